This is an optimization exercise on Yosys and OpenROAD, whose aim is small area, a short achievable clock period and few clock cycles per item, not a production implementation.
RTL that was checked went through simulation tests only; none was proved equivalent to the original.
Order is by start time. A run may have started before the one above it ended, and the first run may already hold edits.
Not every run is shown, and edits may drop behaviour that the tests do not exercise.
No functional check of the RTL was part of run 2.
No activity file was given, so power comes from the tool's default toggle rates.

### design/flow/design.v
module qyuqyu_f64op (
    input  wire        clk,
    input  wire        rst,
    input  wire        req_valid,
    output wire        req_ready,
    input  wire [3:0]  req_op,
    input  wire [63:0] req_a,
    input  wire [63:0] req_b,
    output wire        rsp_valid,
    input  wire        rsp_ready,
    output wire [63:0] rsp_y,
    output wire [63:0] rsp_z,
    output wire        rsp_ill
);
    localparam [1:0] IDLE = 2'd0, BUSY = 2'd1, DONE = 2'd2;
    localparam [3:0] OP_ABS = 4'h0, OP_MIN = 4'h1, OP_MAX = 4'h2, OP_MODF = 4'h3,
                     OP_FLOOR = 4'h4, OP_CEIL = 4'h5, OP_TRUNC = 4'h6,
                     OP_ROUND = 4'h7, OP_SQRT = 4'h8;
    localparam [63:0] PINF = 64'h7FF0000000000000;
    localparam [63:0] NINF = 64'hFFF0000000000000;
    localparam [63:0] ONE  = 64'h3FF0000000000000;
    localparam [63:0] QNAN = 64'h7FF8000000000001;
    reg  [1:0]  phase;
    reg  [3:0]  op_q;
    reg  [63:0] a_q, b_q;
    reg  [63:0] y_q, z_q;
    reg         ill_q;
    assign req_ready = (phase == IDLE);
    assign rsp_valid = (phase == DONE);
    assign rsp_y     = y_q;
    assign rsp_z     = z_q;
    assign rsp_ill   = ill_q;
    wire        a_s    = a_q[63];
    wire [10:0] a_e    = a_q[62:52];
    wire [51:0] a_m    = a_q[51:0];
    wire [63:0] a_sgn  = {a_s, 63'd0};          
    wire        a_zero = (a_q[62:0] == 63'd0);
    wire        a_nonf = (a_e == 11'h7FF);      
    wire        a_nan  = a_nonf && (a_m != 52'd0);
    wire        b_zero = (b_q[62:0] == 63'd0);
    wire        b_nan  = (b_q[62:52] == 11'h7FF) && (b_q[51:0] != 52'd0);
    wire        e_lt1   = (a_e < 11'd1023);     
    wire        e_frac  = !e_lt1 && (a_e <= 11'd1074);   
    wire [10:0] n_full  = 11'd1075 - a_e;
    wire [5:0]  n       = n_full[5:0];           
    wire [63:0] fmask   = ~(64'hFFFFFFFFFFFFFFFF << n);
    wire [63:0] a_int   = a_q & ~fmask;          
    wire [51:0] fbits   = a_m & fmask[51:0];     
    wire        f_nz    = (fbits != 52'd0);
    wire [63:0] trunc_fin = e_lt1 ? a_sgn : (e_frac ? a_int : a_q);
    wire [63:0] int_mag = {1'b0, a_int[62:0]};
    wire [63:0] inc_mag = e_lt1 ? ONE : (int_mag + (64'd1 << n));
    wire        has_frac = e_lt1 || (e_frac && f_nz);
    reg  [5:0]  f_lz;
    integer     i;
    always @(*) begin
        f_lz = 6'd52;
        for (i = 0; i < 52; i = i + 1)
            if (fbits[i]) f_lz = 6'd51 - i[5:0];
    end
    wire [52:0] f_shift = {1'b0, fbits} << (f_lz + 6'd1);
    wire [10:0] f_exp   = a_e - 11'd1 - {5'd0, f_lz};
    wire [63:0] frac_w  = f_nz ? {a_s, f_exp, f_shift[51:0]} : a_sgn;
    wire [63:0] abs_y = {1'b0, a_q[62:0]};
    wire signed [63:0] key_a = a_s      ? -$signed({1'b0, a_q[62:0]}) : $signed({1'b0, a_q[62:0]});
    wire signed [63:0] key_b = b_q[63]  ? -$signed({1'b0, b_q[62:0]}) : $signed({1'b0, b_q[62:0]});
    wire a_gt_b = (key_a > key_b);
    wire a_lt_b = (key_a < key_b);
    reg [63:0] max_y, min_y;
    always @(*) begin
        if (a_q == PINF || b_q == PINF)  max_y = PINF;
        else if (a_nan || b_nan)         max_y = QNAN;
        else if (a_zero && b_zero)       max_y = b_q;
        else if (a_gt_b)                 max_y = a_q;
        else                             max_y = b_q;
        if (a_q == NINF || b_q == NINF)  min_y = NINF;
        else if (a_nan || b_nan)         min_y = QNAN;
        else if (a_zero && b_zero)       min_y = b_q;
        else if (a_lt_b)                 min_y = a_q;
        else                             min_y = b_q;
    end
    reg [63:0] modf_y, modf_z;
    always @(*) begin
        if (a_nonf)      begin modf_y = a_q;   modf_z = QNAN;   end
        else if (e_lt1)  begin modf_y = a_sgn; modf_z = a_q;    end
        else if (e_frac) begin modf_y = a_int; modf_z = frac_w; end
        else             begin modf_y = a_q;   modf_z = a_sgn;  end
    end
    wire        pass_a  = a_zero || a_nonf;
    wire [63:0] trunc_y = pass_a ? a_q : trunc_fin;
    wire [63:0] floor_y = pass_a ? a_q :
                          (a_s && has_frac) ? {1'b1, inc_mag[62:0]} : trunc_fin;
    wire [63:0] ceil_y  = pass_a ? a_q :
                          (!a_s && has_frac) ? {1'b0, inc_mag[62:0]} : trunc_fin;
    wire [63:0] rnd_add = (64'd1 << (n - 6'd1)) - 64'd1 + {63'd0, a_q[n]};
    wire [63:0] rnd_sum = a_q + rnd_add;
    reg  [63:0] round_y;
    always @(*) begin
        if (a_e >= 11'd1075)                       round_y = a_q;
        else if (a_e >= 11'd1023)                  round_y = rnd_sum & ~fmask;
        else if (a_e == 11'd1022 && a_m != 52'd0)  round_y = {a_s, ONE[62:0]};
        else                                       round_y = a_sgn;
    end
    reg  [5:0]  m_lz;
    always @(*) begin
        m_lz = 6'd52;
        for (i = 0; i < 52; i = i + 1)
            if (a_m[i]) m_lz = 6'd51 - i[5:0];
    end
    wire        a_sub   = (a_e == 11'd0);
    wire [52:0] sub_m   = {1'b0, a_m} << (m_lz + 6'd1);
    wire [52:0] norm_m  = a_sub ? sub_m : {1'b1, a_m};
    wire signed [12:0] norm_e = a_sub ? (-13'sd1023 - $signed({7'd0, m_lz}))
                                      : ($signed({2'b00, a_e}) - 13'sd1023);
    wire        e_odd   = norm_e[0];
    wire signed [12:0] half_e = norm_e >>> 1;
    wire [53:0] m2      = e_odd ? {norm_m, 1'b0} : {1'b0, norm_m};
    wire [12:0] res_e_w = half_e + 13'sd1022;
    reg  [5:0]  cnt;           
    reg  [57:0] sq_rem;
    reg  [56:0] sq_s;
    reg  [53:0] sq_q;
    reg  [53:0] sq_r;
    reg  [10:0] sq_exp;        
    wire [56:0] sq_t    = sq_s + {3'd0, sq_r};
    wire        sq_take = ({1'b0, sq_t} <= sq_rem);
    wire [57:0] sq_diff = sq_rem - {1'b0, sq_t};
    wire [53:0] sq_qr   = (sq_rem != 58'd0) ? (sq_q + {53'd0, sq_q[0]}) : sq_q;
    wire [63:0] sq_res  = {11'd0, sq_qr[53:1]} + {1'b0, sq_exp, 52'd0};
    reg [63:0] sqrt_y;
    always @(*) begin
        if (a_zero || a_nan || a_q == PINF) sqrt_y = a_q;
        else if (a_s)                      sqrt_y = QNAN;
        else                               sqrt_y = sq_res;
    end
    reg [63:0] exec_y, exec_z;
    reg        exec_ill;
    always @(*) begin
        exec_y   = QNAN;
        exec_z   = 64'd0;
        exec_ill = 1'b0;
        case (op_q)
            OP_ABS:   exec_y = abs_y;
            OP_MIN:   exec_y = min_y;
            OP_MAX:   exec_y = max_y;
            OP_MODF:  begin exec_y = modf_y; exec_z = modf_z; end
            OP_FLOOR: exec_y = floor_y;
            OP_CEIL:  exec_y = ceil_y;
            OP_TRUNC: exec_y = trunc_y;
            OP_ROUND: exec_y = round_y;
            OP_SQRT:  exec_y = sqrt_y;
            default:  begin exec_y = QNAN; exec_z = QNAN; exec_ill = 1'b1; end
        endcase
    end
    wire sqrt_last = (cnt == 6'd55);
    wire complete  = (phase == BUSY) && ((op_q != OP_SQRT) || sqrt_last);
    always @(posedge clk) begin
        if (rst) begin
            phase <= IDLE;
            ill_q <= 1'b0;
        end else begin
            case (phase)
                IDLE: if (req_valid) phase <= BUSY;
                BUSY: if (complete)  phase <= DONE;
                DONE: if (rsp_ready) phase <= IDLE;
                default:             phase <= IDLE;
            endcase
            if (complete) ill_q <= exec_ill;
        end
    end
    always @(posedge clk) begin
        if (!rst && phase == IDLE && req_valid) begin
            op_q <= req_op;
            a_q  <= req_a;
            b_q  <= req_b;
            cnt  <= 6'd0;
        end
        if (!rst && complete) begin
            y_q <= exec_y;
            z_q <= exec_z;
        end
        if (phase == BUSY && op_q == OP_SQRT) begin
            cnt <= cnt + 6'd1;
            if (cnt == 6'd0) begin
                sq_rem <= {3'd0, m2, 1'b0};
                sq_s   <= 57'd0;
                sq_q   <= 54'd0;
                sq_r   <= 54'h20000000000000;    
                sq_exp <= res_e_w[10:0];
            end else if (!sqrt_last) begin
                if (sq_take) begin
                    sq_s   <= sq_t + {3'd0, sq_r};
                    sq_rem <= sq_diff << 1;
                    sq_q   <= sq_q + sq_r;
                end else begin
                    sq_rem <= sq_rem << 1;
                end
                sq_r <= sq_r >> 1;
            end
        end
    end
endmodule
### design/flow/run.sh
#!/bin/bash
# synth_recipe.tcl (not shown) runs the flow's synth.tcl, then flattens the netlist and writes it again
# the make line also repeats each setting of config.mk as NAME=value (left out here)
make -C /OpenROAD-flow-scripts/flow DESIGN_CONFIG=/design/flow/config.mk WORK_HOME=/design/flow/orfs CLKGATE_MAP_FILE= SYNTH_SCRIPT=/design/flow/synth_recipe.tcl finish
### design/flow/config.mk
export PLATFORM = sky130hd
export DESIGN_NAME = qyuqyu_f64op
export DESIGN_NICKNAME = qyuqyu_f64op
export VERILOG_FILES = /design/flow/design.v
export SDC_FILE = /design/flow/constraint.sdc
export NUM_CORES = 4
export LEC_CHECK = 0
export CAP_MARGIN = 20
export CORE_MARGIN = 2
export CORE_UTILIZATION = 40
export PLACE_DENSITY = 0.6
export SLEW_MARGIN = 20
### design/flow/constraint.sdc
create_clock -name core_clock -period 10.0 [get_ports {clk}]
set_input_delay 2.0000 -clock core_clock [delete_from_list [all_inputs] [get_ports {clk}]]
set_output_delay 2.0000 -clock core_clock [all_outputs]
set_load 0.01 [all_outputs]
==> results of run 1 <==
flip-flops by register name, summed over array words and instances (netlist names), 4 cells and up:
| signal | cells |
|---|---|
| sq_rem | 57 |
| op_q | 4 |
| sq_exp | 11 |
| a_q | 64 |
| b_q | 64 |
| sq_s | 57 |
| z_q | 64 |
| sq_q | 54 |
| cnt | 6 |
| y_q | 64 |
| sq_r | 54 |
through the flow:
step                      utilization  hold WS (ps)  total power (W)  cell area, sq um  instances
after floorplan                     -           536          0.00425             62100       7718
after global placement          0.442           488          0.00542             68000       9883
after detailed placement        0.442           500          0.00541             68100       9886
after CTS                       0.457           516          0.00816             70500      10000
after global routing            0.458           547          0.00850             70600      10000
final                           0.458           513          0.00835             70600      10000
worst max-delay path, stage by stage, from the launching register on:
cell	delay, ps
edfxtp_1	380
inv_1	330
ha_1	830
xor2_2	520
mux4_2	580
mux4_2	510
inv_1	260
ha_1	290
inv_1	60
ha_1	200
inv_1	80
fa_1	440
nor2b_1	180
o21ai_0	140
a2111oi_0	630
nor4b_1	220
a21o_1	260
a211oi_1	940
nor2_1	310
o21ai_0	250
buf_4	170
a221oi_1	120
o32ai_1	330
buf_4	180
o41ai_1	140
xor2_1	200
o311ai_0	430
final cells by class:
cell class | count | share of cell area
inverters | 425 | 0.0227
multi-input cells | 6345 | 0.622
flip-flops and latches | 502 | 0.213
well taps | 2044 | 0.0362
clock inverters | 44 | 0.00898
diodes | 27 | 0.000957
clock buffers | 81 | 0.0251
repair buffers | 573 | 0.0712
synth_stat cells (85+ instances only):
library cell  count  area, sq um
nand2_1         654         2450
xor2_1          215         1880
a22oi_1         119          893
a21o_1          241         1810
o21ai_0         578         2890
inv_1           413         1550
nand2b_1         95          594
mux2i_1         169         1690
a211oi_1         95          713
ha_1            558         6980
and2_1          107          669
nor3_1          172          861
o211ai_1         86          646
nand3_1         234         1170
nor2_1          657         2470
a21oi_1         641         3210
xnor2_1         292         2560
o22ai_1          85          532
clkbuf_1        363         1360
edfxtp_1        499        15000
cells by family after synthesis:
logic type | count (synthesis) | synth area share
simple gates | 2377 | 0.182
fa+ha+maj | 565 | 0.115
flops | 502 | 0.242
compound gates | 2621 | 0.276
mux | 271 | 0.0574
xor+xnor | 511 | 0.0726
buf+inv | 871 | 0.0551
power by group through the flow:
| stage | logic (W) | registers [W] | clock network, W |
|---|---|---|---|
| global route | 0.00318 | 0.00246 | 0.00285 |
| floorplan | 0.00178 | 0.00246 | 0 |
| CTS | 0.00292 | 0.00246 | 0.00278 |
| detailed placement | 0.00291 | 0.00250 | 0 |
| global placement | 0.00291 | 0.00250 | 0 |
| finish | 0.00311 | 0.00247 | 0.00277 |
metal layers:
metal / vias up / GRT usage / share of wire
met5: - / 0 / 0.00089
met3: 1648 / 0.174 / 0.13
met4: 50 / 0.364 / 0.098
met2: 5364 / 0.691 / 0.41
met1: 33600 / 0.549 / 0.36
li1: 29300 / - / -
final timing paths:
| kind | startpoint | end | cells past startpoint |
|---|---|---|---|
| setup reg to reg | a_q[55]$_DFFE_PP_ | y_q[58]$_DFFE_PP_ | 26 |
| hold reg to reg | ill_q$_SDFFE_PP0P_ | ill_q$_SDFFE_PP0P_ | 2 |
| hold / removal | ill_q$_SDFFE_PP0P_ | ill_q$_SDFFE_PP0P_ | 2 |
| setup / recovery | a_q[55]$_DFFE_PP_ | y_q[58]$_DFFE_PP_ | 26 |
==> summary.txt, run 1 <==
Status
  • Status: finished clean

Cells and area
  • Share of layout cells above drive strength 1: 0.0836
  • FF+latch area: about 15,000 sq um
  • Multi-input gate area: 43,900 sq um
  • NumNets Final: roughly 8,600
  • Layout area overhead: 13.7%
  • Most common cell after layout, fill and taps aside: nand2_1
  • FILL cells: between 15,000 and 20,000
  • Most frequent cells in the layout: 651 x nand2_1, 649 x nor2_1, 639 x a21oi_1

Global routing
  • First-pass GRT wire length: between 500 and 600 mm
  • Total grt overflow: 0
  • Largest net degree at the start of global routing: roughly 120
  • Vias in the first global route: 64,100
  • Initial antenna violation count: between 60 and 70
  • Total global-route track usage: 0.469

Yosys
  • Post-synthesis cell count: ~7,700
  • Top FF cell, synth: edfxtp_1
  • Seq cells post-synth: around 500
  • Synth cell types: 116
  • EDFF count, synth: between 400 and 500
  • Sequential fraction of the synthesis area: 0.242
  • Syn nets: between 8,000 and 9,000
  • Mapped Area: ~62,000 sq um
  • Mean Syn Cell Area: between 8 and 9 sq um
  • Async SR Flop Fraction: 0
  • Count of warnings emitted by yosys: 1

Timing
  • Worst slew margin: 0.112
  • Total negative slack for setup checks: 0 ps
  • Skew final: ~48 ps
  • Final worst setup slack: around 800 ps
  • Fmax: roughly 0.11 GHz
  • Final Cycle Share: 0.920
  • Endpoints failing setup: 0
  • Final max-slew violation count: 0
  • RSZ-0062 raised after global routing: no
  • Worst-Margin Slew: 1330 ps
  • Final hold vios: 0
  • Period minus WS final: approximately 9200 ps

Placed design
  • Dpl hpwl: between 200 and 300 mm
  • Final Wtd Congestion: about 1.2
  • Dpl ws: ~1200 ps
  • I/O Buffers: about 270

Worst setup path
  • Crit path DAT: about 10000 ps
  • Crit-path max FO: 14
  • CP required: roughly 11,000 ps
  • Crit. End Element: flop
  • Nature of the critical path startpoint: flop
  • CP Class: flop to flop
  • Flop-to-flop setup slack: 800 ps

Clock network
  • Clock latency on the worst-skew pair: about 740 ps
  • Root buf cell: clkbuf_16
  • Post-CTS Resized: 0
  • Clock transition at the registers of the reported paths: ~60 ps
  • Clock buffer count from CTS: 68
  • Setup repair bufs after CTS: 0
  • CTS H-tree depth: 3
  • CTS Buffer Depth: 3
  • CTS tree: done
  • Hold Buf Count CTS: 0
  • Clock sink count: 502

Power and ir drop
  • P_sw: around 0.0034 W
  • Worst ir drop on vdd: 162 uV
  • Sw frac: 0.404
  • Pwr/cell area: approximately 120 nW/um^2
  • Sequential share of power: 0.295
  • Clock network fraction of total power: 0.332
  • LEAKAGE: 28.2 nW
  • Cell Int Power: around 0.005 W
  • Gate power share: 0.372

Drt
  • Routed wire length: 384 mm
  • Via density: approximately 7
  • DR pass1 iterations: 9
  • DRC: 0
  • Initial DRC count: between 10,000 and 15,000
  • Detail Route Antenna Nets: 0
  • Routed len/inst: 38.3 microns
  • Vias: approximately 70,000

Floorplanning
  • Die width: between 300 and 400 microns
  • Ports: around 270
  • # rows: ~140
  • Core area: around 150,000 sq um
  • Initial Util: 0.403
  • Total Die Area: 158,000 sq um
  • Die Y: just under 400 microns

Hold path
  • Worst hold path class: flop to flop

Flow run
  • Max-cap viol count: 0
Testbench counts, summed over its fixed seeds: cycles 219,070, items 24,000.
==> run 2, diff against run 1 <==
==> design/flow/design.v (replaced) <==
module qyuqyu_f64op (
    input  wire        clk,
    input  wire        rst,
    input  wire        req_valid,
    output wire        req_ready,
    input  wire [3:0]  req_op,
    input  wire [63:0] req_a,
    input  wire [63:0] req_b,
    output wire        rsp_valid,
    input  wire        rsp_ready,
    output wire [63:0] rsp_y,
    output wire [63:0] rsp_z,
    output wire        rsp_ill
);
    localparam integer SQ_K = 4;                       
    localparam integer SQ_M = (54 + SQ_K - 1) / SQ_K;  
    localparam integer SQ_N = SQ_K * SQ_M;             
    localparam integer SQ_W = SQ_N + 4;                
    localparam [3:0] OP_ABS = 4'h0, OP_MIN = 4'h1, OP_MAX = 4'h2, OP_MODF = 4'h3,
                     OP_FLOOR = 4'h4, OP_CEIL = 4'h5, OP_TRUNC = 4'h6,
                     OP_ROUND = 4'h7, OP_SQRT = 4'h8;
    localparam [63:0] PINF = 64'h7FF0000000000000;
    localparam [63:0] NINF = 64'hFFF0000000000000;
    localparam [63:0] ONE  = 64'h3FF0000000000000;
    localparam [63:0] QNAN = 64'h7FF8000000000001;
    reg         rdy_q;       
    reg         busy_q;      
    reg         vld_q;       
    reg         f_abs, f_mm, f_max, f_modf, f_floor, f_ceil, f_round, f_sqrt, f_res;
    reg  [63:0] a_q, b_q;
    reg  [63:0] y_q, z_q;
    reg         ill_q;
    reg  [SQ_M+1:0] ph;      
    assign req_ready = rdy_q;
    assign rsp_valid = vld_q;
    assign rsp_y     = y_q;
    assign rsp_z     = z_q;
    assign rsp_ill   = ill_q;
    wire is_sqrt = f_sqrt;
    wire [10:0] r_e     = req_a[62:52];
    wire [51:0] r_m     = req_a[51:0];
    wire [10:0] r_nf    = 11'd1075 - r_e;
    wire [63:0] r_fmask = ~(64'hFFFFFFFFFFFFFFFF << r_nf[5:0]);
    wire [63:0] r_hmask = r_fmask >> 1;
    wire        r_lt1   = (r_e < 11'd1023);
    wire        r_big   = (r_e > 11'd1074);
    wire        r_rbit  = |(r_m & r_fmask[51:0] & ~r_hmask[51:0]);
    wire        r_rstk  = |(r_m & r_hmask[51:0]);
    wire        r_rlsb  = |(req_a[52:0] & {r_fmask[51:0], 1'b0} & ~r_fmask[52:0]);
    wire        r_mm    = (req_op == OP_MIN) || (req_op == OP_MAX);
    wire        r_bnf   = (req_b[62:52] == 11'h7FF);
    wire        r_bmz   = (req_b[51:0] == 52'd0);
    reg         a_mz, a_ez, a_nonf, e_lt1, e_big, e_1022, f_nz, rnd_up;
    reg         b_zero, b_nan, b_inf, m_lt, m_eq;
    wire        a_s    = a_q[63];
    wire [10:0] a_e    = a_q[62:52];
    wire [51:0] a_m    = a_q[51:0];
    wire [63:0] a_sgn  = {a_s, 63'd0};
    wire        a_zero = a_ez && a_mz;
    wire        a_nan  = a_nonf && !a_mz;
    wire        a_inf  = a_nonf && a_mz;
    wire        b_s    = b_q[63];
    wire        e_frac = !e_lt1 && !e_big;
    wire [63:0] fmask  = b_q;
    wire [63:0] a_int  = a_q & ~fmask;
    wire [51:0] fbits  = a_m & fmask[51:0];
    wire [62:0] inc_int   = (a_q[62:0] | fmask[62:0]) + 63'd1;
    wire [51:0] nz_in = is_sqrt ? a_m : fbits;
    wire [63:0] nv0 = {nz_in, 12'd0};
    wire        ns5 = (nv0[63:32] == 32'd0);
    wire [63:0] nv1 = ns5 ? {nv0[31:0], 32'd0} : nv0;
    wire        ns4 = (nv1[63:48] == 16'd0);
    wire [63:0] nv2 = ns4 ? {nv1[47:0], 16'd0} : nv1;
    wire        ns3 = (nv2[63:56] == 8'd0);
    wire [63:0] nv3 = ns3 ? {nv2[55:0], 8'd0} : nv2;
    wire        ns2 = (nv3[63:60] == 4'd0);
    wire [63:0] nv4 = ns2 ? {nv3[59:0], 4'd0} : nv3;
    wire        ns1 = (nv4[63:62] == 2'd0);
    wire [63:0] nv5 = ns1 ? {nv4[61:0], 2'd0} : nv4;
    wire        ns0 = !nv5[63];
    wire [63:0] nv6 = ns0 ? {nv5[62:0], 1'b0} : nv5;
    wire [5:0]  lz  = {ns5, ns4, ns3, ns2, ns1, ns0};
    wire [51:0] nfrac = nv6[62:11];      
    wire        m_gt   = !m_lt && !m_eq;
    wire        is_max = f_max;
    wire        sel_a  = (a_s != b_s) ? (is_max ? b_s : a_s)
                                      : ((a_s ^ is_max) ? m_gt : m_lt);
    wire [63:0] ext_v  = is_max ? PINF : NINF;
    wire        ext_hit = (a_inf && (a_s != is_max)) || (b_inf && (b_s != is_max));
    reg  [63:0] mm_y;
    always @(*) begin
        if (ext_hit)               mm_y = ext_v;
        else if (a_nan || b_nan)   mm_y = QNAN;
        else if (a_zero && b_zero) mm_y = b_q;
        else if (sel_a)            mm_y = a_q;
        else                       mm_y = b_q;
    end
    wire        up_frac = (f_floor && a_s && f_nz) || (f_ceil && !a_s && f_nz) || (f_round && rnd_up);
    wire        up_lt1  = (f_floor && a_s && !a_zero) || (f_ceil && !a_s && !a_zero)
                       || (f_round && e_1022 && !a_mz);
    wire        pass_a  = f_abs || e_big;
    reg  [62:0] int_mag;
    always @(*) begin
        if (pass_a)       int_mag = a_q[62:0];
        else if (e_lt1)   int_mag = up_lt1 ? ONE[62:0] : 63'd0;
        else if (up_frac) int_mag = inc_int;
        else              int_mag = a_int[62:0];
    end
    wire [63:0] int_y = {a_s && !f_abs, int_mag};
    wire [10:0] f_exp  = a_e - 11'd1 - {5'd0, lz};
    wire [63:0] frac_w = f_nz ? {a_s, f_exp, nfrac} : a_sgn;
    reg [63:0] modf_z;
    always @(*) begin
        if (a_nonf)      modf_z = QNAN;
        else if (e_lt1)  modf_z = a_q;
        else if (e_frac) modf_z = frac_w;
        else             modf_z = a_sgn;
    end
    wire [52:0] norm_m = {1'b1, a_ez ? nfrac : a_m};
    wire [11:0] e_sum  = {1'b0, a_e} + 12'd1023;
    wire [10:0] sq_e1n = e_sum[11:1];
    wire [10:0] sq_e1s = {2'b00, 4'b1111, ~lz[5:1]};
    wire        e_odd  = a_ez ? !lz[0] : !a_e[0];
    wire [53:0] m2     = e_odd ? {norm_m, 1'b0} : {1'b0, norm_m};
    wire [10:0] sq_e1w = a_ez ? sq_e1s : sq_e1n;
    wire [SQ_N:0]   sq_s  = y_q[SQ_N:0];
    wire [SQ_N:0]   sq_sm = a_q[SQ_N:0];
    wire [SQ_W-1:0] sq_ws = z_q[SQ_W-1:0];
    wire [SQ_W-1:0] sq_wc = b_q[SQ_W-1:0];
    reg  [10:0]     sq_e1;
    reg             sq_sp;       
    reg  [SQ_N:0] sq_u0;
    integer c;
    always @(*) begin
        sq_u0 = {(SQ_N+1){1'b0}};
        for (c = 1; c <= SQ_M; c = c + 1)
            sq_u0[SQ_N - 1 - (c - 1) * SQ_K] = ph[c];
    end
    function [1:0] sq_sel;
        input [SQ_W-1:0] ws, wc;
        reg   [4:0] y;
        begin
            y = ws[SQ_W-2:SQ_N-2] + wc[SQ_W-2:SQ_N-2];
            sq_sel = {y[4] && (y != 5'h1F), !y[4]};
        end
    endfunction
    function [SQ_W-1:0] sq_f;
        input [1:0]    d;
        input [SQ_N:0] s, sm, u;
        begin
            if (d[0])      sq_f = ~({{(SQ_W-SQ_N-2){1'b0}}, s, 1'b0} | {{(SQ_W-SQ_N-1){1'b0}}, u});
            else if (d[1]) sq_f = {{(SQ_W-SQ_N-2){1'b0}}, sm, 1'b0} | {{(SQ_W-SQ_N-2){1'b0}}, u, 1'b0}
                                | {{(SQ_W-SQ_N-1){1'b0}}, u};
            else           sq_f = {SQ_W{1'b0}};
        end
    endfunction
    function [1:0] sq_next;
        input [1:0]      d;
        input [SQ_W-1:0] ws, wc;
        input [SQ_N:0]   s, sm, u;
        reg   [SQ_W-1:0] a, b, f;
        begin
            a = {ws[SQ_W-2:0], 1'b0};
            b = {wc[SQ_W-2:0], 1'b0};
            f = sq_f(d, s, sm, u);
            sq_next = sq_sel(a ^ b ^ f, {((a & b) | (a & f) | (b & f)), d[0]});
        end
    endfunction
    reg  [SQ_N:0]   st_s  [0:SQ_K];
    reg  [SQ_N:0]   st_sm [0:SQ_K];
    reg  [SQ_W-1:0] st_ws [0:SQ_K];
    reg  [SQ_W-1:0] st_wc [0:SQ_K];
    reg  [1:0]      st_d  [0:SQ_K];
    reg  [1:0]      st_np, st_nz, st_nn;
    reg  [SQ_N:0]   st_u;
    reg  [SQ_W-1:0] st_f, st_a, st_b;
    integer j;
    always @(*) begin
        st_s[0]  = sq_s;
        st_sm[0] = sq_sm;
        st_ws[0] = sq_ws;
        st_wc[0] = sq_wc;
        st_d[0]  = sq_sel(sq_ws, sq_wc);
        for (j = 0; j < SQ_K; j = j + 1) begin
            st_u = sq_u0 >> j;
            st_f = sq_f(st_d[j], st_s[j], st_sm[j], st_u);
            st_a = {st_ws[j][SQ_W-2:0], 1'b0};
            st_b = {st_wc[j][SQ_W-2:0], 1'b0};
            st_ws[j+1] = st_a ^ st_b ^ st_f;
            st_wc[j+1] = {((st_a & st_b) | (st_a & st_f) | (st_b & st_f)), st_d[j][0]};
            st_s[j+1]  = (st_d[j][1] ? st_sm[j] : st_s[j])
                       | ((st_d[j][0] || st_d[j][1]) ? st_u : {(SQ_N+1){1'b0}});
            st_sm[j+1] = st_d[j][0] ? st_s[j]
                       : (st_sm[j] | ((st_d[j][0] || st_d[j][1]) ? {(SQ_N+1){1'b0}} : st_u));
            st_np = sq_next(2'b01, st_ws[j], st_wc[j], st_s[j], st_sm[j], st_u);
            st_nz = sq_next(2'b00, st_ws[j], st_wc[j], st_s[j], st_sm[j], st_u);
            st_nn = sq_next(2'b10, st_ws[j], st_wc[j], st_s[j], st_sm[j], st_u);
            st_d[j+1] = st_d[j][0] ? st_np : (st_d[j][1] ? st_nn : st_nz);
        end
    end
    wire [SQ_W-1:0] sq_w   = sq_ws + sq_wc;
    wire [SQ_N:0]   sq_qf  = sq_w[SQ_W-1] ? sq_sm : sq_s;
    wire [53:0]     q54    = sq_qf[SQ_N-1 -: 54];
    wire [63:0]     sq_res = {1'b0, sq_e1, q54[52:1]} + {63'd0, q54[0]};
    reg [63:0] sqrt_y;
    always @(*) begin
        if (!sq_sp)                               sqrt_y = sq_res;
        else if (a_zero || a_nan || !a_s)         sqrt_y = a_q;
        else                                      sqrt_y = QNAN;
    end
    reg [63:0] exec_y, exec_z;
    reg        exec_ill;
    always @(*) begin
        exec_y   = QNAN;
        exec_z   = 64'd0;
        exec_ill = 1'b0;
        if (f_res) begin
            exec_y   = QNAN;
            exec_z   = QNAN;
            exec_ill = 1'b1;
        end else begin
            exec_y   = f_mm ? mm_y : (f_sqrt ? sqrt_y : int_y);
            exec_z   = f_modf ? modf_z : 64'd0;
        end
    end
    wire sqrt_last = ph[SQ_M+1];
    wire complete  = busy_q && (!is_sqrt || sqrt_last);
    wire accept    = rdy_q && req_valid;
    always @(posedge clk) begin
        if (rst) begin
            rdy_q  <= 1'b1;
            busy_q <= 1'b0;
            vld_q  <= 1'b0;
        end else begin
            if (accept) begin
                rdy_q  <= 1'b0;
                busy_q <= 1'b1;
            end
            if (complete) begin
                busy_q <= 1'b0;
                vld_q  <= 1'b1;
            end
            if (vld_q && rsp_ready) begin
                vld_q  <= 1'b0;
                rdy_q  <= 1'b1;
            end
        end
    end
    always @(posedge clk) begin
        if (busy_q && is_sqrt) begin
            ph <= {ph[SQ_M:0], 1'b0};
            if (ph[0]) begin
                y_q[SQ_N:0]   <= {1'b1, {SQ_N{1'b0}}};
                if (!(a_zero || a_nonf || a_s))
                    a_q[SQ_N:0] <= {(SQ_N+1){1'b0}};
                z_q[SQ_W-1:0] <= {4'b1111, m2, {(SQ_N-54){1'b0}}};
                b_q[SQ_W-1:0] <= {SQ_W{1'b0}};
                sq_e1         <= sq_e1w;
                sq_sp         <= a_zero || a_nonf || a_s;
            end else begin
                y_q[SQ_N:0]   <= st_s[SQ_K];
                if (!sq_sp)
                    a_q[SQ_N:0] <= st_sm[SQ_K];
                z_q[SQ_W-1:0] <= st_ws[SQ_K];
                b_q[SQ_W-1:0] <= st_wc[SQ_K];
            end
        end
        if (!rst && accept) begin
            f_abs   <= (req_op == OP_ABS);
            f_mm    <= (req_op == OP_MIN) || (req_op == OP_MAX);
            f_max   <= (req_op == OP_MAX);
            f_modf  <= (req_op == OP_MODF);
            f_floor <= (req_op == OP_FLOOR);
            f_ceil  <= (req_op == OP_CEIL);
            f_round <= (req_op == OP_ROUND);
            f_sqrt  <= (req_op == OP_SQRT);
            f_res   <= (req_op > OP_SQRT);
            a_q  <= req_a;
            b_q  <= r_mm ? req_b : r_fmask;
            a_mz   <= (r_m == 52'd0);
            a_ez   <= (r_e == 11'd0);
            a_nonf <= (r_e == 11'h7FF);
            e_lt1  <= r_lt1;
            e_big  <= r_big;
            e_1022 <= (r_e == 11'd1022);
            f_nz   <= |(r_m & r_fmask[51:0]);
            rnd_up <= r_rbit && (r_rstk || r_rlsb);
            b_zero <= (req_b[62:0] == 63'd0);
            b_nan  <= r_bnf && !r_bmz;
            b_inf  <= r_bnf && r_bmz;
            m_lt   <= (req_a[62:0] < req_b[62:0]);
            m_eq   <= (req_a[62:0] == req_b[62:0]);
            ph   <= {{(SQ_M+1){1'b0}}, 1'b1};
        end
        if (!rst && complete) begin
            y_q   <= exec_y;
            z_q   <= exec_z;
            ill_q <= exec_ill;
        end
    end
endmodule
--- a/design/flow/config.mk
+++ b/design/flow/config.mk
@@ -7,6 +7,7 @@
 export LEC_CHECK = 0
 export CAP_MARGIN = 20
 export CORE_MARGIN = 2
-export CORE_UTILIZATION = 40
-export PLACE_DENSITY = 0.6
+export CORE_UTILIZATION = 50
+export PLACE_DENSITY = 0.65
+export SETUP_SLACK_MARGIN = 3
 export SLEW_MARGIN = 20
==> run 2 against run 1 <==
The flow now stops in global routing (5_1_grt); synthesized cell count decreased by 16%; area after synthesis is 22% lower.
==> summary.txt, run 2 <==
Global routing
  • Total grt overflow: 1
  • Largest net degree at the start of global routing: between 100 and 150
  • Total global-route track usage: 0.652

Yosys
  • Mean Syn Cell Area: 7.48 sq um (was 8.05 sq um)
  • Top FF cell, synth: edfxtp_1 (unchanged)
  • Async SR Flop Fraction: 0 (unchanged)
  • Seq cells post-synth: 310 (was 502)
  • Area leader, netlist: edfxtp_1 (unchanged)
  • Synth cell types: 107 (was 116)
  • EDFF count, synth: 291 (was 499)
  • Post-synth top area share: 0.181 (was 0.241)
  • Synth area leaders: edfxtp_1 18%, fa_1 11%, o21ai_0 6.5%, nand2_1 6.1%, mux2i_1 6.1% (was edfxtp_1 24%, ha_1 11%, a21oi_1 5.2%, o21ai_0 4.7%, xnor2_1 4.1%)
  • Post-synthesis cell count: 6,457 (was 7,718)
  • Count of warnings emitted by yosys: 6 (was 1)
  • Sequential fraction of the synthesis area: 0.189 (was 0.242)
  • Syn nets: 7,038 (was 8,419)
  • Top-count cell post-synth: nand2_1 (was nor2_1)
  • Mapped Area: 48,300 sq um (was 62,100 sq um)
  • Synth top cells by count: 787 x nand2_1, 623 x o21ai_0, 592 x nor2_1, 588 x a21oi_1, 406 x clkbuf_1 (was 657 x nor2_1, 654 x nand2_1, 641 x a21oi_1, 578 x o21ai_0, 558 x ha_1)

Floorplanning
  • Ports: 267 (unchanged)
  • # rows: 113 (was 144)
  • Initial Util: 0.507 (was 0.403)
  • Die Y: 315 microns (was 398 microns)
  • Die width: 315 microns (was 398 microns)

Clock network
  • CTS H-tree depth: 2 (was 3)
  • Hold Buf Count CTS: 0 (unchanged)
  • CTS Buffer Depth: 3 (unchanged)
  • Clock buffer count from CTS: 43 (was 68)
  • Root buf cell: clkbuf_16 (unchanged)
  • Clock sink count: 310 (was 502)

Placed design
  • Final Wtd Congestion: 1.15 (about the same)
  • I/O Buffers: 266 (unchanged)
  • Dpl hpwl: 221 mm (was 298 mm)

Status
  • Status: stopped before the end (was finished clean)
  • Error msg: [ERROR GRT-0232] Routing congestion too high. Check the congestion heatmap in the GUI.
  • Last stage reached: global routing (5_1_grt)
==> run 2: changes by cell type after synthesis, moves of 70 or more <==
cell and change:
and2_1 -82, nand2_1 +133, a21o_1 -172, fa_1 +252, nand2b_1 -70, edfxtp_1 -208
mux2i_1 +126, xor2_1 -151, ha_1 -372, xnor2_1 -202
==> run 2: what timing repair did <==
item	in CTS
hold endpoints to repair	0
pin swaps	224
cloned	18
resized for setup	525
endpoints found under the setup margin	242
setup buffers	186
==> run 2: worst max path at each step <==
stage / start / to / cells after the start
after floorplan: y_q[54]$_DFFE_PP_ / z_q[12]$_DFFE_PP_ / 38
after global placement: b_q[53]$_DFFE_PP_ / z_q[33]$_DFFE_PP_ / 30
after detailed placement: b_q[53]$_DFFE_PP_ / z_q[33]$_DFFE_PP_ / 30
after CTS: z_q[54]$_DFFE_PP_ / z_q[8]$_DFFE_PP_ / 33
==> run 2: cells by family after synthesis <==
kind of cell / share of synthesized area
muxes: 0.0750
xor gates and xnor gates: 0.0307
and+or+nand+nor: 0.204
AOI/OAI and AO/OA: 0.270
buffers and inverters: 0.0761
DFF: 0.189
adders and majority gates: 0.156
==> run 2: per-layer routing <==
metal	GRT usage	GRT overflow
met1	0.714	0
met2	0.787	1
met3	0.493	0
met4	0.539	0
met5	0.316	0
==> run 2: metrics by stage <==
step                hold slack [ps]  cells  worst slack [ps]  utilization  cell area (sq um)
floorplan                       446   6457              2120            -              49600
CTS                             548   8008              2110        0.618              58900
global placement                502   7726              1340        0.561              53400
detailed placement              505   7726              1220        0.561              53400
==> run 3, diff against run 2 <==
--- a/design/flow/design.v
+++ b/design/flow/design.v
@@ -12,9 +12,9 @@
     output wire [63:0] rsp_z,
     output wire        rsp_ill
 );
-    localparam integer SQ_K = 4;                       
-    localparam integer SQ_M = (54 + SQ_K - 1) / SQ_K;  
-    localparam integer SQ_N = SQ_K * SQ_M;             
+    localparam integer SQ_K = 3;                       
+    localparam integer SQ_M = 54 / SQ_K;               
+    localparam integer SQ_N = 54;                      
     localparam integer SQ_W = SQ_N + 4;                
     localparam [3:0] OP_ABS = 4'h0, OP_MIN = 4'h1, OP_MAX = 4'h2, OP_MODF = 4'h3,
                      OP_FLOOR = 4'h4, OP_CEIL = 4'h5, OP_TRUNC = 4'h6,
@@ -129,6 +129,7 @@
     wire [SQ_W-1:0] sq_wc = b_q[SQ_W-1:0];
     reg  [10:0]     sq_e1;
     reg             sq_sp;       
+    reg  [1:0]      sq_d;        
     reg  [SQ_N:0] sq_u0;
     integer c;
     always @(*) begin
@@ -180,7 +181,7 @@
         st_sm[0] = sq_sm;
         st_ws[0] = sq_ws;
         st_wc[0] = sq_wc;
-        st_d[0]  = sq_sel(sq_ws, sq_wc);
+        st_d[0]  = sq_d;
         for (j = 0; j < SQ_K; j = j + 1) begin
             st_u = sq_u0 >> j;
             st_f = sq_f(st_d[j], st_s[j], st_sm[j], st_u);
@@ -199,9 +200,8 @@
         end
     end
     wire [SQ_W-1:0] sq_w   = sq_ws + sq_wc;
-    wire [SQ_N:0]   sq_qf  = sq_w[SQ_W-1] ? sq_sm : sq_s;
-    wire [53:0]     q54    = sq_qf[SQ_N-1 -: 54];
-    wire [63:0]     sq_res = {1'b0, sq_e1, q54[52:1]} + {63'd0, q54[0]};
+    wire            sq_inc = sq_s[0] && !sq_w[SQ_W-1];
+    wire [63:0]     sq_res = {1'b0, sq_e1, sq_s[52:1]} + {63'd0, sq_inc};
     reg [63:0] sqrt_y;
     always @(*) begin
         if (!sq_sp)                               sqrt_y = sq_res;
@@ -256,6 +256,7 @@
                 z_q[SQ_W-1:0] <= {4'b1111, m2, {(SQ_N-54){1'b0}}};
                 b_q[SQ_W-1:0] <= {SQ_W{1'b0}};
                 sq_e1         <= sq_e1w;
+                sq_d          <= sq_sel({4'b1111, m2, {(SQ_N-54){1'b0}}}, {SQ_W{1'b0}});
                 sq_sp         <= a_zero || a_nonf || a_s;
             end else begin
                 y_q[SQ_N:0]   <= st_s[SQ_K];
@@ -263,6 +264,7 @@
                     a_q[SQ_N:0] <= st_sm[SQ_K];
                 z_q[SQ_W-1:0] <= st_ws[SQ_K];
                 b_q[SQ_W-1:0] <= st_wc[SQ_K];
+                sq_d          <= st_d[SQ_K];
             end
         end
         if (!rst && accept) begin
--- a/design/flow/config.mk
+++ b/design/flow/config.mk
@@ -7,7 +7,7 @@
 export LEC_CHECK = 0
 export CAP_MARGIN = 20
 export CORE_MARGIN = 2
-export CORE_UTILIZATION = 50
-export PLACE_DENSITY = 0.65
+export CORE_UTILIZATION = 38
+export PLACE_DENSITY = 0.55
 export SETUP_SLACK_MARGIN = 3
 export SLEW_MARGIN = 20
==> run 3 against run 2 <==
The run now finishes clean; area after synthesis shrank 9.2%; synthesized cell count is 12% lower.
==> summary.txt, run 3 <==
Hold path
  • Worst hold path class: flop to flop
  • Hold_sp: ph[19]$_SDFFE_PP0P_

Worst setup path
  • CP startpoint: z_q[51]$_DFFE_PP_
  • Crit. End Element: flop
  • CP dominant cell by count: fa_1
  • Bufs and invs on worst path: 2
  • CP required: a little over 10,000 ps
  • RR Startpoint: z_q[51]$_DFFE_PP_
  • Crit path cell chain: fa_1 > ha_1 > fa_1 > a21o_1 > a21oi_1 > xor2_1 > mux2i_1 > xor2_1 > nor2_2 > nor2_4 > buf_4 > nor2_2 > a21oi_1 > fa_1 > inv_1 > fa_1 > a21o_1 > a21oi_2 > xnor2_2 > a41oi_1 > a32oi_2 > o31ai_4 > o22a_1
  • Worst path slowest cell: fa_1
  • Crit path DAT: 7420 ps
  • Nature of the critical path startpoint: flop
  • Flop-to-flop setup slack: between 2000 and 3000 ps
  • Crit-path max FO: 8
  • Critical Path End: sq_d[1]$_DFFE_PP_
  • R2R Path End: sq_d[1]$_DFFE_PP_
  • CP Class: flop to flop
  • Reg2reg path depth: 23
  • Critical Path Stages: 23
  • CP max stage delay: a little under 600 ps
  • Delay-heaviest family, CP: adder cells

Clock network
  • CTS Buffer Depth: 3 (unchanged)
  • CTS tree: done
  • Clock buffer count from CTS: 48 (was 43)
  • Clock transition at the registers of the reported paths: approximately 70 ps
  • Clock latency on the worst-skew pair: about 680 ps
  • CTS H-tree depth: 2 (unchanged)
  • Root buf cell: clkbuf_16 (unchanged)
  • Clock sink count: 316 (was 310)

Drt
  • Via density: about 7.1
  • Routed wire length: approximately 290 mm
  • DRC: 0
  • DR pass1 iterations: 9
  • Detail Route Antenna Nets: 0
  • Vias: 51,800
  • Initial DRC count: around 8,700
  • Routed len/inst: approximately 40 microns

Global routing
  • Initial antenna violation count: 15
  • Largest net degree at the start of global routing: between 80 and 90
  • First-pass GRT wire length: 392 mm
  • Total grt overflow: 0
  • Total global-route track usage: 0.473
  • Vias in the first global route: between 40,000 and 50,000

Yosys
  • Synth area leaders: edfxtp_1 20%, fa_1 9.0%, o21ai_0 5.5%, a21oi_1 5.5%, ha_1 5.3% (was edfxtp_1 18%, fa_1 11%, o21ai_0 6.5%, nand2_1 6.1%, mux2i_1 6.1%)
  • Syn nets: 6,208 (was 7,038)
  • Mean Syn Cell Area: 7.70 sq um (was 7.48 sq um)
  • Async SR Flop Fraction: 0 (unchanged)
  • Post-synthesis cell count: 5,691 (was 6,457)
  • Area leader, netlist: edfxtp_1 (unchanged)
  • Mapped Area: 43,800 sq um (was 48,300 sq um)
  • Post-synth top area share: 0.201 (was 0.181)
  • Sequential fraction of the synthesis area: 0.211 (was 0.189)
  • Seq cells post-synth: 316 (was 310)
  • Count of warnings emitted by yosys: 6 (unchanged)
  • Synth cell types: 98 (was 107)
  • Top-count cell post-synth: nor2_1 (was nand2_1)
  • Top FF cell, synth: edfxtp_1 (unchanged)
  • Synth top cells by count: 579 x nor2_1, 563 x nand2_1, 480 x o21ai_0, 478 x a21oi_1, 425 x clkbuf_1 (was 787 x nand2_1, 623 x o21ai_0, 592 x nor2_1, 588 x a21oi_1, 406 x clkbuf_1)
  • EDFF count, synth: 293 (was 291)

Timing
  • Endpoints failing setup: 0
  • RSZ-0062 raised after global routing: yes
  • Final max-slew violation count: 0
  • Period minus WS final: around 7000 ps
  • Total negative slack for setup checks: 0 ps
  • Final worst setup slack: around 3000 ps
  • Worst-Margin Slew: roughly 1300 ps
  • Final hold vios: 0
  • Skew final: roughly 37 ps
  • Final Cycle Share: 0.704
  • Worst slew margin: 0.136
  • Fmax: between 0.1 and 0.15 GHz

Floorplanning
  • Die Y: 344 microns (was 315 microns)
  • Total Die Area: approximately 120,000 sq um
  • # rows: 124 (was 113)
  • Ports: 267 (unchanged)
  • Initial Util: 0.383 (was 0.507)
  • Core area: around 110,000 sq um
  • Die width: 344 microns (was 315 microns)

Cells and area
  • Most common cell after layout, fill and taps aside: nor2_1
  • NumNets Final: between 6,000 and 7,000
  • Layout area overhead: 15.7%
  • Share of layout cells above drive strength 1: 0.106
  • Most frequent cells in the layout: 569 x nor2_1, 556 x nand2_1, 475 x a21oi_1
  • Final Instance Area: slightly above 50,000 sq um

Status
  • Status: finished clean (was stopped before the end)

Placed design
  • Final Wtd Congestion: 1.07 (was 1.15)
  • Dpl ws: 1960 ps (was 1220 ps)
  • I/O Buffers: 266 (unchanged)
  • Post-DP Area: 48,200 sq um (was 53,400 sq um)
  • Dpl hpwl: 215 mm (was 221 mm)

Flow run
  • Max-cap viol count: 0
[run 3: cell types whose count changed after synthesis, moves of 41 or more]
cell	previous run	this run
o21ai_0	623	480
inv_1	376	237
o22ai_1	104	184
mux2i_1	295	174
fa_1	259	196
a211oi_1	57	106
a21oi_1	588	478
nand2_1	787	563
mux2_2	55	96
nand3_1	215	140
[run 3: metal layers]
| metal | GRT usage | routed length, microns |
|---|---|---|
| met4 | 0.280 | 22300 |
| met5 | 0 | 52 |
| met2 | 0.650 | 112000 |
| met3 | 0.210 | 46000 |
| met1 | 0.606 | 108000 |
[run 3: area by class of cell]
type / instances / area, sq um
fill: 11500 / 63700
multi-input combinational: 4624 / 32000
sequential: 316 / 9260
timing repair buffer: 541 / 4850
tap: 1512 / 1890
clock buffer: 55 / 1260
inverter: 248 / 970
clock inverter: 34 / 409
antenna: 3 / 7.51
[run 3: cells by family (layout without fill, tap and decap cells)]
group	count (synthesis)	in the layout	synth area share
adders and majority gates	381	381	0.142
AOI/OAI and AO/OA	2026	2028	0.299
muxes	271	271	0.0647
buffers and inverters	756	878	0.0677
xor gates and xnor gates	129	129	0.0258
DFF	316	316	0.211
other	0	3	0
and+or+nand+nor	1812	1815	0.189
[run 3: timing repair]
action                                  in CTS  in global routing
cloned                                       1                  4
setup buffers                               25                 26
pin swaps                                    5                  5
resized for setup                           28                 53
endpoints found under the setup margin      84                 60
hold buffers                                 0                  0
[run 3: stage by stage]
stage                     std cells  hold slack (ps)  utilization
after floorplan                5691              424            -
after global placement         7182              482        0.422
after detailed placement       7183              482        0.422
after CTS                      7298              490        0.439
after global routing           7331              520        0.443
final                          7333              503        0.443
[run 3: how the worst min path moves through the flow]
stage	slack [ps]	cells past startpoint	endpoint
2_1_floorplan	420	0	ill_q$_DFFE_PP_
3_3_place_gp	480	2	ph[19]$_SDFFE_PP0P_
3_5_place_dp	480	2	ph[19]$_SDFFE_PP0P_
4_1_cts	490	2	ph[19]$_SDFFE_PP0P_
5_1_grt	520	2	ph[19]$_SDFFE_PP0P_
6_report	500	2	ph[19]$_SDFFE_PP0P_
[run 3: worst reg2reg max path, cell delays in order, from the launching register on]
cell and delay, ps:
edfxtp_1 530, fa_1 530, ha_1 230, fa_1 460, a21o_1 170, a21oi_1 170, xor2_1 230, mux2i_1 130
xor2_1 190, nor2_2 340, nor2_4 130, buf_4 220, nor2_2 540, a21oi_1 310, fa_1 580, inv_1 70
fa_1 450, a21o_1 210, a21oi_2 180, xnor2_2 190, a41oi_1 110, a32oi_2 250, o31ai_4 190, o22a_1 330
Testbench counts for the RTL of run 3, summed over its fixed seeds: cycles 122,806, items 24,000.
Power of run 3 is left out: the tool's default activity adds up to more than one toggle a clock period on the data nets, which glitch-free logic cannot reach.
==> run 4, diff against run 3 <==
--- a/design/flow/config.mk
+++ b/design/flow/config.mk
@@ -9,5 +9,5 @@
 export CORE_MARGIN = 2
 export CORE_UTILIZATION = 38
 export PLACE_DENSITY = 0.55
-export SETUP_SLACK_MARGIN = 3
+export SETUP_SLACK_MARGIN = 4
 export SLEW_MARGIN = 20
==> run 4 against run 3 <==
Still clean on timing, DRC and antenna; core utilization increased by 3.1 points; hold slack improved by 21 ps; routed wire length increased by 10%.
==> summary.txt, run 4 <==
Placed design
  • Dpl ws: 1790 ps (was 1960 ps)
  • I/O Buffers: 266 (unchanged)
  • Final Wtd Congestion: 1.09 (was 1.07)
  • Dpl hpwl: 226 mm (was 215 mm)

Hold path
  • Worst hold path class: flop to flop (unchanged)
  • Hold path depth: 1 (was 2)

Drt
  • Vias: 55,200 (was 51,800)
  • Routed wire length: 317 mm (was 288 mm)
  • Initial DRC count: 10,900 (was 8,735)
  • DR pass1 iterations: 10 (was 9)
  • DRC: 0 (unchanged)
  • Via density: 7.32 (was 7.06)
  • Detail Route Antenna Nets: 0 (unchanged)
  • Routed len/inst: 42.0 microns (was 39.3 microns)

Floorplanning
  • Die width: 344 microns (unchanged)
  • Ports: 267 (unchanged)
  • Core area: 114,000 sq um (unchanged)
  • # rows: 124 (unchanged)
  • Die Y: 344 microns (unchanged)
  • Total Die Area: 118,000 sq um (unchanged)
  • Initial Util: 0.383 (unchanged)

Global routing
  • Largest net degree at the start of global routing: 82 (was 83)
  • Vias in the first global route: 49,600 (was 47,600)
  • Total grt overflow: 0 (unchanged)
  • Total global-route track usage: 0.512 (was 0.473)
  • First-pass GRT wire length: 420 mm (was 392 mm)
  • Initial antenna violation count: 22 (was 15)

Yosys
  • Seq cells post-synth: 316 (unchanged)
  • Mean Syn Cell Area: 7.70 sq um (unchanged)
  • Synth top cells by count: 579 x nor2_1, 563 x nand2_1, 480 x o21ai_0, 478 x a21oi_1, 425 x clkbuf_1 (unchanged)
  • Syn nets: 6,208 (unchanged)
  • Sequential fraction of the synthesis area: 0.211 (unchanged)
  • EDFF count, synth: 293 (unchanged)
  • Post-synthesis cell count: 5,691 (unchanged)
  • Area leader, netlist: edfxtp_1 (unchanged)
  • Post-synth top area share: 0.201 (unchanged)
  • Synth area leaders: edfxtp_1 20%, fa_1 9.0%, o21ai_0 5.5%, a21oi_1 5.5%, ha_1 5.3% (unchanged)
  • Count of warnings emitted by yosys: 6 (unchanged)
  • Synth cell types: 98 (unchanged)
  • Top-count cell post-synth: nor2_1 (unchanged)
  • Mapped Area: 43,800 sq um (unchanged)
  • Top FF cell, synth: edfxtp_1 (unchanged)
  • Async SR Flop Fraction: 0 (unchanged)

Timing
  • Period minus WS final: 6320 ps (was 7040 ps)
  • Final worst setup slack: 3680 ps (was 2960 ps)
  • Endpoints failing setup: 0 (unchanged)
  • Final hold vios: 0 (unchanged)
  • Worst-Margin Slew: 1320 ps (was 1290 ps)
  • Fmax: 0.158 GHz (was 0.142 GHz)
  • Worst slew margin: 0.114 (was 0.136)
  • Skew final: 69.7 ps (was 37.0 ps)
  • Final max-slew violation count: 0 (unchanged)
  • Final Cycle Share: 0.632 (was 0.704)
  • Total negative slack for setup checks: 0 ps (unchanged)
  • Hold_ws: 524 ps (was 503 ps)
  • RSZ-0062 raised after global routing: yes (unchanged)

Clock network
  • CTS Buffer Depth: 3 (unchanged)
  • CTS tree: done (unchanged)
  • Clock transition at the registers of the reported paths: 70 ps (about the same)
  • Clock sink count: 316 (unchanged)
  • Hold Buf Count CTS: 0 (unchanged)
  • Root buf cell: clkbuf_16 (unchanged)
  • Clock buffer count from CTS: 48 (unchanged)
  • CTS H-tree depth: 2 (unchanged)
  • Clock latency on the worst-skew pair: 700 ps (was 680 ps)

Cells and area
  • Final core occ: 0.474 (was 0.443)
  • Most frequent cells in the layout: 562 x nor2_1, 531 x nand2_1, 463 x a21oi_1 (was 569 x nor2_1, 556 x nand2_1, 475 x a21oi_1)
  • FILL cells: 11,300 (was 11,500)
  • Most common cell after layout, fill and taps aside: nor2_1 (unchanged)
  • Share of layout cells above drive strength 1: 0.167 (was 0.106)
  • NumNets Final: 6,503 (was 6,296)
  • Layout area overhead: 23.7% (was 15.7%)

Flow run
  • Max-cap viol count: 0 (unchanged)

Status
  • Status: finished clean (unchanged)

Worst setup path
  • Worst path slowest cell: edfxtp_1 (was fa_1)
  • CP Class: flop to flop (unchanged)
  • Nature of the critical path startpoint: flop (unchanged)
  • Crit. End Element: flop (unchanged)
  • CP dominant cell by count: buf_4 (was fa_1)
  • Reg2reg path depth: 28 (was 23)
  • CP max stage delay: 790 ps (was 580 ps)
  • CP required: 10,440 ps (was 10,370 ps)
  • Crit path DAT: 6760 ps (was 7420 ps)
  • Crit-path max FO: 8 (unchanged)
==> run 4: area by class of cell <==
class	count	area [sq um]	share of cell area
Antenna cell	10	25.0	0.000462
Clock buffer	64	1320	0.0244
Clock inverter	26	392	0.00722
Inverter	248	980	0.0181
Multi-Input combinational cell	4627	33200	0.613
Sequential cell	316	9260	0.171
Tap cell	1512	1890	0.0349
Timing Repair Buffer	742	7100	0.131
Timing Repair inverter	3	20.0	0.000369
==> run 4: final timing paths <==
| check | slack (ps) | from | end |
|---|---|---|---|
| worst max register to register | 3680 | b_q[48]$_DFFE_PP_ | y_q[50]$_DFFE_PP_ |
| worst max-delay path | 3680 | b_q[48]$_DFFE_PP_ | y_q[50]$_DFFE_PP_ |
| worst min register to register | 520 | vld_q$_SDFFE_PP0P_ | rdy_q$_SDFFE_PP1P_ |
| worst min-delay path | 520 | vld_q$_SDFFE_PP0P_ | rdy_q$_SDFFE_PP1P_ |
==> run 4: worst max-delay path: cells and delay by family (launching register included) <==
| kind | cells | cell delay, ps |
|---|---|---|
| xor gates and xnor gates | 2 | 380 |
| DFF | 1 | 790 |
| AOI/OAI and AO/OA | 5 | 1390 |
| buffers and inverters | 6 | 940 |
| and+or+nand+nor | 12 | 1910 |
| adders and majority gates | 3 | 690 |
==> run 4: through the flow <==
| stage | area, sq um | instances |
|---|---|---|
| finish | 54200 | 7548 |
| global route | 54200 | 7540 |
| CTS | 52300 | 7445 |
| detailed placement | 48400 | 7201 |
| global placement | 48400 | 7199 |
| floorplan | 44000 | 5691 |
==> run 4: layer usage <==
metal / track usage / up-vias / part of all wire
li1: - / 21700 / -
met4: 0.308 / 22 / 0.084
met1: 0.651 / 26500 / 0.36
met5: 0 / - / 0.00053
met3: 0.262 / 1385 / 0.17
met2: 0.681 / 5534 / 0.38
==> run 4: logic make-up (layout without fill, tap and decap cells) <==
kind of cell / after synthesis / in the layout / share of synthesized area
xor+xnor: 129 / 129 / 0.0258
simple gates: 1812 / 1819 / 0.189
compound gates: 2026 / 2027 / 0.299
fa+ha+maj: 381 / 381 / 0.142
flops: 316 / 316 / 0.211
buf+inv: 756 / 1083 / 0.0677
mux: 271 / 271 / 0.0647
other cells: 0 / 10 / 0
==> run 4: timing repair <==
item                                   CTS  global route
setup endpoints to repair              230           107
cloned                                  16            12
pin swaps                               75           134
resized for setup                      197           248
endpoints found under the hold margin    0             0
setup buffers                          138            81
Power of run 4 is left out for the same reason.
==> run 5, diff against run 4 <==
--- a/design/flow/design.v
+++ b/design/flow/design.v
@@ -30,7 +30,7 @@
     reg  [63:0] a_q, b_q;
     reg  [63:0] y_q, z_q;
     reg         ill_q;
-    reg  [SQ_M+1:0] ph;      
+    reg  [4:0]  cnt;         
     assign req_ready = rdy_q;
     assign rsp_valid = vld_q;
     assign rsp_y     = y_q;
@@ -130,12 +130,13 @@
     reg  [10:0]     sq_e1;
     reg             sq_sp;       
     reg  [1:0]      sq_d;        
+    reg           sq_c1, sq_c2;  
     reg  [SQ_N:0] sq_u0;
     integer c;
     always @(*) begin
         sq_u0 = {(SQ_N+1){1'b0}};
         for (c = 1; c <= SQ_M; c = c + 1)
-            sq_u0[SQ_N - 1 - (c - 1) * SQ_K] = ph[c];
+            sq_u0[SQ_N - 1 - (c - 1) * SQ_K] = (c == 1) ? sq_c1 : (c == 2) ? sq_c2 : (cnt == c);
     end
     function [1:0] sq_sel;
         input [SQ_W-1:0] ws, wc;
@@ -223,7 +224,7 @@
             exec_z   = f_modf ? modf_z : 64'd0;
         end
     end
-    wire sqrt_last = ph[SQ_M+1];
+    wire sqrt_last = (cnt == SQ_M + 1);
     wire complete  = busy_q && (!is_sqrt || sqrt_last);
     wire accept    = rdy_q && req_valid;
     always @(posedge clk) begin
@@ -248,8 +249,10 @@
     end
     always @(posedge clk) begin
         if (busy_q && is_sqrt) begin
-            ph <= {ph[SQ_M:0], 1'b0};
-            if (ph[0]) begin
+            cnt <= cnt + 5'd1;
+            sq_c1 <= (cnt == 5'd0);
+            sq_c2 <= sq_c1 && (cnt != 5'd0);
+            if (cnt == 5'd0) begin
                 y_q[SQ_N:0]   <= {1'b1, {SQ_N{1'b0}}};
                 if (!(a_zero || a_nonf || a_s))
                     a_q[SQ_N:0] <= {(SQ_N+1){1'b0}};
@@ -292,7 +295,7 @@
             b_inf  <= r_bnf && r_bmz;
             m_lt   <= (req_a[62:0] < req_b[62:0]);
             m_eq   <= (req_a[62:0] == req_b[62:0]);
-            ph   <= {{(SQ_M+1){1'b0}}, 1'b1};
+            cnt  <= 5'd0;
         end
         if (!rst && complete) begin
             y_q   <= exec_y;
--- a/design/flow/config.mk
+++ b/design/flow/config.mk
@@ -7,7 +7,7 @@
 export LEC_CHECK = 0
 export CAP_MARGIN = 20
 export CORE_MARGIN = 2
-export CORE_UTILIZATION = 38
+export CORE_UTILIZATION = 40
 export PLACE_DENSITY = 0.55
 export SETUP_SLACK_MARGIN = 4
 export SLEW_MARGIN = 20
==> run 5 against run 4 <==
Still clean; critical path depth is the same; global-route usage rose by 2.9 points; cell count shrank 3.9%; non-clock buffer count is 79 lower; die area decreased by 7.6%; critical endpoint is now y_q[61]$_SDFFCE_PP1P_; largest cell class unchanged; highest routed layer unchanged.
==> summary.txt, run 5 <==
Placed design
  • Final Wtd Congestion: 1.10 (was 1.09)
  • I/O Buffers: 266 (unchanged)
  • Dpl hpwl: 213 mm (was 226 mm)
  • Dpl ws: 2120 ps (was 1790 ps)
  • Post-DP Area: 46,800 sq um (was 48,400 sq um)

Clock network
  • CTS H-tree depth: 2 (unchanged)
  • CTS Buffer Depth: 3 (unchanged)
  • Hold Buf Count CTS: 0 (unchanged)
  • Root buf cell: clkbuf_16 (unchanged)
  • Clock buffer count from CTS: 43 (was 48)
  • Clock transition at the registers of the reported paths: 70 ps (about the same)
  • Clock sink count: 303 (was 316)
  • Clock latency on the worst-skew pair: 690 ps (was 700 ps)
  • CTS tree: done (unchanged)

Yosys
  • Post-synth top area share: 0.208 (was 0.201)
  • Synth area leaders: edfxtp_1 21%, fa_1 9.2%, o21ai_0 6.7%, nand2_1 5.6%, a21oi_1 5.6% (was edfxtp_1 20%, fa_1 9.0%, o21ai_0 5.5%, a21oi_1 5.5%, ha_1 5.3%)
  • Area leader, netlist: edfxtp_1 (unchanged)
  • Sequential fraction of the synthesis area: 0.212 (was 0.211)
  • Syn nets: 6,059 (was 6,208)
  • Synth top cells by count: 639 x nand2_1, 566 x o21ai_0, 475 x a21oi_1, 475 x nor2_1, 375 x clkbuf_1 (was 579 x nor2_1, 563 x nand2_1, 480 x o21ai_0, 478 x a21oi_1, 425 x clkbuf_1)
  • Top FF cell, synth: edfxtp_1 (unchanged)
  • Mapped Area: 42,600 sq um (was 43,800 sq um)
  • Seq cells post-synth: 303 (was 316)
  • Post-synthesis cell count: 5,537 (was 5,691)
  • Async SR Flop Fraction: 0 (unchanged)
  • Mean Syn Cell Area: 7.69 sq um (was 7.70 sq um)
  • Count of warnings emitted by yosys: 6 (unchanged)
  • EDFF count, synth: 295 (was 293)
  • Top-count cell post-synth: nand2_1 (was nor2_1)
  • Synth cell types: 94 (was 98)

Timing
  • Fmax: 0.159 GHz (was 0.158 GHz)
  • Skew final: 47.1 ps (was 69.7 ps)
  • Period minus WS final: 6280 ps (was 6320 ps)
  • Final worst setup slack: 3720 ps (was 3680 ps)
  • Worst slew margin: 0.136 (was 0.114)
  • Total negative slack for setup checks: 0 ps (unchanged)
  • Final hold vios: 0 (unchanged)
  • Endpoints failing setup: 0 (unchanged)
  • RSZ-0062 raised after global routing: yes (unchanged)
  • Final Cycle Share: 0.628 (was 0.632)
  • Final max-slew violation count: 0 (unchanged)
  • Worst-Margin Slew: 1260 ps (was 1320 ps)

Floorplanning
  • Die Y: 330 microns (was 344 microns)
  • Initial Util: 0.404 (was 0.383)
  • # rows: 119 (was 124)
  • Ports: 267 (unchanged)
  • Die width: 330 microns (was 344 microns)
  • Core area: 105,000 sq um (was 114,000 sq um)
  • Total Die Area: 109,000 sq um (was 118,000 sq um)

Worst setup path
  • Critical Path Stages: 28 (unchanged)
  • CP max stage delay: 460 ps (was 790 ps)
  • Crit. End Element: flop (unchanged)
  • Bufs and invs on worst path: 2 (was 6)
  • Crit path DAT: 6700 ps (was 6760 ps)
  • Delay-heaviest family, CP: compound AO/OA/AOI/OAI gates (was simple AND/OR/NAND/NOR gates)
  • RR Startpoint: b_q[1]$_SDFFCE_PN0P_ (was b_q[48]$_DFFE_PP_)
  • Crit-path max FO: 6 (was 8)
  • Reg2reg path depth: 28 (unchanged)
  • Worst path slowest cell: a221o_2 (was edfxtp_1)
  • Nature of the critical path startpoint: flop (unchanged)
  • CP startpoint: b_q[1]$_SDFFCE_PN0P_ (was b_q[48]$_DFFE_PP_)
  • CP dominant cell by count: a21o_1 (was buf_4)
  • CP Class: flop to flop (unchanged)
  • CP required: 10,430 ps (was 10,440 ps)
  • Flop-to-flop setup slack: 3720 ps (was 3680 ps)

Cells and area
  • Layout area overhead: 20.9% (was 23.7%)
  • NumNets Final: 6,325 (was 6,503)
  • Multi-input gate area: 31,900 sq um (was 33,200 sq um)
  • FF+latch area: 9020 sq um (was 9260 sq um)
  • FILL cells: 10,500 (was 11,300)
  • Share of layout cells above drive strength 1: 0.125 (was 0.167)
  • Most common cell after layout, fill and taps aside: nand2_1 (was nor2_1)
  • Final Instance Area: 51,500 sq um (was 54,200 sq um)
  • Final core occ: 0.488 (was 0.474)
  • Most frequent cells in the layout: 624 x nand2_1, 536 x o21ai_0, 458 x a21oi_1 (was 562 x nor2_1, 531 x nand2_1, 463 x a21oi_1)

Drt
  • Initial DRC count: 9,184 (was 10,900)
  • Routed len/inst: 42.4 microns (was 42.0 microns)
  • Vias: 54,200 (was 55,200)
  • DR pass1 iterations: 30 (was 10)
  • Routed wire length: 307 mm (was 317 mm)
  • Via density: 7.47 (was 7.32)
  • Detail Route Antenna Nets: 0 (unchanged)
  • DRC: 0 (unchanged)

Status
  • Status: finished clean (unchanged)

Hold path
  • Hold_sp: rdy_q$_SDFFE_PP1P_ (was vld_q$_SDFFE_PP0P_)
  • Worst hold path class: flop to flop (unchanged)
  • Hold path depth: 2 (was 1)

Global routing
  • Total grt overflow: 0 (unchanged)
  • Largest net degree at the start of global routing: 60 (was 82)
  • Vias in the first global route: 49,500 (was 49,600)
  • First-pass GRT wire length: 409 mm (was 420 mm)
  • Initial antenna violation count: 27 (was 22)
  • Total global-route track usage: 0.541 (was 0.512)

Flow run
  • Max-cap viol count: 0 (unchanged)
## run 5: cell families (layout without fill, tap and decap cells)
kind of cell,after synthesis,after routing,share of synthesized area
and+or+nand+nor,1704,1709,0.181
other,0,25,0
xor gates and xnor gates,126,126,0.0263
adders and majority gates,386,386,0.148
muxes,272,272,0.0651
AOI/OAI and AO/OA,2022,2022,0.302
buffers and inverters,724,1018,0.0662
DFF,303,303,0.212
## run 5: worst paths after layout
check / end
setup / recovery: y_q[61]$_SDFFCE_PP1P_
setup reg to reg: y_q[61]$_SDFFCE_PP1P_
hold reg to reg: rdy_q$_SDFFE_PP1P_
hold / removal: rdy_q$_SDFFE_PP1P_
## run 5: per-stage QoR
step           std cells  hold WS, ps
5_1_grt             7227          569
6_report            7252          518
4_1_cts             7124          513
3_3_place_gp        6921          502
3_5_place_dp        6921          502
2_1_floorplan       5537          424
## run 5: cell type report
cell class | count | share of cell area
diodes | 25 | 0.00122
clock buffers | 57 | 0.0227
clock inverters | 21 | 0.00474
inverters | 276 | 0.0212
multi-input cells | 4515 | 0.620
flip-flops and latches | 303 | 0.175
well taps | 1391 | 0.0338
repair buffers | 663 | 0.121
repair inverters | 1 | 0.000170
## run 5: what timing repair did
| item | 4_1_cts | 5_1_grt |
|---|---|---|
| resized for setup | 159 | 137 |
| pin swaps | 30 | 76 |
| cloned | 12 | 6 |
| setup endpoints to repair | 229 | 108 |
| hold endpoints to repair | 0 | 0 |
| setup buffers | 113 | 96 |
## run 5: metal layers
metal | wire length [microns] | track usage | up-vias
li1 | - | - | 21200
met1 | 101000 | 0.607 | 25800
met2 | 121000 | 0.758 | 5388
met5 | 370 | 0.00739 | -
met4 | 35500 | 0.473 | 30
met3 | 49700 | 0.265 | 1804
## run 5: worst reg2reg max path: cells and delay by family (launching register included)
family | cells | cell delay (ps)
AO/OA/AOI/OAI | 11 | 2460
AND/OR/NAND/NOR | 11 | 1960
adder cells (fa/ha/maj) | 2 | 470
flip-flops | 1 | 440
buffers and inverters | 2 | 400
XOR/XNOR | 2 | 300
Testbench counts for the RTL of run 5, summed over its fixed seeds: cycles 122,806, items 24,000.
Power of run 5 is left out for the same reason.
==> run 6, diff against run 5 <==
--- a/design/flow/config.mk
+++ b/design/flow/config.mk
@@ -9,5 +9,6 @@
 export CORE_MARGIN = 2
 export CORE_UTILIZATION = 40
 export PLACE_DENSITY = 0.55
-export SETUP_SLACK_MARGIN = 4
+export SETUP_SLACK_MARGIN = 4.5
 export SLEW_MARGIN = 20
+export TNS_END_PERCENT = 5
==> run 6 against run 5 <==
Critical path type unchanged; setup slack better by 79 ps; routed wire length is 1.7% higher; cell count is 0.41% higher; clock-buffer cell count is 3 lower; core utilization is 0.60 points higher; area after synthesis stayed put; cell area is 1.2% higher; clock skew is 0.67 ps lower; via count is 0.46% higher.
==> summary.txt, run 6 <==
Drt
  • Routed wire length: 313 mm (was 307 mm)
  • Routed len/inst: 42.9 microns (was 42.4 microns)
  • Detail Route Antenna Nets: 0 (unchanged)
  • Vias: 54,400 (was 54,200)
  • Initial DRC count: 10,100 (was 9,184)
  • DR pass1 iterations: 30 (unchanged)
  • DRC: 0 (unchanged)
  • Via density: 7.48 (was 7.47)

Yosys
  • Seq cells post-synth: 303 (unchanged)
  • EDFF count, synth: 295 (unchanged)
  • Sequential fraction of the synthesis area: 0.212 (unchanged)
  • Post-synth top area share: 0.208 (unchanged)
  • Mapped Area: 42,600 sq um (unchanged)
  • Synth area leaders: edfxtp_1 21%, fa_1 9.2%, o21ai_0 6.7%, nand2_1 5.6%, a21oi_1 5.6% (unchanged)
  • Area leader, netlist: edfxtp_1 (unchanged)
  • Mean Syn Cell Area: 7.69 sq um (unchanged)
  • Synth cell types: 94 (unchanged)
  • Synth top cells by count: 639 x nand2_1, 566 x o21ai_0, 475 x a21oi_1, 475 x nor2_1, 375 x clkbuf_1 (unchanged)
  • Top FF cell, synth: edfxtp_1 (unchanged)
  • Async SR Flop Fraction: 0 (unchanged)
  • Top-count cell post-synth: nand2_1 (unchanged)
  • Syn nets: 6,059 (unchanged)
  • Post-synthesis cell count: 5,537 (unchanged)
  • Count of warnings emitted by yosys: 6 (unchanged)

Floorplanning
  • Die Y: 330 microns (unchanged)
  • Total Die Area: 109,000 sq um (unchanged)
  • Core area: 105,000 sq um (unchanged)
  • # rows: 119 (unchanged)
  • Ports: 267 (unchanged)
  • Die width: 330 microns (unchanged)
  • Initial Util: 0.404 (unchanged)

Cells and area
  • Most frequent cells in the layout: 622 x nand2_1, 540 x o21ai_0, 456 x a21oi_1 (was 624 x nand2_1, 536 x o21ai_0, 458 x a21oi_1)
  • FF+latch area: 9020 sq um (unchanged)
  • NumNets Final: 6,351 (was 6,325)
  • Most common cell after layout, fill and taps aside: nand2_1 (unchanged)
  • FILL cells: 10,300 (was 10,500)
  • Multi-input gate area: 32,100 sq um (was 31,900 sq um)
  • Share of layout cells above drive strength 1: 0.135 (was 0.125)
  • Layout area overhead: 22.4% (was 20.9%)

Hold path
  • Hold path depth: 2 (unchanged)
  • Worst hold path class: flop to flop (unchanged)
  • Hold_sp: cnt[1]$_SDFFE_PP0P_ (was rdy_q$_SDFFE_PP1P_)

Global routing
  • Largest net degree at the start of global routing: 66 (was 60)
  • Vias in the first global route: 49,800 (was 49,500)
  • First-pass GRT wire length: 416 mm (was 409 mm)
  • Initial antenna violation count: 35 (was 27)
  • Total grt overflow: 0 (unchanged)
  • Total global-route track usage: 0.553 (was 0.541)

Timing
  • Final max-slew violation count: 0 (unchanged)
  • Worst slew margin: 0.0982 (was 0.136)
  • Worst-Margin Slew: 1340 ps (was 1260 ps)
  • Endpoints failing setup: 0 (unchanged)
  • RSZ-0062 raised after global routing: yes (unchanged)
  • Final Cycle Share: 0.620 (was 0.628)
  • Skew final: 46.5 ps (was 47.1 ps)
  • Hold_ws: 539 ps (was 518 ps)
  • Total negative slack for setup checks: 0 ps (unchanged)
  • Final hold vios: 0 (unchanged)
  • Period minus WS final: 6200 ps (was 6280 ps)
  • Fmax: 0.161 GHz (was 0.159 GHz)

Worst setup path
  • Critical Path Stages: 28 (unchanged)
  • Reg2reg path depth: 28 (unchanged)
  • CP required: 10,510 ps (was 10,430 ps)
  • Crit path DAT: 6710 ps (was 6700 ps)
  • CP max stage delay: 540 ps (was 460 ps)
  • Crit. End Element: flop (unchanged)
  • CP startpoint: b_q[1]$_SDFFCE_PN0P_ (unchanged)
  • Delay-heaviest family, CP: compound AO/OA/AOI/OAI gates (unchanged)
  • Worst path slowest cell: a221o_2 (unchanged)
  • Bufs and invs on worst path: 2 (unchanged)
  • CP Class: flop to flop (unchanged)
  • Nature of the critical path startpoint: flop (unchanged)
  • RR Startpoint: b_q[1]$_SDFFCE_PN0P_ (unchanged)
  • Crit-path max FO: 3 (was 6)
  • CP dominant cell by count: a21o_1 (unchanged)

Clock network
  • Root buf cell: clkbuf_16 (unchanged)
  • CTS H-tree depth: 2 (unchanged)
  • CTS Buffer Depth: 3 (unchanged)
  • Hold Buf Count CTS: 0 (unchanged)
  • Clock latency on the worst-skew pair: 700 ps (was 690 ps)
  • CTS tree: done (unchanged)
  • Clock transition at the registers of the reported paths: 60 ps (was 70 ps)
  • Clock buffer count from CTS: 46 (was 43)
  • Clock sink count: 303 (unchanged)

Flow run
  • Max-cap viol count: 0 (unchanged)

Placed design
  • Dpl hpwl: 214 mm (was 213 mm)
  • I/O Buffers: 266 (unchanged)
  • Final Wtd Congestion: 1.08 (was 1.10)

Status
  • Status: finished clean (unchanged)
-- run 6: logic make-up after synthesis --
group / share of synthesized area
AO/OA/AOI/OAI: 0.302
XOR/XNOR: 0.0263
adder cells (fa/ha/maj): 0.148
buffers and inverters: 0.0662
flip-flops: 0.212
multiplexers: 0.0651
AND/OR/NAND/NOR: 0.181
-- run 6: cell type report --
| type | instances | area share |
|---|---|---|
| multi-input combinational | 4516 | 0.617 |
| timing repair buffer | 685 | 0.126 |
| inverter | 276 | 0.0214 |
| clock inverter | 29 | 0.00502 |
| antenna | 27 | 0.00130 |
| clock buffer | 54 | 0.0231 |
| tap | 1391 | 0.0334 |
| sequential | 303 | 0.173 |
| timing repair inverter | 1 | 0.000168 |
-- run 6: final timing paths --
path	end	slack [ps]
setup reg to reg	y_q[54]$_DFFE_PP_	3800
hold reg to reg	cnt[1]$_SDFFE_PP0P_	540
setup / recovery	y_q[54]$_DFFE_PP_	3800
hold / removal	cnt[1]$_SDFFE_PP0P_	540
-- run 6: tightest hold or removal path, stage by stage, from the launching register on --
cell     delay (ps)
dfxtp_1         360
nand2_1          70
a21oi_1          60
-- run 6: routing by layer --
| layer | wire [microns] | global-route usage | vias to the layer above |
|---|---|---|---|
| li1 | - | - | 21200 |
| met1 | 101000 | 0.597 | 26000 |
| met2 | 124000 | 0.774 | 5313 |
| met3 | 49900 | 0.290 | 1869 |
| met4 | 37600 | 0.517 | 18 |
| met5 | 130 | 0.000870 | - |
-- run 6: repair_timing --
item | in CTS | in global routing
cloned | 17 | 2
resized for setup | 215 | 71
pin swaps | 61 | 53
setup endpoints to repair | 243 | 140
setup buffers | 151 | 78
-- run 6: per-stage QoR --
step / utilization / std cells / setup slack (ps) / cell area (sq um)
final: 0.494 / 7282 / 3800 / 52100
after global routing: 0.494 / 7257 / 3830 / 52000
after CTS: 0.484 / 7173 / 4050 / 51000
after detailed placement: 0.445 / 6922 / 2070 / 47000
after global placement: 0.445 / 6921 / 2070 / 46900
after floorplan: - / 5537 / 4410 / 42900
Power of run 6 is left out for the same reason.
==> run 7, diff against run 6 <==
--- a/design/flow/config.mk
+++ b/design/flow/config.mk
@@ -9,6 +9,6 @@
 export CORE_MARGIN = 2
 export CORE_UTILIZATION = 40
 export PLACE_DENSITY = 0.55
-export SETUP_SLACK_MARGIN = 4.5
+export SETUP_SLACK_MARGIN = 5
 export SLEW_MARGIN = 20
 export TNS_END_PERCENT = 5
==> run 7 against run 6 <==
Maximum frequency up 2.1%; critical path depth down 9; via count down 0.74%; cell count up 0.47%; area after synthesis unchanged; critical endpoint is now z_q[44]$_DFFE_PP_; sequential share of layout area down 0.17 points; first-iteration DRC count down 7.2%.
==> summary.txt, run 7 <==
Timing
  • Endpoints failing setup: 0 (unchanged)
  • Fmax: 0.165 GHz (was 0.161 GHz)
  • Final max-slew violation count: 0 (unchanged)
  • Hold_ws: 544 ps (was 539 ps)
  • Worst-Margin Slew: 1290 ps (was 1340 ps)
  • Total negative slack for setup checks: 0 ps (unchanged)
  • Final hold vios: 0 (unchanged)
  • Period minus WS final: 6070 ps (was 6200 ps)
  • Worst slew margin: 0.140 (was 0.0982)
  • RSZ-0062 raised after global routing: yes (unchanged)
  • Skew final: 29.4 ps (was 46.5 ps)
  • Final Cycle Share: 0.607 (was 0.620)

Yosys
  • Adder-cell share of the synthesized area: 0.148 (unchanged)
  • EDFF count, synth: 295 (unchanged)
  • Largest family of logic cells by synthesized area: compound AO/OA/AOI/OAI gates (unchanged)
  • Sequential fraction of the synthesis area: 0.212 (unchanged)
  • Simple-Gate Fraction of Synth Area: 0.181 (unchanged)
  • Synth area leaders: edfxtp_1 21%, fa_1 9.2%, o21ai_0 6.7%, nand2_1 5.6%, a21oi_1 5.6% (unchanged)
  • Synth top cells by count: 639 x nand2_1, 566 x o21ai_0, 475 x a21oi_1, 475 x nor2_1, 375 x clkbuf_1 (unchanged)
  • Async SR Flop Fraction: 0 (unchanged)
  • Post-synthesis mux area share: 0.0651 (unchanged)
  • Area leader, netlist: edfxtp_1 (unchanged)
  • Post-synthesis cell count: 5,537 (unchanged)
  • Mapped Area: 42,600 sq um (unchanged)
  • Post-synth top area share: 0.208 (unchanged)
  • Top-count cell post-synth: nand2_1 (unchanged)
  • Compound-cell area share of the yosys netlist: 0.302 (unchanged)
  • Count of warnings emitted by yosys: 6 (unchanged)
  • Synth cell types: 94 (unchanged)
  • Top FF cell, synth: edfxtp_1 (unchanged)
  • Post-synthesis xor/xnor area fraction: 0.0263 (unchanged)
  • Mean Syn Cell Area: 7.69 sq um (unchanged)
  • Seq cells post-synth: 303 (unchanged)
  • Syn nets: 6,059 (unchanged)

Floorplanning
  • Die Y: 330 microns (unchanged)
  • Ports: 267 (unchanged)
  • Die width: 330 microns (unchanged)
  • Initial Util: 0.404 (unchanged)
  • # rows: 119 (unchanged)
  • Total Die Area: 109,000 sq um (unchanged)
  • Core area: 105,000 sq um (unchanged)

Drt
  • Routed wire length: 307 mm (was 313 mm)
  • Vias: 54,000 (was 54,400)
  • DRC: 0 (unchanged)
  • Initial DRC count: 9,396 (was 10,100)
  • Detail Route Antenna Nets: 0 (unchanged)
  • DR pass1 iterations: 30 (unchanged)
  • Routed len/inst: 42.0 microns (was 42.9 microns)
  • Via density: 7.39 (was 7.48)

Clock network
  • Root buf cell: clkbuf_16 (unchanged)
  • CTS H-tree depth: 2 (unchanged)
  • Clock transition at the registers of the reported paths: 60 ps (about the same)
  • Clock latency on the worst-skew pair: 680 ps (was 700 ps)
  • Hold Buf Count CTS: 0 (unchanged)
  • Clock sink count: 303 (unchanged)
  • CTS Buffer Depth: 3 (unchanged)
  • CTS tree: done (unchanged)
  • Clock buffer count from CTS: 46 (unchanged)

Global routing
  • Vias in the first global route: 49,800 (about the same)
  • Total grt overflow: 0 (unchanged)
  • First-pass GRT wire length: 414 mm (was 416 mm)
  • Total global-route track usage: 0.548 (was 0.553)
  • Largest net degree at the start of global routing: 68 (was 66)
  • Initial antenna violation count: 33 (was 35)

Worst setup path
  • CP required: 10,420 ps (was 10,510 ps)
  • Crit path DAT: 6500 ps (was 6710 ps)
  • CP Class: flop to flop (unchanged)
  • Reg2reg path depth: 19 (was 28)
  • Crit. End Element: flop (unchanged)
  • Nature of the critical path startpoint: flop (unchanged)
  • Crit-path max FO: 12 (was 3)

Status
  • Status: finished clean (unchanged)

Cells and area
  • Layout area overhead: 23.6% (was 22.4%)
  • Most frequent cells in the layout: 619 x nand2_1, 529 x o21ai_0, 451 x a21oi_1 (was 622 x nand2_1, 540 x o21ai_0, 456 x a21oi_1)
  • NumNets Final: 6,387 (was 6,351)
  • Most common cell after layout, fill and taps aside: nand2_1 (unchanged)
  • Share of layout cells above drive strength 1: 0.144 (was 0.135)
  • FILL cells: 10,400 (was 10,300)

Hold path
  • Hold path depth: 2 (unchanged)
  • Worst hold path class: flop to flop (unchanged)

Placed design
  • I/O Buffers: 266 (unchanged)
  • Final Wtd Congestion: 1.10 (was 1.08)
  • Dpl hpwl: 212 mm (was 214 mm)

Flow run
  • Max-cap viol count: 0 (unchanged)
[run 7: cell count changes in the layout (fill, tap and decap cells not counted), sizes merged, moves of 3 or more]
cell,before,now
clkinvlp,5,2
diode,27,22
clkinv,29,37
bufbuf,9,17
buf,408,432
[run 7: worst max-delay path: stages, from the launching register on]
cell and delay (ps):
edfxtp_1 450, buf_4 170, buf_4 170, a22oi_2 190, nand3_2 160, a2111o_1 470
or2_4 280, buf_8 130, a21oi_4 140, buf_6 130, o21ai_4 60, buf_12 140
a221o_1 340, a221o_1 410, o211ai_2 780, nand2_1 330, nand2_1 680, buf_4 390
nor2_1 80, a221o_1 310
[run 7: area by class of cell]
cell class | instances | area (sq um) | area share
Multi-Input combinational cell | 4520 | 32300 | 0.613
Sequential cell | 303 | 9020 | 0.171
Timing Repair Buffer | 716 | 6960 | 0.132
Tap cell | 1391 | 1740 | 0.0331
Clock buffer | 53 | 1180 | 0.0224
Inverter | 276 | 1110 | 0.0211
Clock inverter | 33 | 278 | 0.00528
Antenna cell | 22 | 55.1 | 0.00105
Timing Repair inverter | 2 | 15.0 | 0.000285
[run 7: stage by stage]
step | utilization | cells | instance area [sq um] | setup WS, ps
floorplan | - | 5537 | 43100 | 4430
global placement | 0.446 | 6933 | 47100 | 2680
detailed placement | 0.446 | 6933 | 47100 | 2630
CTS | 0.493 | 7269 | 52000 | 4170
global route | 0.499 | 7298 | 52600 | 3960
finish | 0.499 | 7316 | 52600 | 3930
[run 7: cells by family (layout without fill, tap and decap cells)]
group / after synthesis / after routing
adders and majority gates: 386 / 386
other: 0 / 22
buffers and inverters: 724 / 1080
xor gates and xnor gates: 126 / 126
AOI/OAI and AO/OA: 2022 / 2026
DFF: 303 / 303
muxes: 272 / 272
and+or+nand+nor: 1704 / 1710
[run 7: layer usage]
| layer | vias up | routed length (microns) | global-route usage |
|---|---|---|---|
| met5 | - | 278 | 0.00565 |
| met3 | 1772 | 50500 | 0.297 |
| met4 | 32 | 34500 | 0.485 |
| li1 | 21300 | - | - |
| met1 | 25600 | 100000 | 0.600 |
| met2 | 5370 | 122000 | 0.761 |
[run 7: path summary, 6_finish.rpt]
check	start	to	slack, ps
worst min-delay path	cnt[1]$_SDFFE_PP0P_	cnt[1]$_SDFFE_PP0P_	540
worst min register to register	cnt[1]$_SDFFE_PP0P_	cnt[1]$_SDFFE_PP0P_	540
worst max-delay path	b_q[42]$_DFFE_PP_	z_q[44]$_DFFE_PP_	3930
worst max register to register	b_q[42]$_DFFE_PP_	z_q[44]$_DFFE_PP_	3930
[run 7: repair_timing]
| action | 4_1_cts | 5_1_grt |
|---|---|---|
| gates resized for setup | 255 | 70 |
| pin swaps | 104 | 49 |
| gates cloned | 30 | 1 |
| setup buffers | 220 | 22 |
| setup endpoints to repair | 245 | 265 |
Power of run 7 is left out for the same reason.
==> run 8, diff against run 7 <==
--- a/design/flow/config.mk
+++ b/design/flow/config.mk
@@ -7,8 +7,8 @@
 export LEC_CHECK = 0
 export CAP_MARGIN = 20
 export CORE_MARGIN = 2
-export CORE_UTILIZATION = 40
-export PLACE_DENSITY = 0.55
+export CORE_UTILIZATION = 46
+export PLACE_DENSITY = 0.6
 export SETUP_SLACK_MARGIN = 5
 export SLEW_MARGIN = 20
 export TNS_END_PERCENT = 5
==> run 8 against run 7 <==
Still clean; global-route usage grew 7.1 points; sequential share of layout area shrank 0.096 points; setup slack gained 150 ps; via count grew 5.1%; non-clock buffer count grew 46; die area shrank 13%; routed wire length shrank 0.71%; core utilization grew 7.8 points; hold slack lost 41 ps; area after synthesis is the same.
==> summary.txt, run 8 <==
Worst setup path
  • Flop-to-flop setup slack: 4080 ps (was 3930 ps)
  • Crit-path max FO: 6 (was 12)
  • CP Class: flop to flop (unchanged)
  • R2R Path End: sq_d[1]$_DFFE_PP_ (was z_q[44]$_DFFE_PP_)
  • Reg2reg path depth: 23 (was 19)
  • Crit path DAT: 6320 ps (was 6500 ps)
  • Crit. End Element: flop (unchanged)
  • CP dominant cell by count: fa_2
  • Crit path cell chain: buf_4 > buf_4 > fa_1 > ha_4 > fa_2 > a21o_1 > a2111oi_4 > o21bai_4 > a32oi_4 > o21ai_4 > buf_12 > nand2b_4 > o21ai_2 > fa_2 > fa_1 > ha_2 > fa_2 > a21o_1 > a21oi_4 > xnor2_2 > a31oi_1 > o311ai_2 > o31a_1 (was buf_4 > buf_4 > a22oi_2 > nand3_2 > a2111o_1 > or2_4 > buf_8 > a21oi_4 > buf_6 > o21ai_4 > buf_12 > a221o_1 > a221o_1 > o211ai_2 > nand2_1 > nand2_1 > buf_4 > nor2_1 > a221o_1)
  • Worst path slowest cell: fa_2 (was o211ai_2)
  • Nature of the critical path startpoint: flop (unchanged)
  • CP required: 10,400 ps (was 10,420 ps)
  • RR Startpoint: z_q[51]$_DFFE_PP_ (was b_q[42]$_DFFE_PP_)
  • CP max stage delay: 550 ps (was 780 ps)

Floorplanning
  • Core area: 91,700 sq um (was 105,000 sq um)
  • Initial Util: 0.464 (was 0.404)
  • # rows: 111 (was 119)
  • Total Die Area: 95,000 sq um (was 109,000 sq um)
  • Die Y: 308 microns (was 330 microns)
  • Ports: 267 (unchanged)
  • Die width: 308 microns (was 330 microns)

Drt
  • DR pass1 iterations: 12 (was 30)
  • Detail Route Antenna Nets: 0 (unchanged)
  • Vias: 56,800 (was 54,000)
  • DRC: 0 (unchanged)
  • Routed len/inst: 42.5 microns (was 42.0 microns)
  • Via density: 7.91 (was 7.39)
  • Routed wire length: 305 mm (was 307 mm)
  • Initial DRC count: 13,300 (was 9,396)

Cells and area
  • Most frequent cells in the layout: 618 x nand2_1, 520 x o21ai_0, 445 x a21oi_1 (was 619 x nand2_1, 529 x o21ai_0, 451 x a21oi_1)
  • NumNets Final: 6,430 (was 6,387)
  • Layout area overhead: 24.3% (was 23.6%)
  • Share of layout cells above drive strength 1: 0.157 (was 0.144)
  • FILL cells: 8,534 (was 10,400)
  • Most common cell after layout, fill and taps aside: nand2_1 (unchanged)

Yosys
  • Seq cells post-synth: 303 (unchanged)
  • Area leader, netlist: edfxtp_1 (unchanged)
  • Sequential fraction of the synthesis area: 0.212 (unchanged)
  • Mapped Area: 42,600 sq um (unchanged)
  • Syn nets: 6,059 (unchanged)
  • Async SR Flop Fraction: 0 (unchanged)
  • Post-synth top area share: 0.208 (unchanged)
  • Count of warnings emitted by yosys: 6 (unchanged)
  • Top-count cell post-synth: nand2_1 (unchanged)
  • Post-synthesis cell count: 5,537 (unchanged)
  • Synth area leaders: edfxtp_1 21%, fa_1 9.2%, o21ai_0 6.7%, nand2_1 5.6%, a21oi_1 5.6% (unchanged)
  • Synth top cells by count: 639 x nand2_1, 566 x o21ai_0, 475 x a21oi_1, 475 x nor2_1, 375 x clkbuf_1 (unchanged)
  • Top FF cell, synth: edfxtp_1 (unchanged)
  • EDFF count, synth: 295 (unchanged)
  • Synth cell types: 94 (unchanged)
  • Mean Syn Cell Area: 7.69 sq um (unchanged)

Global routing
  • Largest net degree at the start of global routing: 82 (was 68)
  • M2 GR Usage: 0.809 (was 0.761)
  • Total global-route track usage: 0.619 (was 0.548)
  • First-pass GRT wire length: 410 mm (was 414 mm)
  • Total grt overflow: 0 (unchanged)
  • GRT Max-Usage Layer: met2 (unchanged)
  • Initial antenna violation count: 61 (was 33)
  • Met3 usage: 0.420 (was 0.297)
  • Vias in the first global route: 50,900 (was 49,800)
  • GR Layer Usage met1: 0.653 (was 0.600)

Timing
  • Period minus WS final: 5920 ps (was 6070 ps)
  • Fmax: 0.169 GHz (was 0.165 GHz)
  • Final hold vios: 0 (unchanged)
  • RSZ-0062 raised after global routing: yes (unchanged)
  • Total negative slack for setup checks: 0 ps (unchanged)
  • Worst slew margin: 0.0946 (was 0.140)
  • Worst-Margin Slew: 1360 ps (was 1290 ps)
  • Endpoints failing setup: 0 (unchanged)
  • Skew final: 43.0 ps (was 29.4 ps)
  • Final Cycle Share: 0.592 (was 0.607)
  • Final max-slew violation count: 0 (unchanged)

Status
  • Status: finished clean (unchanged)

Placed design
  • I/O Buffers: 266 (unchanged)
  • Dpl hpwl: 204 mm (was 212 mm)
  • Final Wtd Congestion: 1.14 (was 1.10)

Clock network
  • Clock buffer count from CTS: 44 (was 46)
  • Clock sink count: 303 (unchanged)
  • Root buf cell: clkbuf_16 (unchanged)
  • Clock transition at the registers of the reported paths: 60 ps (about the same)
  • CTS H-tree depth: 2 (unchanged)
  • CTS Buffer Depth: 3 (unchanged)
  • Clock latency on the worst-skew pair: 680 ps (about the same)
  • CTS tree: done (unchanged)

Hold path
  • Hold_sp: rdy_q$_SDFFE_PP1P_ (was cnt[1]$_SDFFE_PP0P_)
  • Hold endpoint: rdy_q$_SDFFE_PP1P_ (was cnt[1]$_SDFFE_PP0P_)
  • Worst hold path class: flop to flop (unchanged)
  • Hold path depth: 2 (unchanged)

Flow run
  • Max-cap viol count: 0 (unchanged)
==> run 8: critical path: cells and delay by family, from the launching register on <==
family	cells	cell delay, ps
DFF	1	440
and+or+nand+nor	1	60
buffers and inverters	3	470
xor gates and xnor gates	1	90
AOI/OAI and AO/OA	11	1940
adders and majority gates	7	2670
==> run 8: worst max path at each step <==
stage	startpoint	endpoint	slack, ps	cells past startpoint
final	z_q[51]$_DFFE_PP_	sq_d[1]$_DFFE_PP_	4080	23
after global routing	sq_d[0]$_SDFFCE_PP0P_	z_q[3]$_DFFE_PP_	3870	23
after CTS	b_q[51]$_DFFE_PP_	sq_d[1]$_DFFE_PP_	4230	23
after detailed placement	sq_d[0]$_SDFFCE_PP0P_	z_q[5]$_DFFE_PP_	2200	21
after global placement	sq_d[0]$_SDFFCE_PP0P_	z_q[5]$_DFFE_PP_	2390	21
after floorplan	sq_c1$_DFFE_PP_	sq_d[1]$_DFFE_PP_	4430	27
==> run 8: per-stage QoR <==
| stage | hold slack [ps] | area [sq um] | util | setup slack [ps] | cells |
|---|---|---|---|---|---|
| floorplan | 424 | 43100 | - | 4430 | 5537 |
| global placement | 487 | 46700 | 0.510 | 2390 | 6725 |
| detailed placement | 492 | 46700 | 0.510 | 2200 | 6726 |
| CTS | 504 | 50800 | 0.554 | 4230 | 6987 |
| global route | 559 | 52800 | 0.576 | 3870 | 7150 |
| finish | 503 | 52900 | 0.577 | 4080 | 7185 |
==> run 8: kinds of logic after synthesis <==
family	share of synthesized area
DFF	0.212
xor gates and xnor gates	0.0263
adders and majority gates	0.148
AOI/OAI and AO/OA	0.302
and+or+nand+nor	0.181
muxes	0.0651
buffers and inverters	0.0662
==> run 8: layout make-up <==
cell class	count	area, sq um	share of cell area
Antenna cell	58	145	0.00274
Clock buffer	50	1120	0.0212
Clock inverter	29	221	0.00419
Inverter	276	1130	0.0213
Multi-Input combinational cell	4518	32500	0.614
Sequential cell	303	9020	0.170
Tap cell	1186	1480	0.0280
Timing Repair Buffer	762	7250	0.137
Timing Repair inverter	3	33.8	0.000638
==> run 8: metal layers <==
| metal | vias up | wire (microns) |
|---|---|---|
| li1 | 21400 | - |
| met5 | - | 1520 |
| met4 | 60 | 38000 |
| met2 | 6484 | 113000 |
| met3 | 2419 | 58500 |
| met1 | 26400 | 94200 |
==> run 8: what timing repair did <==
item                                    4_1_cts  5_1_grt
cloned                                       21        8
pin swaps                                    72      104
endpoints found under the setup margin      284      281
setup buffers                               161      131
resized for setup                           214      195
hold buffers                                  0        0
Power of run 8 is left out for the same reason.

-- afterwards: timing with drivers on the ports --
The flow's constraints put no driver on any port. The routed layouts listed below were extracted and timed again, unchanged, in two steps. Step 1 sets driving cells, clkbuf_16 on the clock port and buf_2 on the other inputs (assumed; they add their load-dependent delay and slew). Step 2 adds t to the input delays and takes it off the output delays; t is the mean of the earliest and latest rising clock arrival at the registers after step 1. Input paths then give back, and output paths get back, about the clock's delay inside the block. a / b / c = ideal / step 1 / step 2; a / b = the first two.
run	t, ns	setup slack, ns	worst setup path at the end
run 1	0.805	0.799 / 0.799 / 0.799	register to register
run 3	0.732	2.956 / 2.956 / 2.521	input to register
run 4	0.748	3.683 / 3.683 / 3.605	input to register
run 5	0.760	3.721 / 3.721 / 3.433	input to register
run 6	0.752	3.800 / 3.800 / 3.196	input to register
run 7	0.738	3.928 / 3.928 / 3.315	input to register
run 8	0.738	4.078 / 4.078 / 3.466	input to register
After both steps setup and hold are still met in every run listed. The setup slack of run 7, which loses most, moves by 0.000 ns with the drivers and by -0.613 ns with both steps.
